This design comes from an exercise in tuning for small area, a short achievable clock period and few clock cycles per item on the open sky130 flow, not from production work.
Only simulation tests tie the RTL to the original design; equivalence was not proved.
Order is by start time. A run may have started before the one above it ended, and the first run may already hold edits.
Not every run is shown, and edits may drop behaviour that the tests do not exercise.
The flow treats the clock pin as an ideal source, which a real chip does not have.
Power figures rest on the tool's default switching activity, not on a simulated workload.

## design/flow/config.mk

```make
export PLATFORM = sky130hd
export DESIGN_NAME = csg_gen
export DESIGN_NICKNAME = csg_gen
export VERILOG_FILES = /design/flow/design.v
export SDC_FILE = /design/flow/constraint.sdc
export NUM_CORES = 4
export LEC_CHECK = 0
export CAP_MARGIN = 20
export CORE_MARGIN = 2
export CORE_UTILIZATION = 40
export SLEW_MARGIN = 20
```

## design/flow/constraint.sdc

```tcl
create_clock -name core_clock -period 10.0 [get_ports {clk}]
set_input_delay 2.0000 -clock core_clock [delete_from_list [all_inputs] [get_ports {clk}]]
set_output_delay 2.0000 -clock core_clock [all_outputs]
set_load 0.01 [all_outputs]
```

## design/flow/design.v

```verilog
module csg_gen (
    input  wire         clk,
    input  wire         rst_n,
    input  wire         start,
    input  wire         op_seed,
    input  wire [127:0] seed_x,
    input  wire [129:0] seed_u,
    output wire         done,
    output wire [127:0] x_out
);
    localparam [1:0] S_IDLE = 2'd0,
                     S_MUL1 = 2'd1,
                     S_MUL2 = 2'd2;
    reg [1:0]   state;
    reg [7:0]   cnt;
    reg         done_q;
    reg [127:0] x_q;
    reg [129:0] u_q;
    reg [128:0] hi1;
    reg [127:0] lo1;
    reg [256:0] acc2;
    reg [129:0] ush;
    wire [128:0] y = {1'b1, 128'd0} - {1'b0, x_q};
    wire [129:0] s1 = {1'b0, hi1} + (lo1[0] ? {1'b0, y} : 130'd0);
    wire [255:0] p  = {hi1[127:0], lo1};
    wire [257:0] s2 = {1'b0, acc2} + (ush[0] ? {2'b00, p} : 258'd0);
    always @(posedge clk) begin
        if (!rst_n) begin
            state  <= S_IDLE;
            cnt    <= 8'd0;
            done_q <= 1'b0;
            x_q    <= 128'd0;
            u_q    <= 130'd0;
        end else begin
            done_q <= 1'b0;
            case (state)
                S_IDLE: begin
                    if (start) begin
                        if (op_seed) begin
                            x_q    <= seed_x;
                            u_q    <= seed_u;
                            done_q <= 1'b1;
                        end else begin
                            hi1   <= 129'd0;
                            lo1   <= x_q;
                            cnt   <= 8'd0;
                            state <= S_MUL1;
                        end
                    end
                end
                S_MUL1: begin
                    hi1 <= s1[129:1];
                    lo1 <= {s1[0], lo1[127:1]};
                    cnt <= cnt + 8'd1;
                    if (cnt == 8'd127) begin
                        acc2  <= 257'd0;
                        ush   <= u_q;
                        cnt   <= 8'd0;
                        state <= S_MUL2;
                    end
                end
                S_MUL2: begin
                    acc2 <= s2[257:1];
                    ush  <= {1'b0, ush[129:1]};
                    cnt  <= cnt + 8'd1;
                    if (cnt == 8'd129) begin
                        x_q    <= s2[254:127];
                        done_q <= 1'b1;
                        state  <= S_IDLE;
                    end
                end
                default: state <= S_IDLE;
            endcase
        end
    end
    assign done  = done_q;
    assign x_out = x_q;
endmodule
```

## design/flow/run.sh

```bash
#!/bin/bash
# synth_recipe.tcl (not shown) runs the flow's synth.tcl, then flattens the netlist and writes it again
# the make line also repeats each setting of config.mk as NAME=value (left out here)
make -C /OpenROAD-flow-scripts/flow DESIGN_CONFIG=/design/flow/config.mk WORK_HOME=/design/flow/orfs CLKGATE_MAP_FILE= SYNTH_SCRIPT=/design/flow/synth_recipe.tcl finish
```

==> flow_summary.toml, run 1 <==
[synth]
synth_area_leaders = "edfxtp_1, dfxtp_1, ha_1"
yosysSeqAreaShare = 0.367
ys_ff_latch = 913
yosys.cell_types.count = 107
yosys-top-cells-count = "a21oi_1, nand2_1, nor2_1, edfxtp_1, o21ai_0"
synthCells = 7902
syn-cell-area_um2 = 67300
synth_most_common_cell = "a21oi_1"
postSynth.asyncResetShare = 0
synth_top_area_share = 0.287
synth_area_per_cell_um2 = 8.52
synth.largest_area_cell = "edfxtp_1"
synth_ff_type = "edfxtp_1"
synth_edf_count = 644
yosys_warnings = 1

[global_route]
grt_pass1_wl_um = 423000
grtUsageTotal = 0.333
grt_max_degree = 133
antenna_found_initial = 44
first_global_vias = 60303
gr-total-overflow = 0

[pwr]
power.density_nw_per_um2 = 234
p_total_mw = 18.0
ir_worst_vdd_v = 0.000139
leakagePower_nw = 28.7

[routing]
wl_um = 297000
via_per_inst = 6.12
drtIter0Drc = 7315
wl_per_cell_um = 28.6
firstDrtPassIters = 6
detail-route-antenna-nets = 0
drc = 0
via_count = 63406

[timing]
worst_pin_slew_ns = 1.24
drv_slew = 0
setup_viol = 0
hold_violations = 0
rsz0062_at_grt = "no"
fin_skew_ns = 0.0597
period_share = 0.828
slew_headroom = 0.173
tns_ns = 0
finalCriticalPeriod_ns = 8.28
holdWs_ns = 0.459
max_freq_mhz = 121

[placement]
placed_area_um2 = 73200
gp_congestion = 1.06
port_buffers = 390
dpl.hpwl_um = 237000

[setup_path]
crit_end = "hi1[116]"
cp-end-kind = "flip-flop"
timing.rr.end = "hi1[116]"
crit_chain = "or4_1 -> or4_4 -> nor4_4 -> nand2_1 -> inv_1 -> nand4_1 -> or3_1 -> xor2_1 -> and2_1 -> ha_1 -> nand4_1 -> nor4_1 -> nand2_1 -> nor2_1 -> or4b_1 -> a21oi_1 -> a31oi_1 -> buf_4 -> o41ai_2 -> nor3b_1 -> a311oi_1 -> xor2_1 -> nor2_1"
slowest_delay_ns = 0.91
cp.arrival_ns = 8.75
r2r-start = "x_q[12]"
critPathSlowestCell = "o41ai_2"
critical_path_class = "flip-flop to flip-flop"
rr_worst_depth = 23
critical_path.max_fanout = 8
r2r_slack_ns = 1.72
worstPathRequired_ns = 10.47
start_kind = "flip-flop"
crit_start = "x_q[12]"

[cells_and_area]
fin_nets = 8719
stdcell_area_um2 = 76900
fin_util = 0.460
syn_to_final_growth_pct = 14.2
layout-drive-gt1-share = 0.0764

[hold_path]
holdCritPathClass = "flip-flop to flip-flop"

[cts]
cts_resized = 0
clock_path_buffers = 3
cts_tree = "done"
clock_tree.root_cell = "clkbuf_16"
clkTransAtPathRegs_ns = 0.06
clkSinkCount = 913
cts_made_buffers = 108
clock_latency_ns = 0.80
ctsHoldBuffers = 0
cts_max_level = 3
cts_setup_buffers = 0

[floorplan]
die_area_um2 = 172000
row_count = 150
die_h_um = 414
fp.dieW_um = 414
initial_utilization = 0.403
core_area_um2 = 167000
io_pins = 391

[status]
status = "timing/DRC/antenna clean"

[run]
cap_violations = 0
[layout make-up]
type / count / area (um2)
fillers: 16520 / 90300
multi-input cells: 6369 / 40400
flip-flops and latches: 913 / 24700
repair buffers: 485 / 4680
clock buffers: 147 / 3080
well taps: 2204 / 2760
inverters: 187 / 712
clock inverters: 53 / 563
diodes: 10 / 25.0
[per-stage QoR]
| step | std cells | setup WS [ns] |
|---|---|---|
| floorplan | 7902 | 1.02 |
| global placement | 10158 | 1.85 |
| detailed placement | 10158 | 1.91 |
| CTS | 10358 | 1.87 |
| global route | 10358 | 1.29 |
| finish | 10368 | 1.72 |
[registers in the layout, summed over array words and instances (netlist names)]
name	flops
acc2	257
u_q	130
ush	130
hi1	129
lo1	128
x_q	128
cnt	8
state	2
done_q	1
[worst min-delay path by stage]
stage	start	end	slack, ns	cells past startpoint
final	u_q[36]	u_q[36]	0.46	2
after global routing	u_q[42]	u_q[42]	0.48	2
after CTS	u_q[36]	u_q[36]	0.46	2
after detailed placement	u_q[129]	u_q[129]	0.46	2
after global placement	u_q[129]	u_q[129]	0.45	2
after floorplan	u_q[129]	u_q[129]	0.44	2
[cell usage in the layout, fill, tap and decap left out, drive strengths merged, types with 192 or more instances in the layout]
master | synthesis | layout
nand4 | 231 | 231
ha | 391 | 391
nor2 | 805 | 805
clkdlybuf4s50 | 0 | 389
mux2 | 253 | 253
a21oi | 935 | 935
edfxtp | 644 | 644
a21o | 225 | 225
nand2 | 845 | 845
o21ai | 578 | 578
dfxtp | 269 | 269
inv | 187 | 192
and2 | 372 | 372
xnor2 | 276 | 276
[where the power goes]
part | internal [mW] | switching [mW] | leakage, nW
logic | 2.94 | 5.46 | 18.7
clock network | 2.36 | 1.76 | 1.77
registers | 4.88 | 0.581 | 8.25
[metal layers]
layer,GRT usage,wire length (um),vias up
li1,-,-,29081
met1,0.464,130000,30983
met2,0.500,127000,2792
met3,0.0636,24400,540
met4,0.150,15100,10
met5,0,68,-
[cell families after synthesis]
logic type / count (synthesis) / share of synthesized area
flip-flops: 913 / 0.367
XOR/XNOR: 448 / 0.0583
multiplexers: 261 / 0.0435
adder cells (fa/ha/maj): 393 / 0.0732
buffers and inverters: 620 / 0.0348
AO/OA/AOI/OAI: 2448 / 0.222
AND/OR/NAND/NOR: 2819 / 0.201
[critical path, delay by kind of cell, from the launching register on]
kind | cells | cell delay (ns)
AND/OR/NAND/NOR | 14 | 4.65
AO/OA/AOI/OAI | 4 | 1.80
buffers and inverters | 2 | 0.43
adder cells (fa/ha/maj) | 1 | 0.43
flip-flops | 1 | 0.36
XOR/XNOR | 2 | 0.31
Testbench counts, summed over its fixed seeds: cycles 414,432, draws 1,600.
--- run 2: outline of the changes from run 1 ---
design/flow/design.v: 78 -> 2522 lines; modules unchanged: 0
  csg_gen: edited, 78 -> 2522 lines, shown in part
==> module csg_gen, changes in run 2, first 49 of 2570 lines <==
@@ -9,67 +9,2511 @@
     output wire [127:0] x_out
 );
-    localparam [1:0] S_IDLE = 2'd0,
-                     S_MUL1 = 2'd1,
-                     S_MUL2 = 2'd2;
-    reg [1:0]   state;
-    reg [7:0]   cnt;
-    reg         done_q;
     reg [127:0] x_q;
     reg [129:0] u_q;
-    reg [128:0] hi1;
-    reg [127:0] lo1;
-    reg [256:0] acc2;
-    reg [129:0] ush;
-    wire [128:0] y = {1'b1, 128'd0} - {1'b0, x_q};
-    wire [129:0] s1 = {1'b0, hi1} + (lo1[0] ? {1'b0, y} : 130'd0);
-    wire [255:0] p  = {hi1[127:0], lo1};
-    wire [257:0] s2 = {1'b0, acc2} + (ush[0] ? {2'b00, p} : 258'd0);
+    reg [127:0] lo;
+    reg [131:0] acc_s, acc_c;
+    reg [15:0]  rs, rc;
+    reg         cy;
+    reg [16:0]  dreg;       
+    reg         st_idle, st_p1, st_res1, st_p2, st_fin;
+    reg [3:0]   cnt;
+    reg         exact;
+    reg         initsel;
+    reg         p1last;
+    reg         done_q;
+    wire [127:0] xs  = {~x_q[127], x_q[126:0]};
+    wire [130:0] mc  = st_p2 ? {1'b0, u_q} : {{4{xs[127]}}, xs[126:0]};
+    wire [131:0] mce = {mc[130], mc};
+    wire [132:0] mcs = {mce, 1'b0};
+    wire [7:0] bone, btwo, bneg;
+    genvar gi;
+    generate
+        for (gi = 0; gi < 8; gi = gi + 1) begin : g_enc
+            wire bm = dreg[2*gi];
+            wire b0 = dreg[2*gi+1];
+            wire b1 = dreg[2*gi+2];
+            assign bone[gi] = b0 ^ bm;
+            assign btwo[gi] = (b1 & ~b0 & ~bm) | (~b1 & b0 & bm);
+            assign bneg[gi] = b1 ^ ~st_p2;
+        end
+    endgenerate
+    wire [131:0] r0, r1, r2, r3, r4, r5, r6, r7;
+    wire [131:0] pt0 = (({132{bone[0]}} & mce) | ({132{btwo[0]}} & mcs[131:0])) ^ {132{bneg[0]}};
+    wire [131:0] pt1 = (({132{bone[1]}} & mce) | ({132{btwo[1]}} & mcs[131:0])) ^ {132{bneg[1]}};
==> run 2 against run 1 <==
Sequential share of layout area fell by 14 points. Final cell count rose by 12%. Hold slack got worse by 0.060 ns. Final area rose by 19%. Clock-buffer cell count fell by 17. Critical path type unchanged.
==> flow_summary.toml, run 2 <==
[setup_path]
crit_cells = 13
timing.rr.end = "acc_c[55]"
r2r_slack_ns = 3.85
crit_chain = "buf_4 -> buf_4 -> mux2i_2 -> buf_4 -> o22ai_1 -> xor2_1 -> fa_1 -> inv_1 -> fa_1 -> fa_1 -> fa_1 -> inv_1 -> fa_1"
cpMostUsedCell = "fa_1"
crit_start = "st_p2"
crit_end = "acc_c[55]"
crit_family = "adder cells"
r2r-start = "st_p2"
critPathSlowestCell = "buf_4"
critical_path.max_fanout = 40
worstPathRequired_ns = 10.68
rr_worst_depth = 13
cp-end-kind = "flip-flop"
path_buf_inv = 5
critical_path_class = "flip-flop to flip-flop"
cp.arrival_ns = 6.83
slowest_delay_ns = 0.77
start_kind = "flip-flop"

[synth]
synth_area_per_cell_um2 = 9.14
yosys_warnings = 1
synth_most_common_cell = "inv_1"
synth_edf_count = 258
synth.largest_area_cell = "fa_1"
yosys.cell_types.count = 92
yosys-top-cells-count = "inv_1, xor2_1, o22ai_1, fa_1, clkbuf_1"
syn-cell-area_um2 = 81100
synth_top_area_share = 0.255
yosysSeqAreaShare = 0.207
synth_ff_type = "dfxtp_1"
synthCells = 8874
postSynth.asyncResetShare = 0
synth_area_leaders = "fa_1, xor2_1, dfxtp_1"
ys_ff_latch = 709

[cts]
clkSinkCount = 709
clkTransAtPathRegs_ns = 0.07
clock_tree.root_cell = "clkbuf_16"
cts_resized = 0
cts_made_buffers = 92
cts_setup_buffers = 0
clock_latency_ns = 0.80
clock_path_buffers = 3
ctsHoldBuffers = 0
cts_tree = "done"
cts_max_level = 3

[routing]
detail-route-antenna-nets = 0
wl_per_cell_um = 33.1
drc = 0
via_per_inst = 6.31
via_count = 73530
firstDrtPassIters = 8
wl_um = 386000
drtIter0Drc = 10654

[floorplan]
io_pins = 391
core_area_um2 = 202000
fp.dieW_um = 454
die_area_um2 = 206000
die_h_um = 454
initial_utilization = 0.402
row_count = 165

[placement]
dpl.hpwl_um = 279000
port_buffers = 390
gp_congestion = 1.04

[timing]
max_freq_mhz = 163
rsz0062_at_grt = "no"
setup_viol = 0
period_share = 0.615
slew_headroom = 0.151
hold_violations = 0
finalCriticalPeriod_ns = 6.15
tns_ns = 0
drv_slew = 0
fin_skew_ns = 0.0454
worst_pin_slew_ns = 1.27

[cells_and_area]
fin_util = 0.453
final_common_cell = "inv_1"
syn_to_final_growth_pct = 12.8
fillCellCount = 19483
fin_nets = 10484
layout_common_cells = "inv_1, xor2_1, o22ai_1, fa_1, dfxtp_1"
layout-drive-gt1-share = 0.0606
reg_top3 = "acc_c x130, acc_s x130, u_q x130"

[global_route]
first_global_vias = 71972
antenna_found_initial = 29
grtUsageTotal = 0.366
gr-total-overflow = 0
grt_max_degree = 195
grt_pass1_wl_um = 542000

[run]
cap_violations = 0

[hold_path]
holdCritPathClass = "flip-flop to flip-flop"

[status]
status = "timing/DRC/antenna clean"
==> run 2: cell count changes after synthesis, sizes merged, moves of 248 or more <==
| cell | delta |
|---|---|
| o21ai | -310 |
| nand2 | -419 |
| and2 | -358 |
| a21oi | -539 |
| mux2 | -248 |
| fa | +1032 |
| inv | +1032 |
| xor2 | +881 |
| nor2 | -558 |
| edfxtp | -386 |
| o22ai | +1037 |
==> run 2: worst reg2reg max path, cell delays in order, from the launching register on <==
cell and delay (ns):
dfxtp_4 0.57, buf_4 0.61, buf_4 0.79, mux2i_2 0.62, buf_4 0.38, o22ai_1 0.16, xor2_1 0.21, fa_1 0.59
inv_1 0.07, fa_1 0.51, fa_1 0.48, fa_1 0.52, inv_1 0.05, fa_1 0.46
==> run 2: routing by layer <==
metal,vias up,track usage,routed length [um]
met5,-,0,75
met4,12,0.217,27300
met3,1043,0.113,52100
met2,5489,0.517,158000
met1,37059,0.490,149000
li1,29927,-,-
==> run 2: how the worst min path moves through the flow <==
stage | to | start | slack (ns) | depth (start not counted)
after floorplan | lo[0] | lo[16] | 0.40 | 0
after global placement | lo[63] | lo[79] | 0.40 | 0
after detailed placement | lo[59] | lo[75] | 0.40 | 0
after CTS | lo[30] | lo[46] | 0.40 | 0
after global routing | lo[94] | lo[110] | 0.41 | 0
final | lo[30] | lo[46] | 0.40 | 0
==> run 2: stage by stage <==
| stage | cell area [um2] | worst slack, ns | hold slack, ns | std cells |
|---|---|---|---|---|
| after floorplan | 81100 | 3.01 | 0.400 | 8874 |
| after global placement | 88100 | 4.02 | 0.401 | 11470 |
| after detailed placement | 88100 | 3.97 | 0.405 | 11470 |
| after CTS | 91300 | 3.96 | 0.397 | 11643 |
| after global routing | 91400 | 3.71 | 0.410 | 11648 |
| final | 91500 | 3.85 | 0.398 | 11655 |
==> run 2: cell families after synthesis <==
group,Yosys count,synth area share
buffers and inverters,1975,0.0929
AND/OR/NAND/NOR,1288,0.0778
XOR/XNOR,1186,0.128
flip-flops,709,0.207
adder cells (fa/ha/maj),1326,0.300
multiplexers,157,0.0195
AO/OA/AOI/OAI,2233,0.175
==> run 2: final cells by class <==
type                       count  area (um2)  share of cell area
multi-input combinational   6190       57200               0.625
sequential                   709       16800               0.184
timing repair buffer         681        6300              0.0689
inverter                    1222        4600              0.0502
tap                         2672        3340              0.0366
clock buffer                 130        2650              0.0290
clock inverter                43         566             0.00618
antenna                        8        20.0            0.000219
Testbench counts for the RTL of run 2, summed over its fixed seeds: cycles 30,432, draws 1,600.
Power of run 2 is not shown: the default activity estimate is doubtful for this run.
--- run 3: outline of the changes from run 2 ---
design/flow/design.v: 2522 -> 1399 lines; modules unchanged: 0
  csg_gen: edited, 2522 -> 1382 lines, shown in part
  csg_fa: new, 9 lines
  csg_ha: new, 8 lines
==> module csg_gen as of run 3, first 42 of 1382 lines <==
module csg_gen (
    input  wire         clk,
    input  wire         rst_n,
    input  wire         start,
    input  wire         op_seed,
    input  wire [127:0] seed_x,
    input  wire [129:0] seed_u,
    output wire         done,
    output wire [127:0] x_out
);
    reg [127:0] x_q;
    reg [129:0] u_q;
    reg [127:0] lo;
    reg [130:0] mreg;       
    reg [131:0] acc_s, acc_c;
    reg [15:0]  rs, rc;
    reg         cy;
    reg [7:0]   bone, btwo, bneg;    
    reg         b15;                 
    reg         st_idle, st_p1, st_res1, st_p2, st_fin;
    reg [3:0]   cnt;
    reg         exact;
    reg         initsel;
    reg         p1last;
    reg         done_q;
    genvar gi;
    wire [131:0] mce = {mreg[130], mreg};
    wire [131:0] mcs = {mreg, 1'b0};
    wire [131:0] pt0 = (({132{bone[0]}} & mce) | ({132{btwo[0]}} & mcs)) ^ {132{bneg[0]}};
    wire [131:0] pt1 = (({132{bone[1]}} & mce) | ({132{btwo[1]}} & mcs)) ^ {132{bneg[1]}};
    wire [131:0] pt2 = (({132{bone[2]}} & mce) | ({132{btwo[2]}} & mcs)) ^ {132{bneg[2]}};
    wire [131:0] pt3 = (({132{bone[3]}} & mce) | ({132{btwo[3]}} & mcs)) ^ {132{bneg[3]}};
    wire [131:0] pt4 = (({132{bone[4]}} & mce) | ({132{btwo[4]}} & mcs)) ^ {132{bneg[4]}};
    wire [131:0] pt5 = (({132{bone[5]}} & mce) | ({132{btwo[5]}} & mcs)) ^ {132{bneg[5]}};
    wire [131:0] pt6 = (({132{bone[6]}} & mce) | ({132{btwo[6]}} & mcs)) ^ {132{bneg[6]}};
    wire [131:0] pt7 = (({132{bone[7]}} & mce) | ({132{btwo[7]}} & mcs)) ^ {132{bneg[7]}};
    wire [131:0] r0 = {~pt0[131], pt0[130:0]};
    wire [131:0] r1 = {~pt1[131], pt1[130:0]};
    wire [131:0] r2 = {~pt2[131], pt2[130:0]};
    wire [131:0] r3 = {~pt3[131], pt3[130:0]};
    wire [131:0] r4 = {~pt4[131], pt4[130:0]};
    wire [131:0] r5 = {~pt5[131], pt5[130:0]};
==> module csg_fa as of run 3 <==
module csg_fa (
    input  wire a,
    input  wire b,
    input  wire c,
    output wire s,
    output wire co
);
    assign {co, s} = {1'b0, a} + {1'b0, b} + {1'b0, c};
endmodule
==> module csg_ha as of run 3 <==
module csg_ha (
    input  wire a,
    input  wire b,
    output wire s,
    output wire co
);
    assign {co, s} = {1'b0, a} + {1'b0, b};
endmodule
--- a/design/flow/config.mk
+++ b/design/flow/config.mk
@@ -8,4 +8,6 @@
 export CAP_MARGIN = 20
 export CORE_MARGIN = 2
-export CORE_UTILIZATION = 40
+export CORE_UTILIZATION = 50
 export SLEW_MARGIN = 20
+export SYNTH_HIERARCHICAL = 1
+export SYNTH_MINIMUM_KEEP_SIZE = 0
==> run 3 against run 2 <==
Flip-flop and latch count increased by 139. Now fails the layout checks on slew limit. Global-route usage increased by 11 points. Synthesized cell count decreased by 7.2%.
==> flow_summary.toml, run 3 <==
[routing]
firstDrtPassIters = 7
drc = 0
drtIter0Drc = 11639
wl_per_cell_um = 40.0
detail-route-antenna-nets = 0
via_per_inst = 7.24
wl_um = 412000
via_count = 74570

[cts]
cts_tree = "done"
clock_tree.root_cell = "clkbuf_16"
cts_max_level = 3
clock_latency_ns = 0.80
cts_setup_buffers = 0
cts_resized = 0
clock_path_buffers = 3
ctsHoldBuffers = 0
clkSinkCount = 848
clkTransAtPathRegs_ns = 0.07
cts_made_buffers = 100

[cells_and_area]
final_common_cell = "xnor2_1"
max_flop_register = "mreg"
syn_to_final_growth_pct = 10.1
layout-drive-gt1-share = 0.0517
fillCellCount = 14641
fin_nets = 9584
layout_common_cells = "xnor2_1, a22oi_1, fa_1, nand2_1, dfxtp_1"
largest_reg_flops = 131

[floorplan]
die_area_um2 = 171000
fp.dieW_um = 414
io_pins = 391
row_count = 150
core_area_um2 = 167000
die_h_um = 414
initial_utilization = 0.503

[global_route]
grtUsageTotal = 0.472
grt_max_degree = 133
first_global_vias = 72355
gr-total-overflow = 0
grt_pass1_wl_um = 568000
antenna_found_initial = 36

[synth]
synth_edf_count = 414
yosys_warnings = 7
yosys.cell_types.count = 84
ys_ff_latch = 848
synth_comb_area_leader = "adder cells"
yosys-top-cells-count = "xnor2_1, a22oi_1, fa_1, clkbuf_1, nand2_1"
synthCells = 8239
synth_area_leaders = "fa_1, edfxtp_1, xnor2_1"
synth.area.mux_share = 0.00805
yosysSeqAreaShare = 0.252
syn-cell-area_um2 = 83900
synth_ff_type = "dfxtp_1"
synth_top_area_share = 0.249
synth_most_common_cell = "xnor2_1"
synth-xor-area-share = 0.126
synthSimpleGateAreaFrac = 0.0829
synth.largest_area_cell = "fa_1"
postSynth.asyncResetShare = 0
synth-compound-area-share = 0.195
synthAdderAreaFrac = 0.291
synth_area_per_cell_um2 = 10.2

[timing]
period_share = 0.712
fin_skew_ns = 0.0521
finalCriticalPeriod_ns = 7.12
drv_slew = 24
max_freq_mhz = 140
worst_pin_slew_ns = 1.52
setup_viol = 0
rsz0062_at_grt = "no"
slew_headroom = -0.0104
hold_violations = 0
tns_ns = 0

[setup_path]
r2r_slack_ns = 2.88
worstPathRequired_ns = 10.42
critical_path_class = "flip-flop to flip-flop"
r2r-start = "rs[0]"
start_kind = "flip-flop"
cp.arrival_ns = 7.54
cp-end-kind = "flip-flop"
crit_start = "rs[0]"
critical_path.max_fanout = 52

[status]
status = "failed layout checks"
failed_checks = "slew limit"

[placement]
dpl.hpwl_um = 291000
port_buffers = 390
gp_congestion = 1.07

[hold_path]
min-delay-start = "lo[63]"
holdCritPathClass = "flip-flop to flip-flop"

[run]
cap_violations = 0
run 3: cell count changes in the layout (fill, tap and decap cells not counted), moves of 156 or more:
| cell | delta |
|---|---|
| xnor2_1 | +1011 |
| edfxtp_1 | +156 |
| o22ai_1 | -1032 |
| xor2_1 | -979 |
| a22oi_1 | +1041 |
| inv_1 | -1136 |
run 3: final timing paths:
path                            cells past startpoint      end
worst max-delay path                               14  mreg[4]
worst min register to register                      0   lo[47]
worst min-delay path                                0   lo[47]
worst max register to register                     14  mreg[4]
run 3: per-stage QoR:
stage               instance area, um2  setup WS, ns  cells  hold slack, ns   util
global placement                 88700          3.26  10092           0.401  0.532
finish                           92300          2.88  10303           0.410  0.553
global route                     92300          2.84  10285           0.417  0.553
CTS                              92300          3.23  10283           0.412  0.553
detailed placement               88800          3.25  10094           0.405  0.532
floorplan                        83900          2.08   8240           0.400      -
run 3: per-layer routing:
metal / GRT usage / wire length (um) / vias to the layer above
met2: 0.680 / 172000 / 6567
met1: 0.611 / 152000 / 37702
met3: 0.150 / 54600 / 1412
li1: - / - / 28861
met5: 0 / 248 / -
met4: 0.306 / 33700 / 28
run 3: logic make-up (layout without fill, tap and decap cells):
| family | count (synthesis) | after routing |
|---|---|---|
| DFF | 848 | 848 |
| adders and majority gates | 1328 | 1328 |
| and+or+nand+nor | 1454 | 1454 |
| muxes | 67 | 67 |
| AOI/OAI and AO/OA | 2346 | 2346 |
| xor gates and xnor gates | 1205 | 1205 |
| buffers and inverters | 990 | 831 |
| other | 1 | 20 |
run 3: critical path: stages, from the launching register on:
cell	delay [ns]
dfxtp_1	0.32
fa_1	0.46
fa_1	0.44
a211oi_1	0.35
o21ai_2	0.19
o211ai_1	0.19
nand3_1	0.22
nor4_1	0.86
and3_1	0.63
a21oi_1	0.15
buf_4	0.19
nor2_4	0.77
nand3_4	0.72
buf_4	0.58
buf_4	0.48
run 3: per-module statistics from Yosys, one instance, submodules excluded:
module / copies in the design / cell area [um2] / cells inside / flip-flops and latches
csg_gen: 1 / 61400 / 7063 / 848
csg_fa: 1041 / 20.0 / 1 / 0
csg_ha: 135 / 12.5 / 1 / 0
run 3: layout make-up:
class	instances	area, um2	share of cell area
Timing Repair Buffer	558	5430	0.0588
Clock inverter	70	843	0.00913
Tap cell	2204	2760	0.0299
Clock buffer	119	2640	0.0285
Inverter	84	329	0.00356
Sequential cell	848	21100	0.229
Antenna cell	18	45.0	0.000488
Multi-Input combinational cell	6402	59200	0.641
Testbench counts for the RTL of run 3, summed over its fixed seeds: cycles 30,432, draws 1,600.
Power of run 3 is left out: the tool's default activity adds up to more than one toggle a clock period on the data nets, which glitch-free logic cannot reach.
==> run 4, diff against run 3 <==
--- a/design/flow/design.v
+++ b/design/flow/design.v
@@ -16,6 +16,6 @@
     reg [15:0]  rs, rc;
     reg         cy;
-    reg [7:0]   bone, btwo, bneg;    
-    reg         b15;                 
+    reg [16:0]  dq;         
+    reg [7:0]   bneg;       
     reg         st_idle, st_p1, st_res1, st_p2, st_fin;
     reg [3:0]   cnt;
@@ -26,13 +26,183 @@
     genvar gi;
     wire [131:0] mce = {mreg[130], mreg};
-    wire [131:0] mcs = {mreg, 1'b0};
-    wire [131:0] pt0 = (({132{bone[0]}} & mce) | ({132{btwo[0]}} & mcs)) ^ {132{bneg[0]}};
-    wire [131:0] pt1 = (({132{bone[1]}} & mce) | ({132{btwo[1]}} & mcs)) ^ {132{bneg[1]}};
-    wire [131:0] pt2 = (({132{bone[2]}} & mce) | ({132{btwo[2]}} & mcs)) ^ {132{bneg[2]}};
-    wire [131:0] pt3 = (({132{bone[3]}} & mce) | ({132{btwo[3]}} & mcs)) ^ {132{bneg[3]}};
-    wire [131:0] pt4 = (({132{bone[4]}} & mce) | ({132{btwo[4]}} & mcs)) ^ {132{bneg[4]}};
-    wire [131:0] pt5 = (({132{bone[5]}} & mce) | ({132{btwo[5]}} & mcs)) ^ {132{bneg[5]}};
-    wire [131:0] pt6 = (({132{bone[6]}} & mce) | ({132{btwo[6]}} & mcs)) ^ {132{bneg[6]}};
-    wire [131:0] pt7 = (({132{bone[7]}} & mce) | ({132{btwo[7]}} & mcs)) ^ {132{bneg[7]}};
+    wire [131:0] pt0, pt1, pt2, pt3, pt4, pt5, pt6, pt7;
+    wire [132:0] mcx = {mce, 1'b0};
+    wire [87:0] c_one, c_two, c_neg;
+    csg_bd u_bd0_0 (.b1(dq[2]), .b0(dq[1]), .bm(dq[0]), .ng(bneg[0]), .one(c_one[0]), .two(c_two[0]), .neg(c_neg[0]));
+    assign pt0[11:0] = (({12{c_one[0]}} & mcx[12:1]) | ({12{c_two[0]}} & mcx[11:0])) ^ {12{c_neg[0]}};
+    csg_bd u_bd0_1 (.b1(dq[2]), .b0(dq[1]), .bm(dq[0]), .ng(bneg[0]), .one(c_one[1]), .two(c_two[1]), .neg(c_neg[1]));
+    assign pt0[23:12] = (({12{c_one[1]}} & mcx[24:13]) | ({12{c_two[1]}} & mcx[23:12])) ^ {12{c_neg[1]}};
+    csg_bd u_bd0_2 (.b1(dq[2]), .b0(dq[1]), .bm(dq[0]), .ng(bneg[0]), .one(c_one[2]), .two(c_two[2]), .neg(c_neg[2]));
+    assign pt0[35:24] = (({12{c_one[2]}} & mcx[36:25]) | ({12{c_two[2]}} & mcx[35:24])) ^ {12{c_neg[2]}};
+    csg_bd u_bd0_3 (.b1(dq[2]), .b0(dq[1]), .bm(dq[0]), .ng(bneg[0]), .one(c_one[3]), .two(c_two[3]), .neg(c_neg[3]));
+    assign pt0[47:36] = (({12{c_one[3]}} & mcx[48:37]) | ({12{c_two[3]}} & mcx[47:36])) ^ {12{c_neg[3]}};
+    csg_bd u_bd0_4 (.b1(dq[2]), .b0(dq[1]), .bm(dq[0]), .ng(bneg[0]), .one(c_one[4]), .two(c_two[4]), .neg(c_neg[4]));
+    assign pt0[59:48] = (({12{c_one[4]}} & mcx[60:49]) | ({12{c_two[4]}} & mcx[59:48])) ^ {12{c_neg[4]}};
+    csg_bd u_bd0_5 (.b1(dq[2]), .b0(dq[1]), .bm(dq[0]), .ng(bneg[0]), .one(c_one[5]), .two(c_two[5]), .neg(c_neg[5]));
+    assign pt0[71:60] = (({12{c_one[5]}} & mcx[72:61]) | ({12{c_two[5]}} & mcx[71:60])) ^ {12{c_neg[5]}};
+    csg_bd u_bd0_6 (.b1(dq[2]), .b0(dq[1]), .bm(dq[0]), .ng(bneg[0]), .one(c_one[6]), .two(c_two[6]), .neg(c_neg[6]));
+    assign pt0[83:72] = (({12{c_one[6]}} & mcx[84:73]) | ({12{c_two[6]}} & mcx[83:72])) ^ {12{c_neg[6]}};
+    csg_bd u_bd0_7 (.b1(dq[2]), .b0(dq[1]), .bm(dq[0]), .ng(bneg[0]), .one(c_one[7]), .two(c_two[7]), .neg(c_neg[7]));
+    assign pt0[95:84] = (({12{c_one[7]}} & mcx[96:85]) | ({12{c_two[7]}} & mcx[95:84])) ^ {12{c_neg[7]}};
+    csg_bd u_bd0_8 (.b1(dq[2]), .b0(dq[1]), .bm(dq[0]), .ng(bneg[0]), .one(c_one[8]), .two(c_two[8]), .neg(c_neg[8]));
+    assign pt0[107:96] = (({12{c_one[8]}} & mcx[108:97]) | ({12{c_two[8]}} & mcx[107:96])) ^ {12{c_neg[8]}};
+    csg_bd u_bd0_9 (.b1(dq[2]), .b0(dq[1]), .bm(dq[0]), .ng(bneg[0]), .one(c_one[9]), .two(c_two[9]), .neg(c_neg[9]));
+    assign pt0[119:108] = (({12{c_one[9]}} & mcx[120:109]) | ({12{c_two[9]}} & mcx[119:108])) ^ {12{c_neg[9]}};
+    csg_bd u_bd0_10 (.b1(dq[2]), .b0(dq[1]), .bm(dq[0]), .ng(bneg[0]), .one(c_one[10]), .two(c_two[10]), .neg(c_neg[10]));
+    assign pt0[131:120] = (({12{c_one[10]}} & mcx[132:121]) | ({12{c_two[10]}} & mcx[131:120])) ^ {12{c_neg[10]}};
+    csg_bd u_bd1_0 (.b1(dq[4]), .b0(dq[3]), .bm(dq[2]), .ng(bneg[1]), .one(c_one[11]), .two(c_two[11]), .neg(c_neg[11]));
+    assign pt1[11:0] = (({12{c_one[11]}} & mcx[12:1]) | ({12{c_two[11]}} & mcx[11:0])) ^ {12{c_neg[11]}};
+    csg_bd u_bd1_1 (.b1(dq[4]), .b0(dq[3]), .bm(dq[2]), .ng(bneg[1]), .one(c_one[12]), .two(c_two[12]), .neg(c_neg[12]));
+    assign pt1[23:12] = (({12{c_one[12]}} & mcx[24:13]) | ({12{c_two[12]}} & mcx[23:12])) ^ {12{c_neg[12]}};
+    csg_bd u_bd1_2 (.b1(dq[4]), .b0(dq[3]), .bm(dq[2]), .ng(bneg[1]), .one(c_one[13]), .two(c_two[13]), .neg(c_neg[13]));
+    assign pt1[35:24] = (({12{c_one[13]}} & mcx[36:25]) | ({12{c_two[13]}} & mcx[35:24])) ^ {12{c_neg[13]}};
+    csg_bd u_bd1_3 (.b1(dq[4]), .b0(dq[3]), .bm(dq[2]), .ng(bneg[1]), .one(c_one[14]), .two(c_two[14]), .neg(c_neg[14]));
+    assign pt1[47:36] = (({12{c_one[14]}} & mcx[48:37]) | ({12{c_two[14]}} & mcx[47:36])) ^ {12{c_neg[14]}};
+    csg_bd u_bd1_4 (.b1(dq[4]), .b0(dq[3]), .bm(dq[2]), .ng(bneg[1]), .one(c_one[15]), .two(c_two[15]), .neg(c_neg[15]));
+    assign pt1[59:48] = (({12{c_one[15]}} & mcx[60:49]) | ({12{c_two[15]}} & mcx[59:48])) ^ {12{c_neg[15]}};
+    csg_bd u_bd1_5 (.b1(dq[4]), .b0(dq[3]), .bm(dq[2]), .ng(bneg[1]), .one(c_one[16]), .two(c_two[16]), .neg(c_neg[16]));
+    assign pt1[71:60] = (({12{c_one[16]}} & mcx[72:61]) | ({12{c_two[16]}} & mcx[71:60])) ^ {12{c_neg[16]}};
+    csg_bd u_bd1_6 (.b1(dq[4]), .b0(dq[3]), .bm(dq[2]), .ng(bneg[1]), .one(c_one[17]), .two(c_two[17]), .neg(c_neg[17]));
+    assign pt1[83:72] = (({12{c_one[17]}} & mcx[84:73]) | ({12{c_two[17]}} & mcx[83:72])) ^ {12{c_neg[17]}};
+    csg_bd u_bd1_7 (.b1(dq[4]), .b0(dq[3]), .bm(dq[2]), .ng(bneg[1]), .one(c_one[18]), .two(c_two[18]), .neg(c_neg[18]));
+    assign pt1[95:84] = (({12{c_one[18]}} & mcx[96:85]) | ({12{c_two[18]}} & mcx[95:84])) ^ {12{c_neg[18]}};
+    csg_bd u_bd1_8 (.b1(dq[4]), .b0(dq[3]), .bm(dq[2]), .ng(bneg[1]), .one(c_one[19]), .two(c_two[19]), .neg(c_neg[19]));
+    assign pt1[107:96] = (({12{c_one[19]}} & mcx[108:97]) | ({12{c_two[19]}} & mcx[107:96])) ^ {12{c_neg[19]}};
+    csg_bd u_bd1_9 (.b1(dq[4]), .b0(dq[3]), .bm(dq[2]), .ng(bneg[1]), .one(c_one[20]), .two(c_two[20]), .neg(c_neg[20]));
+    assign pt1[119:108] = (({12{c_one[20]}} & mcx[120:109]) | ({12{c_two[20]}} & mcx[119:108])) ^ {12{c_neg[20]}};
+    csg_bd u_bd1_10 (.b1(dq[4]), .b0(dq[3]), .bm(dq[2]), .ng(bneg[1]), .one(c_one[21]), .two(c_two[21]), .neg(c_neg[21]));
+    assign pt1[131:120] = (({12{c_one[21]}} & mcx[132:121]) | ({12{c_two[21]}} & mcx[131:120])) ^ {12{c_neg[21]}};
+    csg_bd u_bd2_0 (.b1(dq[6]), .b0(dq[5]), .bm(dq[4]), .ng(bneg[2]), .one(c_one[22]), .two(c_two[22]), .neg(c_neg[22]));
+    assign pt2[11:0] = (({12{c_one[22]}} & mcx[12:1]) | ({12{c_two[22]}} & mcx[11:0])) ^ {12{c_neg[22]}};
+    csg_bd u_bd2_1 (.b1(dq[6]), .b0(dq[5]), .bm(dq[4]), .ng(bneg[2]), .one(c_one[23]), .two(c_two[23]), .neg(c_neg[23]));
+    assign pt2[23:12] = (({12{c_one[23]}} & mcx[24:13]) | ({12{c_two[23]}} & mcx[23:12])) ^ {12{c_neg[23]}};
+    csg_bd u_bd2_2 (.b1(dq[6]), .b0(dq[5]), .bm(dq[4]), .ng(bneg[2]), .one(c_one[24]), .two(c_two[24]), .neg(c_neg[24]));
+    assign pt2[35:24] = (({12{c_one[24]}} & mcx[36:25]) | ({12{c_two[24]}} & mcx[35:24])) ^ {12{c_neg[24]}};
+    csg_bd u_bd2_3 (.b1(dq[6]), .b0(dq[5]), .bm(dq[4]), .ng(bneg[2]), .one(c_one[25]), .two(c_two[25]), .neg(c_neg[25]));
+    assign pt2[47:36] = (({12{c_one[25]}} & mcx[48:37]) | ({12{c_two[25]}} & mcx[47:36])) ^ {12{c_neg[25]}};
+    csg_bd u_bd2_4 (.b1(dq[6]), .b0(dq[5]), .bm(dq[4]), .ng(bneg[2]), .one(c_one[26]), .two(c_two[26]), .neg(c_neg[26]));
+    assign pt2[59:48] = (({12{c_one[26]}} & mcx[60:49]) | ({12{c_two[26]}} & mcx[59:48])) ^ {12{c_neg[26]}};
+    csg_bd u_bd2_5 (.b1(dq[6]), .b0(dq[5]), .bm(dq[4]), .ng(bneg[2]), .one(c_one[27]), .two(c_two[27]), .neg(c_neg[27]));
+    assign pt2[71:60] = (({12{c_one[27]}} & mcx[72:61]) | ({12{c_two[27]}} & mcx[71:60])) ^ {12{c_neg[27]}};
+    csg_bd u_bd2_6 (.b1(dq[6]), .b0(dq[5]), .bm(dq[4]), .ng(bneg[2]), .one(c_one[28]), .two(c_two[28]), .neg(c_neg[28]));
+    assign pt2[83:72] = (({12{c_one[28]}} & mcx[84:73]) | ({12{c_two[28]}} & mcx[83:72])) ^ {12{c_neg[28]}};
+    csg_bd u_bd2_7 (.b1(dq[6]), .b0(dq[5]), .bm(dq[4]), .ng(bneg[2]), .one(c_one[29]), .two(c_two[29]), .neg(c_neg[29]));
+    assign pt2[95:84] = (({12{c_one[29]}} & mcx[96:85]) | ({12{c_two[29]}} & mcx[95:84])) ^ {12{c_neg[29]}};
+    csg_bd u_bd2_8 (.b1(dq[6]), .b0(dq[5]), .bm(dq[4]), .ng(bneg[2]), .one(c_one[30]), .two(c_two[30]), .neg(c_neg[30]));
+    assign pt2[107:96] = (({12{c_one[30]}} & mcx[108:97]) | ({12{c_two[30]}} & mcx[107:96])) ^ {12{c_neg[30]}};
+    csg_bd u_bd2_9 (.b1(dq[6]), .b0(dq[5]), .bm(dq[4]), .ng(bneg[2]), .one(c_one[31]), .two(c_two[31]), .neg(c_neg[31]));
+    assign pt2[119:108] = (({12{c_one[31]}} & mcx[120:109]) | ({12{c_two[31]}} & mcx[119:108])) ^ {12{c_neg[31]}};
+    csg_bd u_bd2_10 (.b1(dq[6]), .b0(dq[5]), .bm(dq[4]), .ng(bneg[2]), .one(c_one[32]), .two(c_two[32]), .neg(c_neg[32]));
+    assign pt2[131:120] = (({12{c_one[32]}} & mcx[132:121]) | ({12{c_two[32]}} & mcx[131:120])) ^ {12{c_neg[32]}};
+    csg_bd u_bd3_0 (.b1(dq[8]), .b0(dq[7]), .bm(dq[6]), .ng(bneg[3]), .one(c_one[33]), .two(c_two[33]), .neg(c_neg[33]));
+    assign pt3[11:0] = (({12{c_one[33]}} & mcx[12:1]) | ({12{c_two[33]}} & mcx[11:0])) ^ {12{c_neg[33]}};
+    csg_bd u_bd3_1 (.b1(dq[8]), .b0(dq[7]), .bm(dq[6]), .ng(bneg[3]), .one(c_one[34]), .two(c_two[34]), .neg(c_neg[34]));
+    assign pt3[23:12] = (({12{c_one[34]}} & mcx[24:13]) | ({12{c_two[34]}} & mcx[23:12])) ^ {12{c_neg[34]}};
+    csg_bd u_bd3_2 (.b1(dq[8]), .b0(dq[7]), .bm(dq[6]), .ng(bneg[3]), .one(c_one[35]), .two(c_two[35]), .neg(c_neg[35]));
+    assign pt3[35:24] = (({12{c_one[35]}} & mcx[36:25]) | ({12{c_two[35]}} & mcx[35:24])) ^ {12{c_neg[35]}};
+    csg_bd u_bd3_3 (.b1(dq[8]), .b0(dq[7]), .bm(dq[6]), .ng(bneg[3]), .one(c_one[36]), .two(c_two[36]), .neg(c_neg[36]));
+    assign pt3[47:36] = (({12{c_one[36]}} & mcx[48:37]) | ({12{c_two[36]}} & mcx[47:36])) ^ {12{c_neg[36]}};
+    csg_bd u_bd3_4 (.b1(dq[8]), .b0(dq[7]), .bm(dq[6]), .ng(bneg[3]), .one(c_one[37]), .two(c_two[37]), .neg(c_neg[37]));
+    assign pt3[59:48] = (({12{c_one[37]}} & mcx[60:49]) | ({12{c_two[37]}} & mcx[59:48])) ^ {12{c_neg[37]}};
+    csg_bd u_bd3_5 (.b1(dq[8]), .b0(dq[7]), .bm(dq[6]), .ng(bneg[3]), .one(c_one[38]), .two(c_two[38]), .neg(c_neg[38]));
+    assign pt3[71:60] = (({12{c_one[38]}} & mcx[72:61]) | ({12{c_two[38]}} & mcx[71:60])) ^ {12{c_neg[38]}};
+    csg_bd u_bd3_6 (.b1(dq[8]), .b0(dq[7]), .bm(dq[6]), .ng(bneg[3]), .one(c_one[39]), .two(c_two[39]), .neg(c_neg[39]));
+    assign pt3[83:72] = (({12{c_one[39]}} & mcx[84:73]) | ({12{c_two[39]}} & mcx[83:72])) ^ {12{c_neg[39]}};
+    csg_bd u_bd3_7 (.b1(dq[8]), .b0(dq[7]), .bm(dq[6]), .ng(bneg[3]), .one(c_one[40]), .two(c_two[40]), .neg(c_neg[40]));
+    assign pt3[95:84] = (({12{c_one[40]}} & mcx[96:85]) | ({12{c_two[40]}} & mcx[95:84])) ^ {12{c_neg[40]}};
+    csg_bd u_bd3_8 (.b1(dq[8]), .b0(dq[7]), .bm(dq[6]), .ng(bneg[3]), .one(c_one[41]), .two(c_two[41]), .neg(c_neg[41]));
+    assign pt3[107:96] = (({12{c_one[41]}} & mcx[108:97]) | ({12{c_two[41]}} & mcx[107:96])) ^ {12{c_neg[41]}};
+    csg_bd u_bd3_9 (.b1(dq[8]), .b0(dq[7]), .bm(dq[6]), .ng(bneg[3]), .one(c_one[42]), .two(c_two[42]), .neg(c_neg[42]));
+    assign pt3[119:108] = (({12{c_one[42]}} & mcx[120:109]) | ({12{c_two[42]}} & mcx[119:108])) ^ {12{c_neg[42]}};
+    csg_bd u_bd3_10 (.b1(dq[8]), .b0(dq[7]), .bm(dq[6]), .ng(bneg[3]), .one(c_one[43]), .two(c_two[43]), .neg(c_neg[43]));
+    assign pt3[131:120] = (({12{c_one[43]}} & mcx[132:121]) | ({12{c_two[43]}} & mcx[131:120])) ^ {12{c_neg[43]}};
+    csg_bd u_bd4_0 (.b1(dq[10]), .b0(dq[9]), .bm(dq[8]), .ng(bneg[4]), .one(c_one[44]), .two(c_two[44]), .neg(c_neg[44]));
+    assign pt4[11:0] = (({12{c_one[44]}} & mcx[12:1]) | ({12{c_two[44]}} & mcx[11:0])) ^ {12{c_neg[44]}};
+    csg_bd u_bd4_1 (.b1(dq[10]), .b0(dq[9]), .bm(dq[8]), .ng(bneg[4]), .one(c_one[45]), .two(c_two[45]), .neg(c_neg[45]));
+    assign pt4[23:12] = (({12{c_one[45]}} & mcx[24:13]) | ({12{c_two[45]}} & mcx[23:12])) ^ {12{c_neg[45]}};
+    csg_bd u_bd4_2 (.b1(dq[10]), .b0(dq[9]), .bm(dq[8]), .ng(bneg[4]), .one(c_one[46]), .two(c_two[46]), .neg(c_neg[46]));
+    assign pt4[35:24] = (({12{c_one[46]}} & mcx[36:25]) | ({12{c_two[46]}} & mcx[35:24])) ^ {12{c_neg[46]}};
+    csg_bd u_bd4_3 (.b1(dq[10]), .b0(dq[9]), .bm(dq[8]), .ng(bneg[4]), .one(c_one[47]), .two(c_two[47]), .neg(c_neg[47]));
+    assign pt4[47:36] = (({12{c_one[47]}} & mcx[48:37]) | ({12{c_two[47]}} & mcx[47:36])) ^ {12{c_neg[47]}};
+    csg_bd u_bd4_4 (.b1(dq[10]), .b0(dq[9]), .bm(dq[8]), .ng(bneg[4]), .one(c_one[48]), .two(c_two[48]), .neg(c_neg[48]));
+    assign pt4[59:48] = (({12{c_one[48]}} & mcx[60:49]) | ({12{c_two[48]}} & mcx[59:48])) ^ {12{c_neg[48]}};
+    csg_bd u_bd4_5 (.b1(dq[10]), .b0(dq[9]), .bm(dq[8]), .ng(bneg[4]), .one(c_one[49]), .two(c_two[49]), .neg(c_neg[49]));
+    assign pt4[71:60] = (({12{c_one[49]}} & mcx[72:61]) | ({12{c_two[49]}} & mcx[71:60])) ^ {12{c_neg[49]}};
+    csg_bd u_bd4_6 (.b1(dq[10]), .b0(dq[9]), .bm(dq[8]), .ng(bneg[4]), .one(c_one[50]), .two(c_two[50]), .neg(c_neg[50]));
+    assign pt4[83:72] = (({12{c_one[50]}} & mcx[84:73]) | ({12{c_two[50]}} & mcx[83:72])) ^ {12{c_neg[50]}};
+    csg_bd u_bd4_7 (.b1(dq[10]), .b0(dq[9]), .bm(dq[8]), .ng(bneg[4]), .one(c_one[51]), .two(c_two[51]), .neg(c_neg[51]));
+    assign pt4[95:84] = (({12{c_one[51]}} & mcx[96:85]) | ({12{c_two[51]}} & mcx[95:84])) ^ {12{c_neg[51]}};
+    csg_bd u_bd4_8 (.b1(dq[10]), .b0(dq[9]), .bm(dq[8]), .ng(bneg[4]), .one(c_one[52]), .two(c_two[52]), .neg(c_neg[52]));
+    assign pt4[107:96] = (({12{c_one[52]}} & mcx[108:97]) | ({12{c_two[52]}} & mcx[107:96])) ^ {12{c_neg[52]}};
+    csg_bd u_bd4_9 (.b1(dq[10]), .b0(dq[9]), .bm(dq[8]), .ng(bneg[4]), .one(c_one[53]), .two(c_two[53]), .neg(c_neg[53]));
+    assign pt4[119:108] = (({12{c_one[53]}} & mcx[120:109]) | ({12{c_two[53]}} & mcx[119:108])) ^ {12{c_neg[53]}};
+    csg_bd u_bd4_10 (.b1(dq[10]), .b0(dq[9]), .bm(dq[8]), .ng(bneg[4]), .one(c_one[54]), .two(c_two[54]), .neg(c_neg[54]));
+    assign pt4[131:120] = (({12{c_one[54]}} & mcx[132:121]) | ({12{c_two[54]}} & mcx[131:120])) ^ {12{c_neg[54]}};
+    csg_bd u_bd5_0 (.b1(dq[12]), .b0(dq[11]), .bm(dq[10]), .ng(bneg[5]), .one(c_one[55]), .two(c_two[55]), .neg(c_neg[55]));
+    assign pt5[11:0] = (({12{c_one[55]}} & mcx[12:1]) | ({12{c_two[55]}} & mcx[11:0])) ^ {12{c_neg[55]}};
+    csg_bd u_bd5_1 (.b1(dq[12]), .b0(dq[11]), .bm(dq[10]), .ng(bneg[5]), .one(c_one[56]), .two(c_two[56]), .neg(c_neg[56]));
+    assign pt5[23:12] = (({12{c_one[56]}} & mcx[24:13]) | ({12{c_two[56]}} & mcx[23:12])) ^ {12{c_neg[56]}};
+    csg_bd u_bd5_2 (.b1(dq[12]), .b0(dq[11]), .bm(dq[10]), .ng(bneg[5]), .one(c_one[57]), .two(c_two[57]), .neg(c_neg[57]));
+    assign pt5[35:24] = (({12{c_one[57]}} & mcx[36:25]) | ({12{c_two[57]}} & mcx[35:24])) ^ {12{c_neg[57]}};
+    csg_bd u_bd5_3 (.b1(dq[12]), .b0(dq[11]), .bm(dq[10]), .ng(bneg[5]), .one(c_one[58]), .two(c_two[58]), .neg(c_neg[58]));
+    assign pt5[47:36] = (({12{c_one[58]}} & mcx[48:37]) | ({12{c_two[58]}} & mcx[47:36])) ^ {12{c_neg[58]}};
+    csg_bd u_bd5_4 (.b1(dq[12]), .b0(dq[11]), .bm(dq[10]), .ng(bneg[5]), .one(c_one[59]), .two(c_two[59]), .neg(c_neg[59]));
+    assign pt5[59:48] = (({12{c_one[59]}} & mcx[60:49]) | ({12{c_two[59]}} & mcx[59:48])) ^ {12{c_neg[59]}};
+    csg_bd u_bd5_5 (.b1(dq[12]), .b0(dq[11]), .bm(dq[10]), .ng(bneg[5]), .one(c_one[60]), .two(c_two[60]), .neg(c_neg[60]));
+    assign pt5[71:60] = (({12{c_one[60]}} & mcx[72:61]) | ({12{c_two[60]}} & mcx[71:60])) ^ {12{c_neg[60]}};
+    csg_bd u_bd5_6 (.b1(dq[12]), .b0(dq[11]), .bm(dq[10]), .ng(bneg[5]), .one(c_one[61]), .two(c_two[61]), .neg(c_neg[61]));
+    assign pt5[83:72] = (({12{c_one[61]}} & mcx[84:73]) | ({12{c_two[61]}} & mcx[83:72])) ^ {12{c_neg[61]}};
+    csg_bd u_bd5_7 (.b1(dq[12]), .b0(dq[11]), .bm(dq[10]), .ng(bneg[5]), .one(c_one[62]), .two(c_two[62]), .neg(c_neg[62]));
+    assign pt5[95:84] = (({12{c_one[62]}} & mcx[96:85]) | ({12{c_two[62]}} & mcx[95:84])) ^ {12{c_neg[62]}};
+    csg_bd u_bd5_8 (.b1(dq[12]), .b0(dq[11]), .bm(dq[10]), .ng(bneg[5]), .one(c_one[63]), .two(c_two[63]), .neg(c_neg[63]));
+    assign pt5[107:96] = (({12{c_one[63]}} & mcx[108:97]) | ({12{c_two[63]}} & mcx[107:96])) ^ {12{c_neg[63]}};
+    csg_bd u_bd5_9 (.b1(dq[12]), .b0(dq[11]), .bm(dq[10]), .ng(bneg[5]), .one(c_one[64]), .two(c_two[64]), .neg(c_neg[64]));
+    assign pt5[119:108] = (({12{c_one[64]}} & mcx[120:109]) | ({12{c_two[64]}} & mcx[119:108])) ^ {12{c_neg[64]}};
+    csg_bd u_bd5_10 (.b1(dq[12]), .b0(dq[11]), .bm(dq[10]), .ng(bneg[5]), .one(c_one[65]), .two(c_two[65]), .neg(c_neg[65]));
+    assign pt5[131:120] = (({12{c_one[65]}} & mcx[132:121]) | ({12{c_two[65]}} & mcx[131:120])) ^ {12{c_neg[65]}};
+    csg_bd u_bd6_0 (.b1(dq[14]), .b0(dq[13]), .bm(dq[12]), .ng(bneg[6]), .one(c_one[66]), .two(c_two[66]), .neg(c_neg[66]));
+    assign pt6[11:0] = (({12{c_one[66]}} & mcx[12:1]) | ({12{c_two[66]}} & mcx[11:0])) ^ {12{c_neg[66]}};
+    csg_bd u_bd6_1 (.b1(dq[14]), .b0(dq[13]), .bm(dq[12]), .ng(bneg[6]), .one(c_one[67]), .two(c_two[67]), .neg(c_neg[67]));
+    assign pt6[23:12] = (({12{c_one[67]}} & mcx[24:13]) | ({12{c_two[67]}} & mcx[23:12])) ^ {12{c_neg[67]}};
+    csg_bd u_bd6_2 (.b1(dq[14]), .b0(dq[13]), .bm(dq[12]), .ng(bneg[6]), .one(c_one[68]), .two(c_two[68]), .neg(c_neg[68]));
+    assign pt6[35:24] = (({12{c_one[68]}} & mcx[36:25]) | ({12{c_two[68]}} & mcx[35:24])) ^ {12{c_neg[68]}};
+    csg_bd u_bd6_3 (.b1(dq[14]), .b0(dq[13]), .bm(dq[12]), .ng(bneg[6]), .one(c_one[69]), .two(c_two[69]), .neg(c_neg[69]));
+    assign pt6[47:36] = (({12{c_one[69]}} & mcx[48:37]) | ({12{c_two[69]}} & mcx[47:36])) ^ {12{c_neg[69]}};
+    csg_bd u_bd6_4 (.b1(dq[14]), .b0(dq[13]), .bm(dq[12]), .ng(bneg[6]), .one(c_one[70]), .two(c_two[70]), .neg(c_neg[70]));
+    assign pt6[59:48] = (({12{c_one[70]}} & mcx[60:49]) | ({12{c_two[70]}} & mcx[59:48])) ^ {12{c_neg[70]}};
+    csg_bd u_bd6_5 (.b1(dq[14]), .b0(dq[13]), .bm(dq[12]), .ng(bneg[6]), .one(c_one[71]), .two(c_two[71]), .neg(c_neg[71]));
+    assign pt6[71:60] = (({12{c_one[71]}} & mcx[72:61]) | ({12{c_two[71]}} & mcx[71:60])) ^ {12{c_neg[71]}};
+    csg_bd u_bd6_6 (.b1(dq[14]), .b0(dq[13]), .bm(dq[12]), .ng(bneg[6]), .one(c_one[72]), .two(c_two[72]), .neg(c_neg[72]));
+    assign pt6[83:72] = (({12{c_one[72]}} & mcx[84:73]) | ({12{c_two[72]}} & mcx[83:72])) ^ {12{c_neg[72]}};
+    csg_bd u_bd6_7 (.b1(dq[14]), .b0(dq[13]), .bm(dq[12]), .ng(bneg[6]), .one(c_one[73]), .two(c_two[73]), .neg(c_neg[73]));
+    assign pt6[95:84] = (({12{c_one[73]}} & mcx[96:85]) | ({12{c_two[73]}} & mcx[95:84])) ^ {12{c_neg[73]}};
+    csg_bd u_bd6_8 (.b1(dq[14]), .b0(dq[13]), .bm(dq[12]), .ng(bneg[6]), .one(c_one[74]), .two(c_two[74]), .neg(c_neg[74]));
+    assign pt6[107:96] = (({12{c_one[74]}} & mcx[108:97]) | ({12{c_two[74]}} & mcx[107:96])) ^ {12{c_neg[74]}};
+    csg_bd u_bd6_9 (.b1(dq[14]), .b0(dq[13]), .bm(dq[12]), .ng(bneg[6]), .one(c_one[75]), .two(c_two[75]), .neg(c_neg[75]));
+    assign pt6[119:108] = (({12{c_one[75]}} & mcx[120:109]) | ({12{c_two[75]}} & mcx[119:108])) ^ {12{c_neg[75]}};
+    csg_bd u_bd6_10 (.b1(dq[14]), .b0(dq[13]), .bm(dq[12]), .ng(bneg[6]), .one(c_one[76]), .two(c_two[76]), .neg(c_neg[76]));
+    assign pt6[131:120] = (({12{c_one[76]}} & mcx[132:121]) | ({12{c_two[76]}} & mcx[131:120])) ^ {12{c_neg[76]}};
+    csg_bd u_bd7_0 (.b1(dq[16]), .b0(dq[15]), .bm(dq[14]), .ng(bneg[7]), .one(c_one[77]), .two(c_two[77]), .neg(c_neg[77]));
+    assign pt7[11:0] = (({12{c_one[77]}} & mcx[12:1]) | ({12{c_two[77]}} & mcx[11:0])) ^ {12{c_neg[77]}};
+    csg_bd u_bd7_1 (.b1(dq[16]), .b0(dq[15]), .bm(dq[14]), .ng(bneg[7]), .one(c_one[78]), .two(c_two[78]), .neg(c_neg[78]));
+    assign pt7[23:12] = (({12{c_one[78]}} & mcx[24:13]) | ({12{c_two[78]}} & mcx[23:12])) ^ {12{c_neg[78]}};
+    csg_bd u_bd7_2 (.b1(dq[16]), .b0(dq[15]), .bm(dq[14]), .ng(bneg[7]), .one(c_one[79]), .two(c_two[79]), .neg(c_neg[79]));
+    assign pt7[35:24] = (({12{c_one[79]}} & mcx[36:25]) | ({12{c_two[79]}} & mcx[35:24])) ^ {12{c_neg[79]}};
+    csg_bd u_bd7_3 (.b1(dq[16]), .b0(dq[15]), .bm(dq[14]), .ng(bneg[7]), .one(c_one[80]), .two(c_two[80]), .neg(c_neg[80]));
+    assign pt7[47:36] = (({12{c_one[80]}} & mcx[48:37]) | ({12{c_two[80]}} & mcx[47:36])) ^ {12{c_neg[80]}};
+    csg_bd u_bd7_4 (.b1(dq[16]), .b0(dq[15]), .bm(dq[14]), .ng(bneg[7]), .one(c_one[81]), .two(c_two[81]), .neg(c_neg[81]));
+    assign pt7[59:48] = (({12{c_one[81]}} & mcx[60:49]) | ({12{c_two[81]}} & mcx[59:48])) ^ {12{c_neg[81]}};
+    csg_bd u_bd7_5 (.b1(dq[16]), .b0(dq[15]), .bm(dq[14]), .ng(bneg[7]), .one(c_one[82]), .two(c_two[82]), .neg(c_neg[82]));
+    assign pt7[71:60] = (({12{c_one[82]}} & mcx[72:61]) | ({12{c_two[82]}} & mcx[71:60])) ^ {12{c_neg[82]}};
+    csg_bd u_bd7_6 (.b1(dq[16]), .b0(dq[15]), .bm(dq[14]), .ng(bneg[7]), .one(c_one[83]), .two(c_two[83]), .neg(c_neg[83]));
+    assign pt7[83:72] = (({12{c_one[83]}} & mcx[84:73]) | ({12{c_two[83]}} & mcx[83:72])) ^ {12{c_neg[83]}};
+    csg_bd u_bd7_7 (.b1(dq[16]), .b0(dq[15]), .bm(dq[14]), .ng(bneg[7]), .one(c_one[84]), .two(c_two[84]), .neg(c_neg[84]));
+    assign pt7[95:84] = (({12{c_one[84]}} & mcx[96:85]) | ({12{c_two[84]}} & mcx[95:84])) ^ {12{c_neg[84]}};
+    csg_bd u_bd7_8 (.b1(dq[16]), .b0(dq[15]), .bm(dq[14]), .ng(bneg[7]), .one(c_one[85]), .two(c_two[85]), .neg(c_neg[85]));
+    assign pt7[107:96] = (({12{c_one[85]}} & mcx[108:97]) | ({12{c_two[85]}} & mcx[107:96])) ^ {12{c_neg[85]}};
+    csg_bd u_bd7_9 (.b1(dq[16]), .b0(dq[15]), .bm(dq[14]), .ng(bneg[7]), .one(c_one[86]), .two(c_two[86]), .neg(c_neg[86]));
+    assign pt7[119:108] = (({12{c_one[86]}} & mcx[120:109]) | ({12{c_two[86]}} & mcx[119:108])) ^ {12{c_neg[86]}};
+    csg_bd u_bd7_10 (.b1(dq[16]), .b0(dq[15]), .bm(dq[14]), .ng(bneg[7]), .one(c_one[87]), .two(c_two[87]), .neg(c_neg[87]));
+    assign pt7[131:120] = (({12{c_one[87]}} & mcx[132:121]) | ({12{c_two[87]}} & mcx[131:120])) ^ {12{c_neg[87]}};
     wire [131:0] r0 = {~pt0[131], pt0[130:0]};
     wire [131:0] r1 = {~pt1[131], pt1[130:0]};
@@ -1241,5 +1411,8 @@
     wire [16:0]  lowsum = {1'b0, rs} + {1'b0, rc} + {16'd0, cy};
     wire [147:0] big    = {acc_s, rs} + {acc_c, rc} + {147'd0, cy};
-    wire         amb    = &big[15:2];
+    wire         c2     = (rs[1] & rc[1]) | ((rs[1] | rc[1]) & ((rs[0] & rc[0]) | ((rs[0] | rc[0]) & cy)));
+    wire [13:0]  ab_x   = rs[15:2] ^ rc[15:2];
+    wire [13:0]  ab_c   = {rs[14:2] & rc[14:2], c2};
+    wire         amb    = &(ab_x ^ ab_c);
     wire         redo   = st_fin & ~exact & amb;
     wire acc_seed = st_idle & start & op_seed;
@@ -1286,5 +1459,5 @@
             dnext = {big[15:0], 1'b0};
         else if (st_p2)
-            dnext = {x_q[15:0], b15};
+            dnext = {x_q[15:0], dq[16]};
         else if (redo)
             dnext = {lo[127:112], 1'b0};
@@ -1295,13 +1468,8 @@
     end
     wire nflip = ~(rst_n & n_p2);
-    wire [7:0] e_one, e_two, e_neg;
+    wire [7:0] e_neg;
     generate
         for (gi = 0; gi < 8; gi = gi + 1) begin : g_enc
-            wire bm = dnext[2*gi];
-            wire b0 = dnext[2*gi+1];
-            wire b1 = dnext[2*gi+2];
-            assign e_one[gi] = b0 ^ bm;
-            assign e_two[gi] = (b1 & ~b0 & ~bm) | (~b1 & b0 & bm);
-            assign e_neg[gi] = b1 ^ nflip;
+            assign e_neg[gi] = dnext[2*gi+2] ^ nflip;
         end
     endgenerate
@@ -1326,7 +1494,5 @@
     always @(posedge clk) begin
         if (den) begin
-            b15  <= dnext[16];
-            bone <= e_one;
-            btwo <= e_two;
+            dq   <= dnext;
             bneg <= e_neg;
         end
@@ -1381,4 +1547,17 @@
     assign x_out = x_q;
 endmodule
+module csg_bd (
+    input  wire b1,
+    input  wire b0,
+    input  wire bm,
+    input  wire ng,
+    output wire one,
+    output wire two,
+    output wire neg
+);
+    assign one = b0 ^ bm;
+    assign two = (b1 & ~b0 & ~bm) | (~b1 & b0 & bm);
+    assign neg = ng;
+endmodule
 module csg_fa (
     input  wire a,
==> run 4 against run 3 <==
Now clean on timing, DRC and antenna. Fmax rose by 26%. Synthesized area rose by 3.8%. Global-route usage fell by 2.8 points. Register-to-register slack improved by 1.5 ns. Clock skew rose by 0.011 ns. Flip-flop and latch count did not move. Hold slack got worse by 0.020 ns. Final area rose by 3.1%.
==> flow_summary.toml, run 4 <==
[timing]
slew_headroom = 0.103
tns_ns = 0
period_share = 0.563
rsz0062_at_grt = "no"
fin_skew_ns = 0.0628
drv_slew = 0
max_freq_mhz = 178
worst_pin_slew_ns = 1.35
finalCriticalPeriod_ns = 5.63
setup_viol = 0
hold_violations = 0

[routing]
drtIter0Drc = 10258
via_per_inst = 6.83
wl_um = 403000
wl_per_cell_um = 37.2
via_count = 73953
detail-route-antenna-nets = 0
firstDrtPassIters = 9
drc = 0

[global_route]
gr-total-overflow = 0
grt_max_degree = 146
grtUsageTotal = 0.444
antenna_found_initial = 22
first_global_vias = 72484
grt_pass1_wl_um = 560000

[setup_path]
cp-end-kind = "flip-flop"
critical_path_class = "flip-flop to flip-flop"
critical_path.max_fanout = 5
worstPathRequired_ns = 10.54
crit_start = "rs[0]"
r2r-start = "rs[0]"
start_kind = "flip-flop"
cp.arrival_ns = 6.17

[cts]
clock_tree.root_cell = "clkbuf_16"
clock_path_buffers = 3
clock_latency_ns = 0.81
cts_resized = 0
cts_setup_buffers = 0
cts_tree = "done"
cts_made_buffers = 104
clkTransAtPathRegs_ns = 0.07
ctsHoldBuffers = 0
cts_max_level = 3
clkSinkCount = 848

[placement]
gp_congestion = 1.08
port_buffers = 390
dpl.hpwl_um = 307000

[floorplan]
initial_utilization = 0.502
fp.dieW_um = 421
row_count = 153
die_area_um2 = 178000
core_area_um2 = 173000
io_pins = 391
die_h_um = 421

[cells_and_area]
final_common_cell = "xnor2_1"
layout-drive-gt1-share = 0.0615
syn_to_final_growth_pct = 9.27
fin_nets = 9996
layout_common_cells = "xnor2_1, a22oi_1, fa_1, nand2_1, dfxtp_1"
largest_reg_flops = 131
max_flop_register = "mreg"
fillCellCount = 15652

[synth]
synth_most_common_cell = "xnor2_1"
synthCells = 8652
synth_area_leaders = "fa_1, edfxtp_1, xnor2_1"
yosys-top-cells-count = "xnor2_1, a22oi_1, fa_1, clkbuf_1, nand2_1"
synth_area_per_cell_um2 = 10.1
yosysSeqAreaShare = 0.243
yosys.cell_types.count = 94
synth.largest_area_cell = "fa_1"
synth_ff_type = "dfxtp_1"
yosys_warnings = 7
syn-cell-area_um2 = 87100
postSynth.asyncResetShare = 0
synth_edf_count = 414
synth_top_area_share = 0.243
ys_ff_latch = 848

[run]
cap_violations = 0

[status]
status = "timing/DRC/antenna clean"

[hold_path]
min-delay-start = "lo[63]"
holdCritPathClass = "flip-flop to flip-flop"
[run 4: changes by cell type after synthesis, moves of 87 or more]
| cell | before | now |
|---|---|---|
| xor2_1 | 73 | 162 |
| buf_1 | 210 | 112 |
| buf_4 | 0 | 92 |
| nand2b_1 | 13 | 100 |
| o22ai_2 | 0 | 88 |
| nand2_1 | 472 | 619 |
[run 4: logic make-up after synthesis]
kind of cell / Yosys count / synth area share
AOI/OAI and AO/OA: 2508 / 0.204
xor gates and xnor gates: 1289 / 0.130
adders and majority gates: 1342 / 0.284
buffers and inverters: 1026 / 0.0486
and+or+nand+nor: 1602 / 0.0875
muxes: 36 / 0.00417
DFF: 848 / 0.243
other: 1 / 0.0000431
[run 4: metrics by stage]
stage | std cells | hold WS [ns] | cell area [um2] | utilization | worst slack (ns)
after floorplan | 8653 | 0.400 | 87100 | - | 2.75
after global placement | 10608 | 0.404 | 91500 | 0.527 | 4.42
after detailed placement | 10609 | 0.405 | 91500 | 0.528 | 4.43
after CTS | 10806 | 0.389 | 95000 | 0.547 | 4.70
after global routing | 10808 | 0.420 | 95100 | 0.549 | 4.43
final | 10820 | 0.390 | 95200 | 0.549 | 4.37
[run 4: worst paths after layout]
| path | to | slack (ns) | cells past startpoint |
|---|---|---|---|
| worst min register to register | lo[47] | 0.39 | 0 |
| worst min-delay path | lo[47] | 0.39 | 0 |
| worst max-delay path | mreg[112] | 4.37 | 16 |
| worst max register to register | mreg[112] | 4.37 | 16 |
[run 4: worst max-delay path, cell delays in order, from the launching register on]
cell	delay (ns)
dfxtp_1	0.31
inv_1	0.08
fa_1	0.21
inv_1	0.06
fa_1	0.41
nand3_1	0.14
nand4_1	0.22
a311oi_2	0.61
o21ai_2	0.20
a41oi_2	0.68
a211oi_1	0.20
nor3_1	0.59
a21oi_1	0.28
o31ai_1	0.85
nand3_1	0.22
nand2_1	0.21
a21oi_1	0.11
[run 4: modules after synthesis, one instance, submodules excluded]
module,copies in the design,area [um2]
csg_bd,88,38.8
csg_ha,135,12.5
csg_gen,1,61100
csg_fa,1041,20.0
[run 4: layer usage]
layer	wire length, um	share of wire	vias up	GRT usage
li1	-	-	30038	-
met1	150000	0.37	37813	0.568
met2	175000	0.43	4981	0.661
met3	40300	0.10	1109	0.0933
met4	37600	0.093	12	0.339
met5	81	0.00020	-	0
[run 4: cell type report]
type	instances	area, um2	share of cell area
multi-input combinational	6779	62000	0.652
inverter	123	477	0.00501
sequential	848	21100	0.222
timing repair buffer	536	5120	0.0538
clock inverter	60	584	0.00614
tap	2325	2910	0.0306
clock buffer	137	2870	0.0301
antenna	12	30.0	0.000316
Testbench counts for the RTL of run 4, summed over its fixed seeds: cycles 30,432, draws 1,600.
Power of run 4 is left out for the same reason.
==> run 5, diff against run 4 <==
--- a/design/flow/design.v
+++ b/design/flow/design.v
@@ -9,7 +9,7 @@
     output wire [127:0] x_out
 );
-    reg [127:0] x_q;
+    reg [127:0] x_q;        
     reg [129:0] u_q;
-    reg [127:0] lo;
+    reg [127:0] lo;         
     reg [130:0] mreg;       
     reg [131:0] acc_s, acc_c;
@@ -18,8 +18,9 @@
     reg [16:0]  dq;         
     reg [7:0]   bneg;       
-    reg         st_idle, st_p1, st_res1, st_p2, st_fin;
-    reg [3:0]   cnt;
+    reg         st_idle, st_p1, st_res1, st_p2, st_fin, st_sload;
+    reg [3:0]   cnt;        
     reg         exact;
-    reg         initsel;
+    reg         initsel;    
+    reg         ibias;      
     reg         p1last;
     reg         done_q;
@@ -213,6 +214,7 @@
     wire [131:0] r6 = {~pt6[131], pt6[130:0]};
     wire [131:0] r7 = {~pt7[131], pt7[130:0]};
-    wire [131:0] sin = initsel ? {1'b1, 131'd0} : acc_s;
-    wire [131:0] cin = initsel ? 132'd0 : acc_c;
+    wire [131:0] sinit = ibias ? {1'b0, {83{1'b1}}, 48'd0} : {1'b1, 131'd0};
+    wire [131:0] sin   = initsel ? sinit : acc_s;
+    wire [131:0] cin   = initsel ? 132'd0 : acc_c;
     wire [147:0] ts, tc;
     wire t0, t1, t2, t3, t4, t5, t6, t7, t8, t9, t10, t11, t12, t13, t14, t15, t16, t17, t18, t19, t20, t21, t22, t23, t24, t25, t26, t27, t28, t29, t30, t31, t32, t33, t34, t35, t36, t37, t38, t39, t40, t41, t42, t43, t44, t45, t46, t47, t48, t49, t50, t51, t52, t53, t54, t55, t56, t57, t58, t59, t60, t61, t62, t63, t64, t65, t66, t67, t68, t69, t70, t71, t72, t73, t74, t75, t76, t77, t78, t79, t80, t81, t82, t83, t84, t85, t86, t87, t88, t89, t90, t91, t92, t93, t94, t95, t96, t97, t98, t99, t100, t101, t102, t103, t104, t105, t106, t107, t108, t109, t110, t111, t112, t113, t114, t115, t116, t117, t118, t119, t120, t121, t122, t123, t124, t125, t126, t127, t128, t129, t130, t131, t132, t133, t134, t135, t136, t137, t138, t139, t140, t141, t142, t143, t144, t145, t146, t147, t148, t149, t150, t151, t152, t153, t154, t155, t156, t157, t158, t159, t160, t161, t162, t163, t164, t165, t166, t167, t168, t169, t170, t171, t172, t173, t174, t175, t176, t177, t178, t179, t180, t181, t182, t183, t184, t185, t186, t187, t188, t189, t190, t191, t192, t193, t194, t195, t196, t197, t198, t199, t200, t201, t202, t203, t204, t205, t206, t207, t208, t209, t210, t211, t212, t213, t214, t215, t216, t217, t218, t219, t220, t221, t222, t223, t224, t225, t226, t227, t228, t229, t230, t231, t232, t233, t234, t235, t236, t237, t238, t239, t240, t241, t242, t243, t244, t245, t246, t247, t248, t249, t250, t251, t252, t253, t254, t255, t256, t257, t258, t259, t260, t261, t262, t263, t264, t265, t266, t267, t268, t269, t270, t271, t272, t273, t274, t275, t276, t277, t278, t279, t280, t281, t282, t283, t284, t285, t286, t287, t288, t289, t290, t291, t292, t293, t294, t295, t296, t297, t298, t299, t300, t301, t302, t303, t304, t305, t306, t307, t308, t309, t310, t311, t312, t313, t314, t315, t316, t317, t318, t319, t320, t321, t322, t323, t324, t325, t326, t327, t328, t329, t330, t331, t332, t333, t334, t335, t336, t337, t338, t339, t340, t341, t342, t343, t344, t345, t346, t347, t348, t349, t350, t351, t352, t353, t354, t355, t356, t357, t358, t359, t360, t361, t362, t363, t364, t365, t366, t367, t368, t369, t370, t371, t372, t373, t374, t375, t376, t377, t378, t379, t380, t381, t382, t383, t384, t385, t386, t387, t388, t389, t390, t391, t392, t393, t394, t395, t396, t397, t398, t399, t400, t401, t402, t403, t404, t405, t406, t407, t408, t409, t410, t411, t412, t413, t414, t415, t416, t417, t418, t419, t420, t421, t422, t423, t424, t425, t426, t427, t428, t429, t430, t431, t432, t433, t434, t435, t436, t437, t438, t439, t440, t441, t442, t443, t444, t445, t446, t447, t448, t449, t450, t451, t452, t453, t454, t455, t456, t457, t458, t459, t460, t461, t462, t463, t464, t465, t466, t467, t468, t469, t470, t471, t472, t473, t474, t475, t476, t477, t478, t479, t480, t481, t482, t483, t484, t485, t486, t487, t488, t489, t490, t491, t492, t493, t494, t495, t496, t497, t498, t499, t500, t501, t502, t503, t504, t505, t506, t507, t508, t509, t510, t511, t512, t513, t514, t515, t516, t517, t518, t519, t520, t521, t522, t523, t524, t525, t526, t527, t528, t529, t530, t531, t532, t533, t534, t535, t536, t537, t538, t539, t540, t541, t542, t543, t544, t545, t546, t547, t548, t549, t550, t551, t552, t553, t554, t555, t556, t557, t558, t559, t560, t561, t562, t563, t564, t565, t566, t567, t568, t569, t570, t571, t572, t573, t574, t575, t576, t577, t578, t579, t580, t581, t582, t583, t584, t585, t586, t587, t588, t589, t590, t591, t592, t593, t594, t595, t596, t597, t598, t599, t600, t601, t602, t603, t604, t605, t606, t607, t608, t609, t610, t611, t612, t613, t614, t615, t616, t617, t618, t619, t620, t621, t622, t623, t624, t625, t626, t627, t628, t629, t630, t631, t632, t633, t634, t635, t636, t637, t638, t639, t640, t641, t642, t643, t644, t645, t646, t647, t648, t649, t650, t651, t652, t653, t654, t655, t656, t657, t658, t659, t660, t661, t662, t663, t664, t665, t666, t667, t668, t669, t670, t671, t672, t673, t674, t675, t676, t677, t678, t679, t680, t681, t682, t683, t684, t685, t686, t687, t688, t689, t690, t691, t692, t693, t694, t695, t696, t697, t698, t699, t700, t701, t702, t703, t704, t705, t706, t707, t708, t709, t710, t711, t712, t713, t714, t715, t716, t717, t718, t719, t720, t721, t722, t723, t724, t725, t726, t727, t728, t729, t730, t731, t732, t733, t734, t735, t736, t737, t738, t739, t740, t741, t742, t743, t744, t745, t746, t747, t748, t749, t750, t751, t752, t753, t754, t755, t756, t757, t758, t759, t760, t761, t762, t763, t764, t765, t766, t767, t768, t769, t770, t771, t772, t773, t774, t775, t776, t777, t778, t779, t780, t781, t782, t783, t784, t785, t786, t787, t788, t789, t790, t791, t792, t793, t794, t795, t796, t797, t798, t799, t800, t801, t802, t803, t804, t805, t806, t807, t808, t809, t810, t811, t812, t813, t814, t815, t816, t817, t818, t819, t820, t821, t822, t823, t824, t825, t826, t827, t828, t829, t830, t831, t832, t833, t834, t835, t836, t837, t838, t839, t840, t841, t842, t843, t844, t845, t846, t847, t848, t849, t850, t851, t852, t853, t854, t855, t856, t857, t858, t859, t860, t861, t862, t863, t864, t865, t866, t867, t868, t869, t870, t871, t872, t873, t874, t875, t876, t877, t878, t879, t880, t881, t882, t883, t884, t885, t886, t887, t888, t889, t890, t891, t892, t893, t894, t895, t896, t897, t898, t899, t900, t901, t902, t903, t904, t905, t906, t907, t908, t909, t910, t911, t912, t913, t914, t915, t916, t917, t918, t919, t920, t921, t922, t923, t924, t925, t926, t927, t928, t929, t930, t931, t932, t933, t934, t935, t936, t937, t938, t939, t940, t941, t942, t943, t944, t945, t946, t947, t948, t949, t950, t951, t952, t953, t954, t955, t956, t957, t958, t959, t960, t961, t962, t963, t964, t965, t966, t967, t968, t969, t970, t971, t972, t973, t974, t975, t976, t977, t978, t979, t980, t981, t982, t983, t984, t985, t986, t987, t988, t989, t990, t991, t992, t993, t994, t995, t996, t997, t998, t999, t1000, t1001, t1002, t1003, t1004, t1005, t1006, t1007, t1008, t1009, t1010, t1011, t1012, t1013, t1014, t1015, t1016, t1017, t1018, t1019, t1020, t1021, t1022, t1023, t1024, t1025, t1026, t1027, t1028, t1029, t1030, t1031, t1032, t1033, t1034, t1035, t1036, t1037, t1038, t1039, t1040, t1041, t1042, t1043, t1044, t1045, t1046, t1047, t1048, t1049, t1050, t1051, t1052, t1053, t1054, t1055, t1056, t1057, t1058, t1059, t1060, t1061, t1062, t1063, t1064, t1065, t1066, t1067, t1068, t1069, t1070, t1071, t1072, t1073, t1074, t1075, t1076, t1077, t1078, t1079, t1080, t1081, t1082, t1083, t1084, t1085, t1086, t1087, t1088, t1089, t1090, t1091, t1092, t1093, t1094, t1095, t1096, t1097, t1098, t1099, t1100, t1101, t1102, t1103, t1104, t1105, t1106, t1107, t1108, t1109, t1110, t1111, t1112, t1113, t1114, t1115, t1116, t1117, t1118, t1119, t1120, t1121, t1122, t1123, t1124, t1125, t1126, t1127, t1128, t1129, t1130, t1131, t1132, t1133, t1134, t1135, t1136, t1137, t1138, t1139, t1140, t1141, t1142, t1143, t1144, t1145, t1146, t1147, t1148, t1149, t1150, t1151, t1152, t1153, t1154, t1155, t1156, t1157, t1158, t1159, t1160, t1161, t1162, t1163, t1164, t1165, t1166, t1167, t1168, t1169, t1170, t1171, t1172, t1173, t1174, t1175, t1176, t1177, t1178, t1179, t1180, t1181, t1182, t1183, t1184, t1185, t1186, t1187, t1188, t1189, t1190, t1191, t1192, t1193, t1194, t1195, t1196, t1197, t1198, t1199, t1200, t1201, t1202, t1203, t1204, t1205, t1206, t1207, t1208, t1209, t1210, t1211, t1212, t1213, t1214, t1215, t1216, t1217, t1218, t1219, t1220, t1221, t1222, t1223, t1224, t1225, t1226, t1227, t1228, t1229, t1230, t1231, t1232, t1233, t1234, t1235, t1236, t1237, t1238, t1239, t1240, t1241, t1242, t1243, t1244, t1245, t1246, t1247, t1248, t1249, t1250, t1251, t1252, t1253, t1254, t1255, t1256, t1257, t1258, t1259, t1260, t1261, t1262, t1263, t1264, t1265, t1266, t1267, t1268, t1269, t1270, t1271, t1272, t1273, t1274, t1275, t1276, t1277, t1278, t1279, t1280, t1281, t1282, t1283, t1284, t1285, t1286, t1287, t1288, t1289, t1290, t1291, t1292, t1293, t1294, t1295, t1296, t1297, t1298, t1299, t1300, t1301, t1302, t1303, t1304, t1305, t1306, t1307, t1308, t1309, t1310, t1311, t1312, t1313, t1314, t1315, t1316, t1317, t1318, t1319, t1320, t1321, t1322, t1323, t1324, t1325, t1326, t1327, t1328, t1329, t1330, t1331, t1332, t1333, t1334, t1335, t1336, t1337, t1338, t1339, t1340, t1341, t1342, t1343, t1344, t1345, t1346, t1347, t1348, t1349, t1350, t1351, t1352, t1353, t1354, t1355, t1356, t1357, t1358, t1359, t1360, t1361, t1362, t1363, t1364, t1365, t1366, t1367, t1368, t1369, t1370, t1371, t1372, t1373, t1374, t1375, t1376, t1377, t1378, t1379, t1380, t1381, t1382, t1383, t1384, t1385, t1386, t1387, t1388, t1389, t1390, t1391, t1392, t1393, t1394, t1395, t1396, t1397, t1398, t1399, t1400, t1401, t1402, t1403, t1404, t1405, t1406, t1407, t1408, t1409, t1410, t1411, t1412, t1413, t1414, t1415, t1416, t1417, t1418, t1419, t1420, t1421, t1422, t1423, t1424, t1425, t1426, t1427, t1428, t1429, t1430, t1431, t1432, t1433, t1434, t1435, t1436, t1437, t1438, t1439, t1440, t1441, t1442, t1443, t1444, t1445, t1446, t1447, t1448, t1449, t1450, t1451, t1452, t1453, t1454, t1455, t1456, t1457, t1458, t1459, t1460, t1461, t1462, t1463, t1464, t1465, t1466, t1467, t1468, t1469, t1470, t1471, t1472, t1473, t1474, t1475, t1476, t1477, t1478, t1479, t1480, t1481, t1482, t1483, t1484, t1485, t1486, t1487, t1488, t1489, t1490, t1491, t1492, t1493, t1494, t1495, t1496, t1497, t1498, t1499, t1500, t1501, t1502, t1503, t1504, t1505, t1506, t1507, t1508, t1509, t1510, t1511, t1512, t1513, t1514, t1515, t1516, t1517, t1518, t1519, t1520, t1521, t1522, t1523, t1524, t1525, t1526, t1527, t1528, t1529, t1530, t1531, t1532, t1533, t1534, t1535, t1536, t1537, t1538, t1539, t1540, t1541, t1542, t1543, t1544, t1545, t1546, t1547, t1548, t1549, t1550, t1551, t1552, t1553, t1554, t1555, t1556, t1557, t1558, t1559, t1560, t1561, t1562, t1563, t1564, t1565, t1566, t1567, t1568, t1569, t1570, t1571, t1572, t1573, t1574, t1575, t1576, t1577, t1578, t1579, t1580, t1581, t1582, t1583, t1584, t1585, t1586, t1587, t1588, t1589, t1590, t1591, t1592, t1593, t1594, t1595, t1596, t1597, t1598, t1599, t1600, t1601, t1602, t1603, t1604, t1605, t1606, t1607, t1608, t1609, t1610, t1611, t1612, t1613, t1614, t1615, t1616, t1617, t1618, t1619, t1620, t1621, t1622, t1623, t1624, t1625, t1626, t1627, t1628, t1629, t1630, t1631, t1632, t1633, t1634, t1635, t1636, t1637, t1638, t1639, t1640, t1641, t1642, t1643, t1644, t1645, t1646, t1647, t1648, t1649, t1650, t1651, t1652, t1653, t1654, t1655, t1656, t1657, t1658, t1659, t1660, t1661, t1662, t1663, t1664, t1665, t1666, t1667, t1668, t1669, t1670, t1671, t1672, t1673, t1674, t1675, t1676, t1677, t1678, t1679, t1680, t1681, t1682, t1683, t1684, t1685, t1686, t1687, t1688, t1689, t1690, t1691, t1692, t1693, t1694, t1695, t1696, t1697, t1698, t1699, t1700, t1701, t1702, t1703, t1704, t1705, t1706, t1707, t1708, t1709, t1710, t1711, t1712, t1713, t1714, t1715, t1716, t1717, t1718, t1719, t1720, t1721, t1722, t1723, t1724, t1725, t1726, t1727, t1728, t1729, t1730, t1731, t1732, t1733, t1734, t1735, t1736, t1737, t1738, t1739, t1740, t1741, t1742, t1743, t1744, t1745, t1746, t1747, t1748, t1749, t1750, t1751, t1752, t1753, t1754, t1755, t1756, t1757, t1758, t1759, t1760, t1761, t1762, t1763, t1764, t1765, t1766, t1767, t1768, t1769, t1770, t1771, t1772, t1773, t1774, t1775, t1776, t1777, t1778, t1779, t1780, t1781, t1782, t1783, t1784, t1785, t1786, t1787, t1788, t1789, t1790, t1791, t1792, t1793, t1794, t1795, t1796, t1797, t1798, t1799, t1800, t1801, t1802, t1803, t1804, t1805, t1806, t1807, t1808, t1809, t1810, t1811, t1812, t1813, t1814, t1815, t1816, t1817, t1818, t1819, t1820, t1821, t1822, t1823, t1824, t1825, t1826, t1827, t1828, t1829, t1830, t1831, t1832, t1833, t1834, t1835, t1836, t1837, t1838, t1839, t1840, t1841, t1842, t1843, t1844, t1845, t1846, t1847, t1848, t1849, t1850, t1851, t1852, t1853, t1854, t1855, t1856, t1857, t1858, t1859, t1860, t1861, t1862, t1863, t1864, t1865, t1866, t1867, t1868, t1869, t1870, t1871, t1872, t1873, t1874, t1875, t1876, t1877, t1878, t1879, t1880, t1881, t1882, t1883, t1884, t1885, t1886, t1887, t1888, t1889, t1890, t1891, t1892, t1893, t1894, t1895, t1896, t1897, t1898, t1899, t1900, t1901, t1902, t1903, t1904, t1905, t1906, t1907, t1908, t1909, t1910, t1911, t1912, t1913, t1914, t1915, t1916, t1917, t1918, t1919, t1920, t1921, t1922, t1923, t1924, t1925, t1926, t1927, t1928, t1929, t1930, t1931, t1932, t1933, t1934, t1935, t1936, t1937, t1938, t1939, t1940, t1941, t1942, t1943, t1944, t1945, t1946, t1947, t1948, t1949, t1950, t1951, t1952, t1953, t1954, t1955, t1956, t1957, t1958, t1959, t1960, t1961, t1962, t1963, t1964, t1965, t1966, t1967, t1968, t1969, t1970, t1971, t1972, t1973, t1974, t1975, t1976, t1977, t1978, t1979, t1980, t1981, t1982, t1983, t1984, t1985, t1986, t1987, t1988, t1989, t1990, t1991, t1992, t1993, t1994, t1995, t1996, t1997, t1998, t1999, t2000, t2001, t2002, t2003, t2004, t2005, t2006, t2007, t2008, t2009, t2010, t2011, t2012, t2013, t2014, t2015, t2016, t2017, t2018, t2019, t2020, t2021, t2022, t2023, t2024, t2025, t2026, t2027, t2028, t2029, t2030, t2031, t2032, t2033, t2034, t2035, t2036, t2037, t2038, t2039, t2040, t2041, t2042, t2043, t2044, t2045, t2046, t2047, t2048, t2049, t2050, t2051, t2052, t2053, t2054, t2055, t2056, t2057, t2058, t2059, t2060, t2061, t2062, t2063, t2064, t2065, t2066, t2067, t2068, t2069, t2070, t2071, t2072, t2073, t2074, t2075, t2076, t2077, t2078, t2079, t2080, t2081, t2082, t2083, t2084, t2085, t2086, t2087, t2088, t2089, t2090, t2091, t2092, t2093, t2094, t2095, t2096, t2097, t2098, t2099, t2100, t2101, t2102, t2103, t2104, t2105, t2106, t2107, t2108, t2109, t2110, t2111, t2112, t2113, t2114, t2115, t2116, t2117, t2118, t2119, t2120, t2121, t2122, t2123, t2124, t2125, t2126, t2127, t2128, t2129, t2130, t2131, t2132, t2133, t2134, t2135, t2136, t2137, t2138, t2139, t2140, t2141, t2142, t2143, t2144, t2145, t2146, t2147, t2148, t2149, t2150, t2151, t2152, t2153, t2154, t2155, t2156, t2157, t2158, t2159, t2160, t2161, t2162, t2163, t2164, t2165, t2166, t2167, t2168, t2169, t2170, t2171, t2172, t2173, t2174, t2175, t2176, t2177, t2178, t2179, t2180, t2181, t2182, t2183, t2184, t2185, t2186, t2187, t2188, t2189, t2190, t2191, t2192, t2193, t2194, t2195, t2196, t2197, t2198, t2199, t2200, t2201, t2202, t2203, t2204, t2205, t2206, t2207, t2208, t2209, t2210, t2211, t2212, t2213, t2214, t2215, t2216, t2217, t2218, t2219, t2220, t2221, t2222, t2223, t2224, t2225, t2226, t2227, t2228, t2229, t2230, t2231, t2232, t2233, t2234, t2235, t2236, t2237, t2238, t2239, t2240, t2241, t2242, t2243, t2244, t2245, t2246, t2247, t2248, t2249, t2250, t2251, t2252, t2253, t2254, t2255, t2256, t2257, t2258, t2259, t2260, t2261, t2262, t2263, t2264, t2265, t2266, t2267, t2268, t2269, t2270, t2271, t2272, t2273, t2274, t2275, t2276, t2277, t2278, t2279, t2280, t2281, t2282, t2283, t2284, t2285, t2286, t2287, t2288, t2289, t2290, t2291, t2292, t2293, t2294, t2295, t2296, t2297, t2298, t2299, t2300, t2301, t2302, t2303, t2304, t2305, t2306, t2307, t2308, t2309, t2310, t2311, t2312, t2313, t2314, t2315, t2316, t2317, t2318, t2319, t2320, t2321, t2322, t2323, t2324, t2325, t2326, t2327, t2328, t2329, t2330, t2331, t2332, t2333, t2334, t2335, t2336, t2337, t2338, t2339, t2340, t2341, t2342, t2343, t2344, t2345, t2346, t2347, t2348, t2349, t2350, t2351, t2352, t2353, t2354, t2355, t2356, t2357, t2358, t2359, t2360, t2361, t2362, t2363, t2364, t2365;
@@ -1409,30 +1411,42 @@
     assign ts = {1'b0, 1'b1, r7[131], t2363, t2361, t2359, t2357, t2355, t2353, t2351, t2349, t2347, t2345, t2343, t2341, t2339, t2337, t2335, t2333, t2331, t2329, t2327, t2325, t2323, t2321, t2319, t2317, t2315, t2313, t2311, t2309, t2307, t2305, t2303, t2301, t2299, t2297, t2295, t2293, t2291, t2289, t2287, t2285, t2283, t2281, t2279, t2277, t2275, t2273, t2271, t2269, t2267, t2265, t2263, t2261, t2259, t2257, t2255, t2253, t2251, t2249, t2247, t2245, t2243, t2241, t2239, t2237, t2235, t2233, t2231, t2229, t2227, t2225, t2223, t2221, t2219, t2217, t2215, t2213, t2211, t2209, t2207, t2205, t2203, t2201, t2199, t2197, t2195, t2193, t2191, t2189, t2187, t2185, t2183, t2181, t2179, t2177, t2175, t2173, t2171, t2169, t2167, t2165, t2163, t2161, t2159, t2157, t2155, t2153, t2151, t2149, t2147, t2145, t2143, t2141, t2139, t2137, t2135, t2133, t2131, t2129, t2127, t2125, t2123, t2121, t2119, t2117, t2115, t2113, t2111, t2109, t2107, t2105, t2103, t2101, t2099, t2097, t2095, t2093, t2091, t2089, t2087, t2085, t2083, t2081, t2079, t2077, t1790};
     assign tc = {1'b0, 1'b0, t2365, t2364, t2362, t2360, t2358, t2356, t2354, t2352, t2350, t2348, t2346, t2344, t2342, t2340, t2338, t2336, t2334, t2332, t2330, t2328, t2326, t2324, t2322, t2320, t2318, t2316, t2314, t2312, t2310, t2308, t2306, t2304, t2302, t2300, t2298, t2296, t2294, t2292, t2290, t2288, t2286, t2284, t2282, t2280, t2278, t2276, t2274, t2272, t2270, t2268, t2266, t2264, t2262, t2260, t2258, t2256, t2254, t2252, t2250, t2248, t2246, t2244, t2242, t2240, t2238, t2236, t2234, t2232, t2230, t2228, t2226, t2224, t2222, t2220, t2218, t2216, t2214, t2212, t2210, t2208, t2206, t2204, t2202, t2200, t2198, t2196, t2194, t2192, t2190, t2188, t2186, t2184, t2182, t2180, t2178, t2176, t2174, t2172, t2170, t2168, t2166, t2164, t2162, t2160, t2158, t2156, t2154, t2152, t2150, t2148, t2146, t2144, t2142, t2140, t2138, t2136, t2134, t2132, t2130, t2128, t2126, t2124, t2122, t2120, t2118, t2116, t2114, t2112, t2110, t2108, t2106, t2104, t2102, t2100, t2098, t2096, t2094, t2092, t2090, t2088, t2086, t2084, t2082, t2080, t2078, t2076};
-    wire [16:0]  lowsum = {1'b0, rs} + {1'b0, rc} + {16'd0, cy};
-    wire [147:0] big    = {acc_s, rs} + {acc_c, rc} + {147'd0, cy};
-    wire         c2     = (rs[1] & rc[1]) | ((rs[1] | rc[1]) & ((rs[0] & rc[0]) | ((rs[0] | rc[0]) & cy)));
-    wire [13:0]  ab_x   = rs[15:2] ^ rc[15:2];
-    wire [13:0]  ab_c   = {rs[14:2] & rc[14:2], c2};
+    wire [17:0]  lows2  = {1'b0, rs, 1'b1} + {1'b0, rc, cy};
+    wire [148:0] big2   = {acc_s, rs, 1'b1} + {acc_c, rc, cy};
+    wire [16:0]  lowsum = lows2[17:1];
+    wire [147:0] big    = big2[148:1];
+    wire [127:0] res    = big[143:16];
+    wire [3:0]   low3   = {1'b0, rs[2:0]} + {1'b0, rc[2:0]} + {3'd0, cy};
+    wire [12:0]  ab_x   = rs[15:3] ^ rc[15:3];
+    wire [12:0]  ab_c   = {rs[14:3] & rc[14:3], low3[3]};
     wire         amb    = &(ab_x ^ ab_c);
     wire         redo   = st_fin & ~exact & amb;
     wire acc_seed = st_idle & start & op_seed;
     wire acc_next = st_idle & start & ~op_seed;
+    wire fin_ok   = st_fin & ~redo;
     reg       n_idle, n_p1, n_res1, n_p2, n_fin;
     reg [3:0] n_cnt;
     always @(*) begin
-        n_idle = st_idle & ~acc_next;
-        n_p1   = acc_next | (st_p1 & (cnt != 4'd7));
+        n_idle = (st_idle & ~start) | fin_ok | st_sload;
+        n_p1   = acc_next | (st_p1 & (cnt != 4'd7)) | redo;
         n_res1 = st_p1 & (cnt == 4'd7);
-        n_p2   = st_res1 | redo | (st_p2 & (cnt != (exact ? 4'd15 : 4'd8)));
+        n_p2   = st_res1 | (st_p2 & (cnt != (exact ? 4'd15 : 4'd8)));
         n_fin  = st_p2 & (cnt == (exact ? 4'd15 : 4'd8));
-        if (st_fin & ~redo) n_idle = 1'b1;
-        n_cnt  = (st_p1 | st_p2 | acc_next) ? cnt + 4'd1 : 4'd0;
+        if (acc_next | st_p1 | st_p2)
+            n_cnt = cnt + 4'd1;
+        else if (n_idle)
+            n_cnt = 4'd3;
+        else
+            n_cnt = 4'd0;
     end
-    wire [127:0] xs  = {~x_q[127], x_q[126:0]};
-    wire [2:0]   nd  = cnt[2:0] + 3'd1;
+    wire [127:0] xs      = {~x_q[127], x_q[126:0]};
+    wire [127:0] xs_res  = {~res[127], res[126:0]};
+    wire [127:0] xs_lo   = {~lo[127], lo[126:0]};
+    wire [2:0]   kn  = cnt[2:0] + 3'd1;
     wire [143:0] xse = {xs, 16'd0};
     reg  [16:0]  p1dig;
+    reg  [130:0] p1m;
+    integer      c;
     always @(*) begin
-        case (nd)
+        case (kn)
             3'd1:    p1dig = xse[16*2+15:16*1+15];
             3'd2:    p1dig = xse[16*3+15:16*2+15];
@@ -1444,5 +1458,22 @@
             default: p1dig = xse[16*1+15:16*0+15];
         endcase
+        for (c = 0; c < 8; c = c + 1) begin
+            if (c < kn)
+                p1m[16*c +: 16] = xse[16*c+15 +: 16];
+            else if (c == kn)
+                p1m[16*c +: 16] = xs[16*c +: 16];
+            else
+                p1m[16*c +: 16] = {16{xse[16*kn+31]}};
+        end
+        p1m[130:128] = {3{xse[16*kn+31]}};
     end
+    function [130:0] m3_of;
+        input [127:0] v;
+        m3_of = {{67{v[63]}}, v[63:48], v[46:0], 1'b0};
+    endfunction
+    function [130:0] m0_of;
+        input [127:0] v;
+        m0_of = {{115{v[15]}}, v[15:0]};
+    endfunction
     reg  [16:0] dnext;
     reg         den;
@@ -1452,16 +1483,16 @@
         if (!rst_n)
             dnext = 17'd0;
-        else if (acc_seed)
-            dnext = {seed_x[15:0], 1'b0};
+        else if (st_sload)
+            dnext = xs[63:47];
         else if (acc_next | st_p1)
             dnext = p1dig;
         else if (st_res1)
-            dnext = {big[15:0], 1'b0};
+            dnext = exact ? {lo[31:16], 1'b0} : {big[15:0], 1'b0};
         else if (st_p2)
-            dnext = {x_q[15:0], dq[16]};
+            dnext = exact ? {lo[31:16], dq[16]} : {x_q[15:0], dq[16]};
         else if (redo)
-            dnext = {lo[127:112], 1'b0};
+            dnext = {xs_lo[15:0], 1'b0};
         else if (st_fin)
-            dnext = {big[31:16], 1'b0};
+            dnext = xs_res[63:47];
         else
             den = 1'b0;
@@ -1474,19 +1505,21 @@
         end
     endgenerate
-    wire [127:0] xs_seed = {~seed_x[127], seed_x[126:0]};
-    wire [127:0] xs_res  = {~big[143], big[142:16]};
     reg  [130:0] mnext;
     reg          men;
     always @(*) begin
         men   = 1'b1;
-        mnext = {{4{xs_res[127]}}, xs_res[126:0]};
+        mnext = p1m;
         if (!rst_n)
-            mnext = {4'b1111, 127'd0};
-        else if (acc_seed)
-            mnext = {{4{xs_seed[127]}}, xs_seed[126:0]};
+            mnext = 131'd0;
+        else if (st_sload)
+            mnext = m3_of(xs);
+        else if (acc_next | st_p1)
+            mnext = p1m;
         else if (st_res1)
             mnext = {1'b0, u_q};
-        else if (st_fin & ~redo)
-            mnext = {{4{xs_res[127]}}, xs_res[126:0]};
+        else if (redo)
+            mnext = m0_of(xs_lo);
+        else if (st_fin)
+            mnext = m3_of(xs_res);
         else
             men = 1'b0;
@@ -1504,9 +1537,7 @@
         rc    <= tc[15:0];
         cy    <= initsel ? 1'b0 : lowsum[16];
-        if (st_p2)
-            lo <= {x_q[15:0], lo[127:16]};
-        else if (!st_fin)
-            lo <= {big[15:0], lo[127:16]};
-        if (acc_seed)
+        if (!rst_n)
+            u_q <= 130'd0;
+        else if (acc_seed)
             u_q <= seed_u;
         if (!rst_n) begin
@@ -1516,7 +1547,9 @@
             st_p2   <= 1'b0;
             st_fin  <= 1'b0;
-            cnt     <= 4'd0;
+            st_sload <= 1'b0;
+            cnt     <= 4'd3;
             exact   <= 1'b0;
             initsel <= 1'b1;
+            ibias   <= 1'b1;
             p1last  <= 1'b0;
             done_q  <= 1'b0;
@@ -1528,8 +1561,10 @@
             st_p2   <= n_p2;
             st_fin  <= n_fin;
+            st_sload <= acc_seed;
             cnt     <= n_cnt;
-            initsel <= n_idle | (n_p2 & (st_res1 | redo));
-            p1last  <= st_p1 & (cnt == 4'd6);
-            done_q  <= acc_seed | (st_fin & ~redo);
+            initsel <= n_idle | st_res1 | redo;
+            ibias   <= n_idle;
+            p1last  <= n_p1 & (n_cnt == 4'd7);
+            done_q  <= st_sload | fin_ok;
             if (redo)
                 exact <= 1'b1;
@@ -1538,8 +1573,16 @@
             if (acc_seed)
                 x_q <= seed_x;
-            else if (st_res1 | (st_fin & ~redo))
-                x_q <= big[143:16];
+            else if (st_res1 | fin_ok)
+                x_q <= res;
             else if (st_p2)
                 x_q <= {lo[15:0], x_q[127:16]};
+            else if (redo)
+                x_q <= lo;
+            if (st_idle)
+                lo <= x_q;
+            else if (exact & (st_p1 | st_res1))
+                lo <= {big[15:0], lo[127:16]};
+            else if (exact & st_p2)
+                lo <= {x_q[15:0], lo[127:16]};
         end
     end
--- a/design/flow/config.mk
+++ b/design/flow/config.mk
@@ -6,8 +6,8 @@
 export NUM_CORES = 4
 export LEC_CHECK = 0
-export CAP_MARGIN = 20
+export CAP_MARGIN = 40
 export CORE_MARGIN = 2
 export CORE_UTILIZATION = 50
-export SLEW_MARGIN = 20
+export SLEW_MARGIN = 40
 export SYNTH_HIERARCHICAL = 1
 export SYNTH_MINIMUM_KEEP_SIZE = 0
==> run 5 against run 4 <==
Highest routed layer unchanged. Hold slack better by 0.075 ns. Fmax is 1.2% higher. Register-to-register slack better by 0.06 ns. Still clean.
==> flow_summary.toml, run 5 <==
[hold_path]
holdCritPathClass = "flip-flop to flip-flop"
min-delay-start = "u_q[6]"
min_to = "u_q[6]"
whs_path_depth = 2

[global_route]
antenna_found_initial = 37
gr-total-overflow = 0
grtUsageTotal = 0.473
grt_max_degree = 120
first_global_vias = 82848
grt_pass1_wl_um = 641000

[routing]
wl_met1_um = 167000
firstDrtPassIters = 7
drc = 0
wl_um = 462000
routed-wl-met3_um = 59000
wl_met2_um = 195000
via_per_inst = 6.99
wl_per_cell_um = 38.0
detail-route-antenna-nets = 0
drtIter0Drc = 13315
highest-signal-layer = "met5"
via_count = 85142

[timing]
period_share = 0.557
fin_skew_ns = 0.0413
worst_pin_slew_ns = 1.07
hold_violations = 0
setup_viol = 0
tns_ns = 0
slew_headroom = 0.277
finalCriticalPeriod_ns = 5.57
max_freq_mhz = 180
drv_slew = 0
rsz0062_at_grt = "no"

[setup_path]
critical_path.max_fanout = 6
r2r_slack_ns = 4.43
start_kind = "flip-flop"
critPathSlowestCell = "a221oi_2"
rr_worst_depth = 14
cp-end-kind = "flip-flop"
timing.rr.end = "dq[13]"
r2r-start = "acc_s[3]"
cp.arrival_ns = 6.12
worstPathRequired_ns = 10.55
crit_chain = "ha_1 -> a21oi_1 -> o21ai_0 -> a221oi_4 -> a211oi_2 -> a221oi_2 -> or3b_4 -> xnor2_1 -> nor2_1 -> a211oi_1 -> a31oi_1 -> o21ai_0 -> nand2_1 -> a32o_1"
cpMostUsedCell = "o21ai_0"
critical_path_class = "flip-flop to flip-flop"
slowest_delay_ns = 0.81

[synth]
postSynth.asyncResetShare = 0
yosysSeqAreaShare = 0.213
synth_ff_type = "dfxtp_1"
synth_most_common_cell = "xnor2_1"
synth_area_leaders = "fa_1, dfxtp_1, xnor2_1"
synth.largest_area_cell = "fa_1"
syn-cell-area_um2 = 93300
synth_edf_count = 284
synth_area_per_cell_um2 = 9.43
synthCells = 9896
yosys.cell_types.count = 96
ys_ff_latch = 849
yosys-top-cells-count = "xnor2_1, a22oi_1, fa_1, nand2_1, clkbuf_1"
synth_top_area_share = 0.226
yosys_warnings = 7

[cts]
cts_resized = 0
ctsHoldBuffers = 0
cts_max_level = 3
clkSinkCount = 849
clkTransAtPathRegs_ns = 0.07
clock_tree.root_cell = "clkbuf_16"
cts_setup_buffers = 0
clock_latency_ns = 0.80
cts_made_buffers = 105
clock_path_buffers = 3
cts_tree = "done"

[placement]
port_buffers = 390
dpl.hpwl_um = 350000
gp_congestion = 1.07

[floorplan]
initial_utilization = 0.503
fp.dieW_um = 436
io_pins = 391
die_h_um = 436
die_area_um2 = 190000
core_area_um2 = 185000
row_count = 158

[cells_and_area]
largest_reg_flops = 131
syn_to_final_growth_pct = 10.2
layout-drive-gt1-share = 0.0862
final_common_cell = "xnor2_1"
fin_nets = 11183
max_flop_register = "mreg"
fillCellCount = 16925
layout_common_cells = "xnor2_1, a22oi_1, fa_1, nand2_1, dfxtp_1"

[status]
status = "timing/DRC/antenna clean"

[run]
cap_violations = 0
[run 5: critical path: cells and delay by family, from the launching register on]
kind / cells / cell delay, ns
simple gates: 3 / 0.87
compound gates: 9 / 3.04
fa+ha+maj: 1 / 0.44
flops: 1 / 0.31
xor+xnor: 1 / 0.65
[run 5: how the worst max path moves through the flow]
stage          startpoint        to  depth (start not counted)
2_1_floorplan       rst_n     lo[0]                          5
3_3_place_gp        start  x_q[122]                         10
3_5_place_dp        start  mreg[22]                          8
4_1_cts             dq[1]  acc_c[2]                         10
5_1_grt             dq[2]  acc_c[2]                         10
6_report         acc_s[3]    dq[13]                         14
[run 5: metal layers]
| metal | vias to the layer above | global-route usage |
|---|---|---|
| met5 | - | 0 |
| met4 | 28 | 0.332 |
| met3 | 1486 | 0.143 |
| met2 | 6460 | 0.691 |
| met1 | 42838 | 0.598 |
| li1 | 34330 | - |
[run 5: final cells by class]
type	instances	area, um2	share of cell area
Multi-Input combinational cell	7801	69300	0.674
Sequential cell	849	19900	0.193
Timing Repair Buffer	646	6150	0.0598
Tap cell	2480	3100	0.0302
Clock buffer	134	2970	0.0289
Inverter	179	672	0.00654
Clock inverter	63	652	0.00634
Antenna cell	23	57.6	0.000560
[run 5: cell families after synthesis]
logic type                 synth area share
adders and majority gates             0.264
other                             0.0000402
DFF                                   0.213
AOI/OAI and AO/OA                     0.230
buffers and inverters                0.0542
xor gates and xnor gates              0.120
muxes                                0.0260
and+or+nand+nor                      0.0930
[run 5: per-stage QoR]
| stage | instance area [um2] | setup slack (ns) | cells | hold slack [ns] | util |
|---|---|---|---|---|---|
| finish | 103000 | 4.43 | 12175 | 0.465 | 0.554 |
| global route | 103000 | 4.41 | 12153 | 0.484 | 0.554 |
| floorplan | 93300 | 0.284 | 9897 | 0.438 | - |
| detailed placement | 98800 | 3.95 | 11942 | 0.455 | 0.533 |
| global placement | 97800 | 3.99 | 11918 | 0.453 | 0.527 |
| CTS | 102000 | 4.48 | 12139 | 0.463 | 0.552 |
[run 5: Yosys stat by module, one instance, submodules excluded]
module	flip-flops and latches	cell area (um2)	cells inside	copies in the design
csg_bd	0	38.8	5	88
csg_ha	0	12.5	1	135
csg_gen	849	67300	8280	1
csg_fa	0	20.0	1	1041
Testbench counts for the RTL of run 5, summed over its fixed seeds: cycles 25,664, draws 1,600.
Power of run 5 is not shown: the default activity estimate is doubtful for this run.
--- run 6: outline of the changes from run 5 ---
design/flow/design.v: 1621 -> 2202 lines; modules unchanged: 3
  csg_gen: edited, 1591 -> 2157 lines, shown in part
  csg_x2: new, 7 lines
  csg_mj: new, 8 lines
==> module csg_gen as of run 6, first 38 of 2157 lines <==
module csg_gen (
    input  wire         clk,
    input  wire         rst_n,
    input  wire         start,
    input  wire         op_seed,
    input  wire [127:0] seed_x,
    input  wire [129:0] seed_u,
    output wire         done,
    output wire [127:0] x_out
);
    reg [127:0] x_q;        
    reg [129:0] u_q;
    reg [127:0] lo;         
    reg [130:0] mreg;       
    reg [131:0] acc_s, acc_c;
    reg [15:0]  rs, rc;
    reg         cy;
    reg [16:0]  dq;         
    reg [7:0]   bneg;       
    reg         st_idle, st_p1, st_res1, st_p2, st_fin, st_sload;
    reg [3:0]   cnt;        
    reg         exact;
    reg         initsel;    
    reg         ibias;      
    reg         p1last;
    reg         done_q;
    genvar gi;
    wire [131:0] mce = {mreg[130], mreg};
    wire [131:0] pt0, pt1, pt2, pt3, pt4, pt5, pt6, pt7;
    wire [132:0] mcx = {mce, 1'b0};
    wire [87:0] c_one, c_two, c_neg;
    csg_bd u_bd0_0 (.b1(dq[2]), .b0(dq[1]), .bm(dq[0]), .ng(bneg[0]), .one(c_one[0]), .two(c_two[0]), .neg(c_neg[0]));
    assign pt0[11:0] = (({12{c_one[0]}} & mcx[12:1]) | ({12{c_two[0]}} & mcx[11:0])) ^ {12{c_neg[0]}};
    csg_bd u_bd0_1 (.b1(dq[2]), .b0(dq[1]), .bm(dq[0]), .ng(bneg[0]), .one(c_one[1]), .two(c_two[1]), .neg(c_neg[1]));
    assign pt0[23:12] = (({12{c_one[1]}} & mcx[24:13]) | ({12{c_two[1]}} & mcx[23:12])) ^ {12{c_neg[1]}};
    csg_bd u_bd0_2 (.b1(dq[2]), .b0(dq[1]), .bm(dq[0]), .ng(bneg[0]), .one(c_one[2]), .two(c_two[2]), .neg(c_neg[2]));
    assign pt0[35:24] = (({12{c_one[2]}} & mcx[36:25]) | ({12{c_two[2]}} & mcx[35:24])) ^ {12{c_neg[2]}};
    csg_bd u_bd0_3 (.b1(dq[2]), .b0(dq[1]), .bm(dq[0]), .ng(bneg[0]), .one(c_one[3]), .two(c_two[3]), .neg(c_neg[3]));
==> module csg_x2 as of run 6 <==
module csg_x2 (
    input  wire a,
    input  wire b,
    output wire y
);
    assign y = a ^ b;
endmodule
==> module csg_mj as of run 6 <==
module csg_mj (
    input  wire a,
    input  wire b,
    input  wire c,
    output wire y
);
    assign y = (a & b) | (a & c) | (b & c);
endmodule
removed: design/flow/run.sh
==> design/flow/flow/run.sh (new file) <==
#!/bin/bash
# Standard ORFS layout (standard.sh), with two changes in how the layout is made:
#  - ports are buffered with buf_2 cells instead of the default delay-cell buffers;
#  - timing repair (after CTS and after global routing) aims at a setup margin below the
#    clock period, without the footprint restriction, so it sizes the critical paths.
# The clock, the SDC and everything else are the standard flow's.
set -euo pipefail
here=$(pwd)
export BUFFER_PORTS_ARGS="-buffer_cell sky130_fd_sc_hd__buf_2"
export PRE_CTS_TCL=$here/flow/repair.tcl
export PRE_GLOBAL_ROUTE_TCL=$here/flow/repair.tcl
bash standard.sh > "$here/standard.log" 2>&1
==> design/flow/flow/repair.tcl (new file) <==
proc repair_timing_helper { args } {
  set fa [get_cells -quiet -filter "ref_name =~ sky130_fd_sc_hd__fa_* || ref_name =~ sky130_fd_sc_hd__ha_*" *]
  set_dont_touch $fa
  log_cmd repair_timing -setup_margin 5.9 -hold_margin 0 -repair_tns 100 {*}$args -verbose
  unset_dont_touch $fa
  repair_design_helper
}
==> design/flow/standard.sh (new file) <==
#!/bin/bash
# synth_recipe.tcl (not shown) runs the flow's synth.tcl, then flattens the netlist and writes it again
# the make line also repeats each setting of config.mk as NAME=value (left out here)
make -C /OpenROAD-flow-scripts/flow DESIGN_CONFIG=/design/flow/config.mk WORK_HOME=/design/flow/orfs CLKGATE_MAP_FILE= SYNTH_SCRIPT=/design/flow/synth_recipe.tcl "${@:-finish}"
--- a/design/flow/config.mk
+++ b/design/flow/config.mk
@@ -8,5 +8,5 @@
 export CAP_MARGIN = 40
 export CORE_MARGIN = 2
-export CORE_UTILIZATION = 50
+export CORE_UTILIZATION = 60
 export SLEW_MARGIN = 40
 export SYNTH_HIERARCHICAL = 1
==> run 6 against run 5 <==
Die area shrank 13%. Synthesized cell count grew 7.4%. Critical endpoint is now x_q[125]. Global-route usage grew 7.2 points. Register-to-register slack gained 1.3 ns. Worst setup slack gained 1.3 ns. Clock skew shrank 0.0090 ns. Final cell count grew 5.0%. Still clean on timing, DRC and antenna.
==> flow_summary.toml, run 6 <==
[global_route]
grt_use_met2 = 0.773
grt_max_degree = 132
grt_util_met3 = 0.223
grtUsageTotal = 0.545
top_usage_layer = "met2"
first_global_vias = 88497
gr-total-overflow = 0
grt_pass1_wl_um = 644000
antenna_found_initial = 40
grtUsageMet1 = 0.644

[cells_and_area]
final_common_cell = "xnor2_1"
fillCellCount = 12891
max_flop_register = "mreg"
largest_reg_flops = 131
fin_nets = 11833
syn_to_final_growth_pct = 13.8
layout-drive-gt1-share = 0.190
layout_common_cells = "xnor2_1, a22oi_1, nand2_1, fa_1, xor2_1"

[synth]
synth_area_per_cell_um2 = 9.11
yosysSeqAreaShare = 0.205
synth-xor-area-share = 0.166
synth_top_area_share = 0.159
syn-cell-area_um2 = 96800
synth_most_common_cell = "xnor2_1"
synth-compound-area-share = 0.226
yosys.cell_types.count = 108
synthCells = 10625
synthSimpleGateAreaFrac = 0.0930
yosys-top-cells-count = "xnor2_1, a22oi_1, nand2_1, clkbuf_1, fa_1"
synth_comb_area_leader = "adder cells"
synth_ff_type = "dfxtp_1"
synth.largest_area_cell = "fa_1"
postSynth.asyncResetShare = 0
synth_area_leaders = "fa_1, dfxtp_1, xnor2_1"
ys_ff_latch = 849
synth.area.mux_share = 0.0263
synthAdderAreaFrac = 0.229
synth_edf_count = 284
yosys_warnings = 7

[placement]
dpl.hpwl_um = 334000
port_buffers = 390
gp_congestion = 1.12

[routing]
wl_um = 476000
drtIter0Drc = 16433
drc = 0
firstDrtPassIters = 15
via_count = 95103
via_per_inst = 7.44
detail-route-antenna-nets = 0
wl_per_cell_um = 37.2

[timing]
slew_headroom = 0.250
drv_slew = 0
max_freq_mhz = 234
tns_ns = 0
fin_skew_ns = 0.0323
period_share = 0.427
hold_violations = 0
finalCriticalPeriod_ns = 4.27
worst_pin_slew_ns = 1.12
rsz0062_at_grt = "yes"
setup_viol = 0

[setup_path]
critical_path.max_fanout = 7
critical_path_class = "flip-flop to flip-flop"
worstPathRequired_ns = 10.66
crit_chain = "ha_1 -> a21oi_1 -> o21ai_1 -> a21oi_1 -> o31ai_2 -> a221o_1 -> a211o_2 -> o211ai_2 -> a211oi_2 -> mux2_1 -> or3_1"
slowest_delay_ns = 0.57
cpMostUsedCell = "a21oi_1"
cp-end-kind = "flip-flop"
critPathSlowestCell = "a21oi_1"
start_kind = "flip-flop"
cp.arrival_ns = 4.93

[floorplan]
row_count = 147
die_h_um = 406
io_pins = 391
fp.dieW_um = 406
core_area_um2 = 160000
initial_utilization = 0.603
die_area_um2 = 165000

[cts]
clkTransAtPathRegs_ns = 0.06
ctsHoldBuffers = 0
cts_tree = "done"
clock_latency_ns = 0.79
cts_made_buffers = 99
clkSinkCount = 849

[status]
status = "timing/DRC/antenna clean"

[run]
cap_violations = 0

[hold_path]
holdCritPathClass = "flip-flop to flip-flop"
## run 6: cell count changes after synthesis, moves of 24 or more
cell | before | now
xor2_1 | 151 | 733
fa_1 | 1054 | 771
maj3_2 | 0 | 283
nand2_1 | 902 | 839
a21oi_1 | 474 | 525
nand3_1 | 62 | 112
buf_2 | 14 | 56
a22oi_1 | 1104 | 1073
o221ai_1 | 76 | 47
nor2_1 | 284 | 311
o21ai_1 | 12 | 39
xnor2_1 | 1127 | 1100
a221oi_1 | 26 | 50
## run 6: repair_timing
action                     in CTS  in global routing
setup endpoints to repair     600                527
resized for setup             379                424
gates cloned                   25                 31
setup buffers                  58                168
pin swaps                      60                138
## run 6: area by class of cell
class / count / area [um2] / share of cell area
flip-flops and latches: 849 / 19900 / 0.180
diodes: 28 / 70.1 / 0.000636
clock buffers: 136 / 2910 / 0.0264
well taps: 2160 / 2700 / 0.0245
multi-input cells: 8506 / 76000 / 0.690
clock inverters: 50 / 573 / 0.00520
inverters: 191 / 721 / 0.00654
repair buffers: 868 / 7320 / 0.0665
## run 6: worst paths after layout
kind / end / slack (ns) / depth (start not counted) / start
max reg2reg: x_q[125] / 5.73 / 11 / acc_s[94]
min: u_q[117] / 0.47 / 2 / u_q[117]
max: x_q[125] / 5.73 / 11 / acc_s[94]
min reg2reg: u_q[117] / 0.47 / 2 / u_q[117]
## run 6: per-module statistics from Yosys, one instance, submodules excluded
module,flops+latches,times used,cells inside
csg_bd,0,88,5
csg_fa,0,758,1
csg_gen,849,1,8443
csg_ha,0,135,1
csg_mj,0,283,1
csg_x2,0,566,1
## run 6: metal layers
layer	up-vias	part of all wire
met5	-	0.0011
met4	25	0.12
met3	2626	0.16
met2	8784	0.40
met1	46097	0.33
li1	37571	-
## run 6: worst max-delay path, delay by kind of cell (launching register included)
family          cells  cell delay, ns
compound gates      8            2.57
flops               1            0.48
fa+ha+maj           1            0.41
simple gates        1            0.36
mux                 1            0.34
## run 6: through the flow
| stage | hold WS, ns | instance area (um2) | cells | utilization | setup WS, ns |
|---|---|---|---|---|---|
| final | 0.469 | 110000 | 12788 | 0.687 | 5.73 |
| after global routing | 0.483 | 110000 | 12767 | 0.687 | 5.73 |
| after CTS | 0.465 | 105000 | 12547 | 0.657 | 5.70 |
| after detailed placement | 0.457 | 99100 | 12273 | 0.618 | 3.89 |
| after global placement | 0.453 | 98500 | 12258 | 0.614 | 3.97 |
| after floorplan | 0.438 | 96800 | 10626 | - | 0.550 |
## run 6: kinds of logic after synthesis
logic type | Yosys count
other | 1
buffers and inverters | 1287
XOR/XNOR | 1833
AND/OR/NAND/NOR | 1911
adder cells (fa/ha/maj) | 1339
AO/OA/AOI/OAI | 3168
flip-flops | 849
multiplexers | 237
Testbench counts for the RTL of run 6, summed over its fixed seeds: cycles 25,664, draws 1,600.
Power of run 6 is not shown: the default activity estimate is doubtful for this run.
==> run 7, diff against run 6 <==
--- a/design/flow/design.v
+++ b/design/flow/design.v
@@ -18,5 +18,5 @@
     reg [16:0]  dq;         
     reg [7:0]   bneg;       
-    reg         st_idle, st_p1, st_res1, st_p2, st_fin, st_sload;
+    reg         st_idle, st_p1, st_res1, st_p2, st_fin, st_sload, st_redo;
     reg [3:0]   cnt;        
     reg         exact;
@@ -1994,5 +1994,5 @@
     always @(*) begin
         n_idle = (st_idle & ~start) | fin_ok | st_sload;
-        n_p1   = acc_next | (st_p1 & (cnt != 4'd7)) | redo;
+        n_p1   = acc_next | (st_p1 & (cnt != 4'd7)) | st_redo;
         n_res1 = st_p1 & (cnt == 4'd7);
         n_p2   = st_res1 | (st_p2 & (cnt != (exact ? 4'd15 : 4'd8)));
@@ -2057,8 +2057,8 @@
         else if (st_p2)
             dnext = exact ? {lo[31:16], dq[16]} : {x_q[15:0], dq[16]};
-        else if (redo)
-            dnext = {xs_lo[15:0], 1'b0};
         else if (st_fin)
             dnext = xs_res[63:47];
+        else if (st_redo)
+            dnext = {xs_lo[15:0], 1'b0};
         else
             den = 1'b0;
@@ -2084,8 +2084,8 @@
         else if (st_res1)
             mnext = {1'b0, u_q};
-        else if (redo)
-            mnext = m0_of(xs_lo);
         else if (st_fin)
             mnext = m3_of(xs_res);
+        else if (st_redo)
+            mnext = m0_of(xs_lo);
         else
             men = 1'b0;
@@ -2114,4 +2114,5 @@
             st_fin  <= 1'b0;
             st_sload <= 1'b0;
+            st_redo <= 1'b0;
             cnt     <= 4'd3;
             exact   <= 1'b0;
@@ -2128,6 +2129,7 @@
             st_fin  <= n_fin;
             st_sload <= acc_seed;
+            st_redo <= redo;
             cnt     <= n_cnt;
-            initsel <= n_idle | st_res1 | redo;
+            initsel <= n_idle | st_res1 | st_redo;
             ibias   <= n_idle;
             p1last  <= n_p1 & (n_cnt == 4'd7);
@@ -2139,9 +2141,9 @@
             if (acc_seed)
                 x_q <= seed_x;
-            else if (st_res1 | fin_ok)
+            else if (st_res1 | st_fin)
                 x_q <= res;
             else if (st_p2)
                 x_q <= {lo[15:0], x_q[127:16]};
-            else if (redo)
+            else if (st_redo)
                 x_q <= lo;
             if (st_idle)
==> design/flow/flow/repair.tcl (replaced) <==
proc repair_timing_helper { args } {
  set fa [get_cells -quiet -filter "ref_name =~ sky130_fd_sc_hd__fa_* || ref_name =~ sky130_fd_sc_hd__ha_*" *]
  set_dont_touch $fa
  log_cmd repair_timing -setup_margin 5.75 -hold_margin 0 -repair_tns 100 {*}$args -verbose
  unset_dont_touch $fa
  repair_design_helper
}
==> run 7 against run 6 <==
Still clean on timing, DRC and antenna. Final area shrank 5.0%. Via count shrank 3.6%. Critical path depth shrank 3. Non-clock buffer count shrank 170. Global-route usage shrank 1.1 points. Clock-buffer cell count grew 9. Final cell count shrank 3.0%. Register-to-register slack lost 0.098 ns. Die area shrank 1.1%. Critical path type unchanged. Highest routed layer unchanged.
==> flow_summary.toml, run 7 <==
[setup_path]
critical_path.max_fanout = 62
r2r_slack_ns = 5.63
path_buf_inv = 2
crit_chain = "buf_4 -> or2_4 -> or4_4 -> buf_8 -> o221ai_1 -> a21oi_1 -> nand2_1 -> a21oi_1"
critPathSlowestCell = "dfxtp_4"
critical_path_class = "flip-flop to flip-flop"
cp.arrival_ns = 5.09
crit_family = "simple AND/OR/NAND/NOR gates"
worstPathRequired_ns = 10.72
slowest_delay_ns = 0.69
start_kind = "flip-flop"
timing.rr.end = "x_q[81]"
cpMostUsedCell = "a21oi_1"
cp-end-kind = "flip-flop"
r2r-start = "st_fin"
rr_worst_depth = 8

[synth]
synth.largest_area_cell = "fa_1"
postSynth.asyncResetShare = 0
synth_most_common_cell = "xnor2_1"
synth_ff_type = "dfxtp_1"
yosysSeqAreaShare = 0.207
yosys-top-cells-count = "xnor2_1, a22oi_1, nand2_1, clkbuf_1, fa_1"
synthCells = 10484
ys_ff_latch = 850
synth_area_per_cell_um2 = 9.13
synth_area_leaders = "fa_1, dfxtp_1, xnor2_1"
syn-cell-area_um2 = 95700
yosys.cell_types.count = 101
synth_top_area_share = 0.161
synth_edf_count = 284
yosys_warnings = 7

[routing]
detail-route-antenna-nets = 0
via_count = 91722
drtIter0Drc = 15691
drc = 0
wl_per_cell_um = 36.3
wl_um = 450000
firstDrtPassIters = 11
via_per_inst = 7.40

[cells_and_area]
syn_to_final_growth_pct = 9.34
layout-drive-gt1-share = 0.157
fin_cells = 12401
max_flop_register = "mreg"
final_common_cell = "xnor2_1"
largest_reg_flops = 131
fin_nets = 11539
layout_common_cells = "xnor2_1, a22oi_1, nand2_1, fa_1, a21oi_1"

[placement]
dpl.hpwl_um = 333000
gp_congestion = 1.09
numPlacedInstances = 12106
port_buffers = 390

[status]
status = "timing/DRC/antenna clean"

[cts]
clkSinkCount = 850
cts_tree = "done"
clock_latency_ns = 0.78
clkTransAtPathRegs_ns = 0.07
cts_made_buffers = 104

[global_route]
antenna_found_initial = 36
gr-total-overflow = 0
grt_max_degree = 153
grtUsageTotal = 0.534
grt_pass1_wl_um = 630000
first_global_vias = 87176

[timing]
setup_viol = 0
tns_ns = 0
max_freq_mhz = 229
period_share = 0.437
finalCriticalPeriod_ns = 4.37
hold_violations = 0
fin_skew_ns = 0.0550
drv_slew = 0
slew_headroom = 0.332
worst_pin_slew_ns = 1.00
rsz0062_at_grt = "yes"

[floorplan]
io_pins = 391
core_area_um2 = 158000
fp.dieW_um = 403
die_h_um = 403
row_count = 146
die_area_um2 = 163000
initial_utilization = 0.604

[hold_path]
min-delay-start = "u_q[92]"
holdCritPathClass = "flip-flop to flip-flop"
whs_path_depth = 2
min_to = "u_q[92]"

[run]
cap_violations = 0
-- run 7: cell types whose count changed after synthesis, moves of 28 or more --
cell      delta
a21oi_1    +177
o21ai_0     -43
nor2b_1     -28
mux2i_1     +39
a21boi_0   -132
a211oi_1    -41
o21ai_1     -28
xnor2_1     +28
nand3_1     -33
buf_2       -47
-- run 7: cells by family (layout without fill, tap and decap cells) --
group / after synthesis / in the layout / share of synthesized area
compound gates: 3110 / 3110 / 0.221
xor+xnor: 1846 / 1846 / 0.169
simple gates: 1819 / 1820 / 0.0880
fa+ha+maj: 1339 / 1339 / 0.232
buf+inv: 1252 / 1076 / 0.0530
flops: 850 / 850 / 0.207
mux: 267 / 267 / 0.0295
other cells: 1 / 21 / 0.0000392
-- run 7: worst max path at each step --
| stage | cells past startpoint | start | end | slack (ns) |
|---|---|---|---|---|
| global placement | 12 | cnt[1] | bneg[3] | 4.72 |
| global route | 12 | dq[10] | acc_s[65] | 5.59 |
| CTS | 14 | cnt[1] | bneg[3] | 5.65 |
| finish | 8 | st_fin | x_q[81] | 5.63 |
| floorplan | 5 | rst_n | lo[0] | 0.37 |
| detailed placement | 12 | cnt[1] | bneg[3] | 4.72 |
-- run 7: timing repair --
| action | CTS | global route |
|---|---|---|
| hold buffers | 0 | 0 |
| gates cloned | 0 | 1 |
| gates resized for setup | 130 | 151 |
| setup buffers | 27 | 38 |
| setup endpoints to repair | 439 | 336 |
| pin swaps | 9 | 18 |
-- run 7: cell type report --
type | count | area [um2]
clock inverter | 50 | 507
tap | 2072 | 2590
inverter | 183 | 694
fill | 12922 | 53700
antenna | 19 | 47.5
multi-input combinational | 8384 | 72800
timing repair buffer | 698 | 4980
sequential | 850 | 19900
clock buffer | 145 | 3140
-- run 7: modules after synthesis (local to each module, per instance) --
module | cells | flops+latches | times used
csg_gen | 8302 | 850 | 1
csg_bd | 5 | 0 | 88
csg_fa | 1 | 0 | 758
csg_ha | 1 | 0 | 135
csg_mj | 1 | 0 | 283
csg_x2 | 1 | 0 | 566
-- run 7: per-stage QoR --
| stage | hold slack, ns | util | setup WS, ns | instance area [um2] |
|---|---|---|---|---|
| after floorplan | 0.431 | - | 0.373 | 95700 |
| after global placement | 0.439 | 0.617 | 4.72 | 97700 |
| after detailed placement | 0.445 | 0.622 | 4.72 | 98500 |
| after CTS | 0.453 | 0.652 | 5.65 | 103000 |
| after global routing | 0.468 | 0.661 | 5.59 | 105000 |
| final | 0.453 | 0.661 | 5.63 | 105000 |
-- run 7: routing by layer --
layer  wire length, um  vias to the layer above  GRT usage
li1                  -                    36626          -
met1            154000                    44703      0.654
met2            181000                     8216      0.752
met3             68600                     2147      0.199
met4             45700                       30      0.423
met5               495                        -    0.00535
-- run 7: worst reg2reg max path, stage by stage, from the launching register on --
cell and delay, ns:
dfxtp_4 0.69, buf_4 0.68, or2_4 0.70, or4_4 0.49
buf_8 0.50, o221ai_1 0.60, a21oi_1 0.45, nand2_1 0.08
a21oi_1 0.11
Testbench counts for the RTL of run 7, summed over its fixed seeds: cycles 25,664, draws 1,600.
Power of run 7 is not shown: the default activity estimate is doubtful for this run.

[afterwards: timing with drivers on the ports]
No port has a modelled driver above. Below, the same layouts with a new extraction and two added sets of constraints.
Step 1: set_driving_cell puts a clkbuf_16 on clk and a buf_2 on each other input, an assumption about the parent block.
Step 2 times the ports against the registers' clock, not the clock port: input delays grow and output delays shrink by t, the midpoint of the rising clock arrivals with the driver on.
Three values: ideal, step 1, step 2; two values: the first two.
run | shift t [ns] | setup slack, ns | hold slack, ns | worst setup path after step 2 | clock arrival spread, ns
run 1 | 0.867 | 1.723 / 1.723 / 1.723 | 0.459 / 0.459 / 0.459 | register to register | 0.059 / 0.059
run 2 | 0.873 | 3.852 / 3.852 / 3.852 | 0.398 / 0.398 / 0.398 | register to register | 0.046 / 0.046
run 3 | 0.863 | 2.882 / 2.882 / 2.882 | 0.410 / 0.410 / 0.410 | register to register | 0.053 / 0.053
run 4 | 0.876 | 4.369 / 4.369 / 4.369 | 0.390 / 0.390 / 0.390 | register to register | 0.063 / 0.064
run 5 | 0.886 | 4.434 / 4.434 / 3.749 | 0.465 / 0.465 / 0.465 | input to register | 0.042 / 0.042
run 6 | 0.863 | 5.727 / 5.727 / 4.982 | 0.469 / 0.469 / 0.469 | input to register | 0.040 / 0.039
run 7 | 0.849 | 5.629 / 5.629 / 4.785 | 0.453 / 0.453 / 0.453 | input to register | 0.055 / 0.055
For run 7, which loses most, drivers alone change the setup slack by 0.000 ns; drivers and shift together by -0.844 ns.
